What follows belongs to an exercise in optimizing a design on an open flow for small area; a production flow would make more cautious choices.
The RTL was checked by simulation tests, not by an equivalence proof against the original design.
The runs stand in the order in which they began. Some may have run side by side, so a run need not build on the results above it, and the first need not be the original design.
The series may have gaps, and a smaller design here may also do less where the tests do not look.
No activity file was given, so power comes from the tool's default toggle rates. No driver is modelled on the clock port, so clocking that relies on it looks cheaper here than on a real chip.

[config.mk]
export PLATFORM = sky130hd
export DESIGN_NAME = vgax_core
export DESIGN_NICKNAME = vgax_core
export VERILOG_FILES = /design/flow/design.v
export SDC_FILE = /design/flow/constraint.sdc
export NUM_CORES = 4
export LEC_CHECK = 0
export CAP_MARGIN = 20
export CORE_MARGIN = 2
export CORE_UTILIZATION = 40
export SLEW_MARGIN = 20
[constraint.sdc]
create_clock -name core_clock -period 10.0 [get_ports {clk}]
set_input_delay 2.0000 -clock core_clock [delete_from_list [all_inputs] [get_ports {clk}]]
set_output_delay 2.0000 -clock core_clock [all_outputs]
set_load 0.01 [all_outputs]
[design.v]
module vgax_core (
    input  wire        clk,
    input  wire        rst,        
    input  wire [2:0]  h_cmd,      
    input  wire [15:0] h_addr,
    input  wire [7:0]  h_wdata,
    output reg  [31:0] h_rdata,
    output wire        h_ready,
    output wire        irq_v,
    output wire        irq_h,
    input  wire        iack,
    output wire        hsync,
    output wire        vsync,
    output wire [1:0]  color
);
    localparam VISIBLE_LINES = 20;
    localparam BPR           = 12;               
    localparam FB_SIZE       = VISIBLE_LINES * BPR;
    localparam VSCALE        = 4;
    localparam FRAME_LINES   = 90;
    localparam SKIP_LINES    = 6;
    localparam LINE_PERIOD   = 128;
    localparam FRAME_PERIOD  = FRAME_LINES * LINE_PERIOD;
    localparam HSYNC_WIDTH   = 12;
    localparam VSYNC_WIDTH   = 2 * LINE_PERIOD;
    localparam HSYNC_POL     = 1'b0;
    localparam VSYNC_POL     = 1'b0;
    localparam W             = 8;                
    localparam ENTRY_BASE    = 4;
    localparam CPS           = 2;                
    localparam NSAMPLES      = 4 * BPR;
    localparam SKIP_W  = 8;
    localparam ALINE_W = 16;
    localparam ROW_W   = 8;
    localparam REP_W   = 8;
    localparam ET_W    = 32;
    localparam HCNT_W  = $clog2(LINE_PERIOD);
    localparam VCNT_W  = $clog2(FRAME_PERIOD);
    localparam DLY_W   = $clog2(W);
    localparam K_W     = $clog2(NSAMPLES);
    localparam PH_W    = (CPS > 1) ? $clog2(CPS) : 1;
    localparam CMD_NOP   = 3'd0;
    localparam CMD_FBWR  = 3'd3;
    localparam CMD_FBRD  = 3'd4;
    localparam CMD_RDET  = 3'd5;
    localparam CMD_START = 3'd6;
    localparam CMD_STOP  = 3'd7;
    localparam SEQ_IDLE  = 2'd0;
    localparam SEQ_ALIGN = 2'd1;
    localparam SEQ_EMIT  = 2'd2;
    localparam [1:0] BLANK = 2'b00;
    reg [SKIP_W-1:0]  vskip;
    reg [ALINE_W-1:0] aline;
    reg [ROW_W-1:0]   row;
    reg [REP_W-1:0]   rep;
    reg [ET_W-1:0]    et;
    reg               run;
    reg               vpend;
    reg               hpend;
    reg [HCNT_W-1:0]  hcnt;
    reg [VCNT_W-1:0]  vcnt;
    reg [1:0]         seq;
    reg [DLY_W-1:0]   dly;
    reg [K_W-1:0]     k;
    reg [PH_W-1:0]    ph;
    reg [7:0]         curb;
    reg [1:0]         color_r;
    reg [7:0] fb [0:FB_SIZE-1];
    assign irq_v   = vpend;
    assign irq_h   = hpend;
    assign color   = color_r;
    assign hsync   = (run && hcnt < HSYNC_WIDTH) ? HSYNC_POL : ~HSYNC_POL;
    assign vsync   = (run && vcnt < VSYNC_WIDTH) ? VSYNC_POL : ~VSYNC_POL;
    assign h_ready = !rst && (seq == SEQ_IDLE) && !iack;
    wire        host_in_range = (h_addr < FB_SIZE);
    wire [7:0]  host_byte     = host_in_range ? fb[h_addr] : 8'h00;
    always @(*) begin
        if (h_cmd == CMD_RDET)
            h_rdata = et;
        else
            h_rdata = {{(32-8){1'b0}}, host_byte};
    end
    wire h_tick = run && (hcnt == LINE_PERIOD - 1);
    wire v_tick = run && (vcnt == FRAME_PERIOD - 1);
    wire entry   = iack && (seq == SEQ_IDLE) && (vpend || hpend);
    wire v_entry = entry && vpend;
    wire h_entry = entry && !vpend && hpend;
    wire h_skip  = (vskip != 0);
    wire h_emit  = !h_skip && (row < VISIBLE_LINES);
    wire [HCNT_W-1:0] jit       = hcnt - ENTRY_BASE;
    wire [DLY_W-1:0]  align_dly = (W - 1) - jit;
    wire [15:0]     row_base  = row * BPR;
    wire [K_W-1:0]  k_next    = k + 1'b1;
    wire [15:0]     byte_idx  = (seq == SEQ_ALIGN) ? 16'd0 : {{(16-K_W+2){1'b0}}, k_next[K_W-1:2]};
    wire [15:0]     hand_addr = row_base + byte_idx;
    wire [7:0]      hand_byte = fb[hand_addr];
    function [1:0] sample;
        input [7:0] b;
        input [1:0] pos;
        begin
            case (pos)
                2'd0: sample = b[7:6];
                2'd1: sample = b[5:4];
                2'd2: sample = b[3:2];
                default: sample = b[1:0];
            endcase
        end
    endfunction
    always @(posedge clk) begin
        if (!rst && h_ready && h_cmd == CMD_FBWR && host_in_range)
            fb[h_addr] <= h_wdata;
    end
    always @(posedge clk) begin
        if (rst) begin
            vskip   <= SKIP_LINES;
            aline   <= {ALINE_W{1'b1}};
            row     <= 0;
            rep     <= 0;
            et      <= 0;
            run     <= 1'b0;
            vpend   <= 1'b0;
            hpend   <= 1'b0;
            hcnt    <= 0;
            vcnt    <= 0;
            seq     <= SEQ_IDLE;
            dly     <= 0;
            k       <= 0;
            ph      <= 0;
            curb    <= 8'h00;
            color_r <= BLANK;
        end else begin
            if (run) begin
                hcnt <= h_tick ? {HCNT_W{1'b0}} : hcnt + 1'b1;
                vcnt <= v_tick ? {VCNT_W{1'b0}} : vcnt + 1'b1;
            end
            vpend <= (vpend && !v_entry) || v_tick;
            hpend <= (hpend && !h_entry) || h_tick;
            if (v_entry) begin
                aline <= {ALINE_W{1'b1}};
                vskip <= SKIP_LINES;
                rep   <= 0;
                row   <= 0;
                et    <= et + 1'b1;
            end else if (h_entry) begin
                if (h_skip) begin
                    vskip <= vskip - 1'b1;
                end else if (h_emit) begin
                    dly <= align_dly;
                    seq <= SEQ_ALIGN;
                end
            end else if (seq == SEQ_ALIGN) begin
                if (dly != 0) begin
                    dly <= dly - 1'b1;
                end else begin
                    curb    <= hand_byte;
                    color_r <= hand_byte[7:6];
                    k       <= 0;
                    ph      <= 0;
                    seq     <= SEQ_EMIT;
                end
            end else if (seq == SEQ_EMIT) begin
                if (ph != CPS - 1) begin
                    ph <= ph + 1'b1;
                end else if (k != NSAMPLES - 1) begin
                    k  <= k_next;
                    ph <= 0;
                    if (k_next[1:0] != 2'd0) begin
                        color_r <= sample(curb, k_next[1:0]);
                    end else begin
                        curb    <= hand_byte;
                        color_r <= hand_byte[7:6];
                    end
                end else begin
                    color_r <= BLANK;
                    aline   <= aline + 1'b1;
                    if (rep + 1'b1 == VSCALE) begin
                        rep <= 0;
                        row <= row + 1'b1;
                    end else begin
                        rep <= rep + 1'b1;
                    end
                    seq <= SEQ_IDLE;
                end
            end
            if (h_ready && h_cmd == CMD_START) begin
                run     <= 1'b1;
                hcnt    <= 0;
                vcnt    <= 0;
                vpend   <= 1'b0;
                hpend   <= 1'b0;
                color_r <= BLANK;
            end else if (h_ready && h_cmd == CMD_STOP) begin
                run   <= 1'b0;
                vpend <= 1'b0;
                hpend <= 1'b0;
            end
        end
    end
endmodule
[run.sh]
#!/bin/bash
# synth_recipe.tcl (not shown) runs the flow's synth.tcl, then flattens the netlist and writes it again
# the make line also repeats each setting of config.mk as NAME=value (left out here)
make -C /OpenROAD-flow-scripts/flow DESIGN_CONFIG=/design/flow/config.mk WORK_HOME=/design/flow/orfs CLKGATE_MAP_FILE= SYNTH_SCRIPT=/design/flow/synth_recipe.tcl finish
==> results list, run 1 <==
* Clock tree skew after final layout: 0.0338 ns
* Largest driver fanout on the critical path: 65
- For this design the top-level I/O count stands at 69.
- Yosys warnings: 1
- The initialized floorplan defines 180 standard-cell rows.
- Entering global routing, the biggest net connects 135 pins.
- STA classifies the critical path startpoint as an input pin.
- The routed design has 342000 um of wire.
- Of all flip-flops after synthesis, the portion carrying an async set or reset was 0%.
* Final Setup Violations: 0
- Outcome: timing/DRC/antenna clean
* Fmax: 107 MHz
- Max Cap Viol: 0
* Predominant post-synthesis flop cell: edfxtp_1
- The synthesized design devotes to its leading area cell type 59.7% of total area.
* Slew of the pin with the lowest slew margin: 1.27 ns
* RSZ-0062 raised after global routing: false
- In the final layout, the share of cells above drive strength 1 is 20.4%.
* Horizontal die dimension: 495 um
* Design internal power: 14.1 mW
- The initial antenna violation count was 16.
- The library cells used most frequently in the layout, excluding fill and tap cells, are 1920 x edfxtp_1, 1417 x nand2_1, 687 x mux4_2.
* Proportion of total power due to net switching: 22.7%
* Die boundary height: about 500 um
- Post-detailed-placement cell area: between 100000 and 150000 um2
* Count of state elements after synthesis: 2020
- After routing the design area is between 100000 and 150000 um2.
- Worst slew margin relative to its limit: between 10 and 15%
* Total grt overflow: 0
- After clock tree synthesis, the clock-pin slew on the worst setup and hold paths is 0.06 ns.
* CTS tree: built
- The number of nets handed over by synthesis was between 6000 and 7000.
* Endpoint required time on the critical path: 8.00 ns
- Total negative slack for setup checks: 0 ns
- Number of distinct library cell variants in the gate-level netlist after synthesis: 78
* Post-synth EDFFs: 1920
- After the first detailed-routing iteration, the DRC count stood at 10400.
- Number of buffers inserted to repair setup after CTS: 0
* Longest Clk Path Bufs: 3
- The mapped netlist covers 96600 um2.
- Syn Inst Count: 6849
- The analysis attributes to net switching a power of 4.14 mW.
* Flop pwr share: about half
- The first global-routing pass estimated 480000 um of wire.
- Max rail drop VDD: 0.138 mV
- After the last flow step, the layout net total stands at between 7000 and 8000.
- Wire per inst: 33.1 um
* CP endpoint kind: output port
* PnR Total Power: 18.2 mW
* Core outline area: between 200000 and 250000 um2
* Vias in the first global route: between 60000 and 70000
- By area the synthesized netlist is led by edfxtp_1 60%, mux4_2 16%, nand2_1 5.5%.
- The detail route stage leaves a number of antenna-violating nets equal to 0.
* DPL Wire Length: around 220000 um
* Final critical-path required period: approximately 9.4 ns
- For the worst-skew pair, the clock arrives at the later sink with an insertion delay of a little under 0.9 ns.
- Routability-driven placement congestion ratio: 0.924
- Sequential cells were found to cover 61.8% of the synthesized design area.
- Final clock period utilization by the worst path: a little over nine tenths
- Leaving out fill and tap cells, the most frequent cell in the layout is edfxtp_1.
- Leak pwr: 35.0 nW
* Initial Utilization: slightly above 40%
- Data arrives at the worst endpoint at 7.39 ns.
* Class of the most critical setup path: input pin to output port
* DR vias/cell: approximately 6.5
- Cells fill 45.3% of the core in the end.
* Power Dens Cells: 167 nW/um2
- The count of final hold-check violations is 0.
- Of the total power, combinational logic draws 6.0%.
- PostCTS Resize Cnt: 0
- CTS Root Cell: clkbuf_16
- The H-tree was split into 4 levels.
- Global Route Usage Sum: between 20 and 30%
- Vias after detailed routing: approximately 67000
- Counting every sink on the clock net gives 2020.
* Number of buffers created by CTS: just over 200
- The path class of the tightest hold or removal check is flip-flop to flip-flop.
- Area added between synthesis and finish: 12.8%
- Clock share of power: about 43%
- Post-Synthesis Mean Instance Area: ~14 um2
- Final max-slew violation count: 0
* Yosys top cell by area: edfxtp_1
* Post-CTS Hold Buffers: 0
* Number of input and output port buffers inserted: 68
- DR DRC count: 0
- Number of iterations in the first detailed-routing pass: 9
- Die area: approximately 250000 um2
[final timing paths]
kind / startpoint / end / slack, ns / cells after the start
setup / recovery: h_addr[1] / h_rdata[5] / 0.61 / 11
hold / removal: vskip[1] / vskip[1] / 0.47 / 1
setup reg to reg: k[0] / curb[2] / 3.24 / 18
hold reg to reg: vskip[1] / vskip[1] / 0.47 / 1
[routing by layer]
metal	vias to the layer above	part of all wire [%]	GRT usage (%)
li1	26900	-	-
met1	34000	36	35.8
met2	5059	45	41.6
met3	967	13	7.76
met4	8	6.3	14.9
met5	-	0.053	0
[Yosys cell counts (13+ instances only)]
cell type     n
a211oi_1     29
a21oi_1     140
a221oi_1     33
a22oi_1      15
a311oi_1     52
a31oi_1     109
a32oi_1      61
and2_1       27
and3_1       57
buf_1        51
buf_2       203
buf_4        44
buf_6        15
clkbuf_1    203
dfxtp_1     100
edfxtp_1   1920
ha_1         24
inv_1        32
mux2_2       13
mux2i_1     186
mux4_2      687
nand2_1    1419
nand3_1     544
nand4_1     119
nor2_1      396
nor2b_1      23
nor3_1       30
nor4_1       15
o2111ai_1    13
o21ai_0      45
o22ai_1      17
xnor2_1      30
xor2_1       43
[logic make-up after synthesis]
kind of cell | synth area share, %
and+or+nand+nor | 12.0
DFF | 61.8
muxes | 18.1
AOI/OAI and AO/OA | 4.38
buffers and inverters | 2.69
xor gates and xnor gates | 0.719
adders and majority gates | 0.352
[critical path, cell delays in order]
cell and delay (ns):
buf_8 0.73, buf_12 0.32, buf_4 0.25, mux4_2 0.53, mux4_2 0.58, a32oi_1 0.67
nand4_1 0.52, nor3_1 0.92, buf_4 0.25, nor2_1 0.06, clkdlybuf4s50_1 0.48
[power by group through the flow]
stage	sequential, mW	combinational, mW	clock, mW
finish	9.25	1.09	7.85
global route	9.25	1.11	8.23
CTS	9.25	1.05	7.91
detailed placement	9.43	1.05	0
global placement	9.43	1.04	0
floorplan	9.43	0.545	0
[final cells by class]
cell class,instances,area (um2)
Clock buffer,242,5380
Timing Repair Buffer,407,3640
Tap cell,3185,3990
Multi-Input combinational cell,4279,34700
Inverter,34,128
Clock inverter,138,1420
Antenna cell,11,27.5
Sequential cell,2020,59700
Fill cell,20800,131000
[stage by stage]
step | hold slack (ns) | instances | worst slack (ns)
global route | 0.491 | 10300 | 0.641
CTS | 0.471 | 10300 | 1.10
finish | 0.470 | 10300 | 0.613
floorplan | 0.435 | 6849 | 3.18
global placement | 0.445 | 9915 | 1.15
detailed placement | 0.457 | 9919 | 1.11
[registers in the layout, summed over array words and instances, names as in the netlist]
register and flops:
fb 1920, et 32, vcnt 14, rep 8, row 8, vskip 8
hcnt 7, curb 6, k 6, dly 3, color_r 2, seq 2
hpend 1, ph 1, run 1, vpend 1
==> run 2, diff against run 1 <==
==> design.v (replaced) <==
module vgax_core (
    input  wire        clk,
    input  wire        rst,        
    input  wire [2:0]  h_cmd,      
    input  wire [15:0] h_addr,
    input  wire [7:0]  h_wdata,
    output wire [31:0] h_rdata,
    output wire        h_ready,
    output wire        irq_v,
    output wire        irq_h,
    input  wire        iack,
    output wire        hsync,
    output wire        vsync,
    output wire [1:0]  color
);
    localparam FB_SIZE = 240;
    localparam CMD_FBWR  = 3'd3;
    localparam CMD_START = 3'd6;
    localparam CMD_STOP  = 3'd7;
    reg [2:0]  vskip;    
    reg [4:0]  row;      
    reg [1:0]  rep;
    reg [31:0] et;
    reg        run;
    reg        vpend;
    reg        hpend;
    reg [6:0]  hcnt;     
    reg [6:0]  lcnt;     
    reg        busy;     
    reg [7:0] fb [0:FB_SIZE-1];
    assign irq_v   = vpend;
    assign irq_h   = hpend;
    assign hsync   = !(run && hcnt < 7'd12);
    assign vsync   = !(run && lcnt < 7'd2);
    assign h_ready = !rst && !busy && !iack;
    wire [6:0] t        = hcnt - 7'd13;           
    wire [7:0] emit_adr = {row, 3'b000} + {1'b0, row, 2'b00} + {4'b0, t[6:3]};
    wire [7:0] adr      = busy ? emit_adr : h_addr[7:0];
    wire       in_range = busy || (h_addr[15:8] == 8'd0);
    reg  [15:0] lo;
    reg  [14:0] hi;
    reg  [7:0]  rbyte;
    reg  [7:0]  part;
    integer g, j;
    always @(*) begin
        for (j = 0; j < 16; j = j + 1)
            lo[j] = (adr[3:0] == j);
        for (g = 0; g < 15; g = g + 1)
            hi[g] = in_range && (adr[7:4] == g);
        rbyte = 8'h00;
        for (g = 0; g < 15; g = g + 1) begin
            part = 8'h00;
            for (j = 0; j < 16; j = j + 1)
                part = part | ({8{lo[j]}} & fb[16*g+j]);
            rbyte = rbyte | ({8{hi[g]}} & part);
        end
    end
    assign h_rdata = {et[31:8] & {24{h_cmd[0]}}, h_cmd[0] ? et[7:0] : rbyte};
    reg [1:0] smp;
    always @(*) begin
        case (t[2:1])
            2'd0: smp = rbyte[7:6];
            2'd1: smp = rbyte[5:4];
            2'd2: smp = rbyte[3:2];
            default: smp = rbyte[1:0];
        endcase
    end
    assign color = (busy && hcnt >= 7'd13) ? smp : 2'b00;
    wire h_tick  = run && (hcnt == 7'd127);
    wire v_tick  = h_tick && (lcnt == 7'd89);
    wire entry   = iack && !busy && (vpend || hpend);
    wire v_entry = entry && vpend;
    wire h_entry = entry && !vpend;
    wire h_skip  = (vskip != 3'd0);
    wire h_emit  = !h_skip && (row < 5'd20);
    wire cmd_start = h_ready && h_cmd == CMD_START;
    wire cmd_stop  = h_ready && h_cmd == CMD_STOP;
    wire wr = h_ready && h_cmd == CMD_FBWR;
    integer wg, wj;
    always @(posedge clk) begin
        for (wg = 0; wg < 15; wg = wg + 1)
            for (wj = 0; wj < 16; wj = wj + 1)
                if (wr && hi[wg] && lo[wj])
                    fb[16*wg+wj] <= h_wdata;
    end
    always @(posedge clk) begin
        if (rst) begin
            vskip <= 3'd6;
            row   <= 5'd0;
            rep   <= 2'd0;
            et    <= 32'd0;
            run   <= 1'b0;
            vpend <= 1'b0;
            hpend <= 1'b0;
            hcnt  <= 7'd0;
            lcnt  <= 7'd0;
            busy  <= 1'b0;
        end else begin
            if (run) begin
                hcnt <= hcnt + 1'b1;
                if (h_tick)
                    lcnt <= v_tick ? 7'd0 : lcnt + 1'b1;
            end
            vpend <= (vpend && !v_entry) || v_tick;
            hpend <= (hpend && !h_entry) || h_tick;
            if (v_entry) begin
                vskip <= 3'd6;
                rep   <= 2'd0;
                row   <= 5'd0;
                et    <= et + 1'b1;
            end else if (h_entry) begin
                if (h_skip)
                    vskip <= vskip - 1'b1;
                else if (h_emit)
                    busy <= 1'b1;
            end else if (busy && hcnt == 7'd108) begin
                busy <= 1'b0;
                rep  <= rep + 1'b1;
                if (rep == 2'd3)
                    row <= row + 1'b1;
            end
            if (cmd_start) begin
                run   <= 1'b1;
                hcnt  <= 7'd0;
                lcnt  <= 7'd0;
                vpend <= 1'b0;
                hpend <= 1'b0;
            end else if (cmd_stop) begin
                run   <= 1'b0;
                vpend <= 1'b0;
                hpend <= 1'b0;
            end
        end
    end
endmodule
==> flow/run.sh (new file) <==
#!/bin/bash
# Layout flow: the standard flow, with an area-oriented ABC mapping in
# synthesis (same Yosys script otherwise, so the registers are the standard
# synthesis's) and a clock tree built from fewer, larger sink clusters.
set -euo pipefail
W=$(pwd)
F=$W/flow

cat > $W/area_synth.tcl <<EOF
proc abc {args} {
  set i [lsearch -exact \$args -script]
  if {\$i >= 0} {
    set args [lreplace \$args [expr {\$i + 1}] [expr {\$i + 1}] $F/abc_area.script]
  }
  yosys abc {*}\$args
}
source $W/synth_recipe.tcl
EOF

CTS="-sink_clustering_enable -repair_clock_nets -dont_use_dummy_load"
CTS="$CTS -sink_clustering_size ${CTS_SIZE:-30} -sink_clustering_max_diameter ${CTS_DIAM:-120}"

bash $W/standard.sh SYNTH_SCRIPT=$W/area_synth.tcl "CTS_ARGS=$CTS" finish > $W/standard.log 2>&1
==> flow/abc_area.script (new file) <==
strash
&get -n
&dch -f
&nf -p -R 1000
&put
topo
==> standard.sh (new file) <==
#!/bin/bash
# synth_recipe.tcl (not shown) runs the flow's synth.tcl, then flattens the netlist and writes it again
# the make line also repeats each setting of config.mk as NAME=value (left out here)
make -C /OpenROAD-flow-scripts/flow DESIGN_CONFIG=/design/flow/config.mk WORK_HOME=/design/flow/orfs CLKGATE_MAP_FILE= SYNTH_SCRIPT=/design/flow/synth_recipe.tcl "${@:-finish}"
removed: run.sh
==> run 2 against run 1 <==
  * Sequential cell count decreased by 40
  * Clock skew increased by 0.021 ns
  * Maximum frequency decreased by 4.4%
  * Critical endpoint is now color[1]
==> results list, run 2 <==
* Outcome: timing/DRC/antenna clean
* Top Family by Delay on Critical Path: simple AND/OR/NAND/NOR gates
* Highest-delay cell along the critical path: or3_1
- The initial cell density of the core was 40.2% (about the same).
- The layout cell share with drive strength beyond 1 came to 6.46% (-14 points).
- The global routing usage on met1 is 30.9% (-4.9 points).
- The final count of pins violating max slew was 0 (unchanged).
- DR vias/cell: 6.17 (-4.8%)
- Counting flops per register, the top entry is fb.
* Part of the Yosys area used for sequential elements: 82.1% (+20 points)
- The global router's overall resource usage came to 21.7% (-5.7 points).
- The count of maximum capacitance violations came to 0 (unchanged).
* Proportion of total power due to net switching: 20.7% (-2.0 points)
- Number of distinct library cell variants in the gate-level netlist after synthesis: 45 (-42%)
- The clock-pin slew of the registers on the worst-case setup and hold paths is 0.12 ns (+0.06 ns).
* Number of rows created at floorplan: 155 (-14%)
- Post-route ant nets: 0 (unchanged)
* Flip-flop count of the largest register after layout: 1920 (unchanged)
- Worst Hold Path Cells: 2 (+1)
- Final WL: 202000 um (-41%)
- The final instance count without filler cells came to 6632 (-36%).
* Core outline area: 178000 um2 (-26%)
- Critical Path, Cell by Cell: clkinv_1, ha_1, nor2_1, nor3_1, xor2_1, fa_1, ha_2, mux2_1, nand2_1, nor2_4, buf_4, a222oi_1, nand3_1, o21ai_0, nand4_1, or3_1, nor3_2, o22ai_1, nor3_1, a211oi_1, clkdlybuf4s50_1
- The detailed placer's ending HPWL is 124000 um (-43%).
- Among all flip-flop cells after synthesis, the most frequent one is edfxtp_1.
* Number of cells on the worst reg-to-reg path: 16 (-2)
- The filler cell count is 15300 (-26%).
* Clock latency on the worst-skew pair: 0.72 ns (-0.17 ns)
- The power density of the placed cells was 170 nW/um2 (+1.5%).
- Placement Setup Slack: -0.0582 ns (-1.17 ns)
- Maximum single-stage delay on the critical path: 0.64 ns (-0.28 ns)
- Initial antenna violation count: 2 (-14)
- The pin count of the biggest net entering global routing is 191 (+41%).
- The number of synthesized flops with an enable pin is 1920 (unchanged).
- The worst setup path is of the flip-flop to output port kind.
- Clock tree skew after final layout: 0.0546 ns (+0.0208 ns)
* Global routing met2 resource utilization: 34.9% (-6.7 points)
- Horizontal die dimension: 427 um (-14%)
- The starting DRC count in detailed routing came to 6307 (-39%).
- Most common cell type on the critical path: nor3_1
- First-pass GRT wire length: 288000 um (-40%)
- Final Setup Violations: 0 (unchanged)
* CTS Root Cell: clkbuf_16
* H-tree level count: 3 (-1)
* Die area: 183000 um2 (-26%)
- Utilization after layout: 44.2% (-1.1 points)
- The min-delay analysis places its worst path in the category flip-flop to flip-flop.
* Vias in the first global route: 39100 (-39%)
- Design internal power: 10.6 mW (-25%)
- Syn Inst Count: 3979 (-42%)
- The library cell used most frequently in the layout, excluding fill and tap cells, is edfxtp_1.
- Count leader, synth: edfxtp_1
- Slew of the pin with the lowest slew margin: 1.16 ns (-0.108 ns)
- TritonCTS built the clock tree.
- CP endpoint kind: output port
- The post-synth net total came to 4031 (-42%).
- The number of buffers on the longest clock path came to 3 (unchanged).
- Total grt overflow: 0 (unchanged)
- The setup slack of the critical path after layout is 0.185 ns (-0.428 ns).
- Count of boundary I/O pins: 69 (unchanged)
* Flop pwr share: 67.9% (+17 points)
- The upper clock frequency limit came to 102 MHz (-4.4%).
- The maximum fanout along the worst path was 23 (-65%).
- Number of iterations in the first detailed-routing pass: 7 (-2)
- The share of Yosys cell area claimed by the top area cell type came to 80.4% (+21 points).
- Routability-driven placement congestion ratio: 0.836 (-9.6%)
* Endpoint required time on the critical path: 8.00 ns (about the same)
* Worst Min Path Start: vskip[2]
* Endpoint of the most critical register-to-register path: fb[78][6]
- The commonest cells after synthesis are 1920 x edfxtp_1, 534 x a22oi_1, 341 x nor2_1.
* Wire per inst: 30.5 um (-7.9%)
- The vertical die dimension was 427 um (-14%).
- Post-synthesis cell area: 71700 um2 (-26%)
* Number of input and output port buffers inserted: 68 (unchanged)
* Post-CTS Hold Buffers: 0 (unchanged)
- The worst hold path terminates at vskip[2].
* Most Used Layer, Global Route: met2
- The number of buffers and inverters on the critical path is 3 (-2).
- The average cell area after synthesis is 18.0 um2 (+28%).
- Met3 Track Usage GR: 3.51% (-4.3 points)
- Final clock period utilization by the worst path: 98.2% (+4.3 points)
* Final critical-path required period: 9.82 ns (+0.428 ns)
* CP startpoint kind: flip-flop
- The number of nets at the end of the flow is 4327 (-38%).
- The detailed-route DRC error count was 0 (unchanged).
- The total instance count after detailed placement was 6549 (-34%).
- Total count of hold-check failures in the final report: 0 (unchanged)
- Area added between synthesis and finish: 9.98%
* Reg-to-reg slack, setup: 3.78 ns (+0.54 ns)
* Most frequent cells in the layout: 1920 x edfxtp_1, 534 x a22oi_1, 320 x nor2_1
- Max rail drop VDD: 0.116 mV (-16%)
- Count of state elements after synthesis: 1980 (-2.0%)
- The async set-reset flop share out of synthesis came to 0% (unchanged).
- Clock tree sinks: 1980 (-2.0%)
* Yosys warnings: 2 (+1)
- The clock share of power came to 28.1% (-15 points).
- Number of buffers created by CTS: 76 (-63%)
- The net switching power of the design is 2.77 mW (-33%).
- Setup repair after global routing left no endpoint under its margin.
- Ranked by total cell area, the synthesized netlist is headed by edfxtp_1 80%, a22oi_1 5.6%, a222oi_1 2.7%.
* Worst slew margin relative to its limit: 22.1% (+7.8 points)
- The data arrival time at the worst-slack endpoint is 7.82 ns (+0.43 ns).
- Worst r2r src: hcnt[1]
- Leak pwr: 23.2 nW (-34%)
- Biggest regs: fb (1920), et (32)
- edfxtp_1 takes more of the synthesized area than any other cell.
- Final hold slack: 0.507 ns (+0.0369 ns)
* Power share of the combinational group: 3.9% (-2.1 points)
- Vias after detailed routing: 40900 (-39%)
-- run 2: changes by cell type after synthesis, moves of 96 or more --
| cell | change |
|---|---|
| clkbuf_1 | -203 |
| mux2i_1 | -181 |
| buf_2 | -203 |
| a31oi_1 | -104 |
| mux4_2 | -687 |
| a21oi_1 | -96 |
| a222oi_1 | +195 |
| a22oi_1 | +519 |
| nand3_1 | -476 |
| nand2_1 | -1208 |
-- run 2: layout make-up --
type                    instances  area [um2]  share of cell area (%)
clock buffers                  76        1900                    2.41
inverters                       8        30.0                  0.0381
flip-flops and latches       1980       58900                    74.7
diodes                          4        10.0                  0.0127
well taps                    2355        2950                    3.74
multi-input cells            1991       13000                    16.5
repair buffers                218        2070                    2.63
-- run 2: cell families after synthesis --
group / synth area share, %
adders and majority gates: 0.405
and+or+nand+nor: 6.02
muxes: 0.117
xor gates and xnor gates: 0.391
AOI/OAI and AO/OA: 10.9
buffers and inverters: 0.0419
DFF: 82.1
-- run 2: routing by layer --
layer | up-vias | wire length (um)
li1 | 17400 | -
met1 | 21200 | 82500
met2 | 2093 | 96300
met3 | 257 | 17700
met4 | 0 | 5730
met5 | - | 0
-- run 2: worst register-to-register path, stage by stage, from the launching register on --
cell,delay (ns)
dfxtp_1,0.43
clkinv_1,0.16
ha_1,0.27
nor2_1,0.19
nor3_1,0.08
xor2_1,0.20
fa_1,0.46
ha_2,0.20
fa_1,0.46
a21o_1,0.18
a21oi_1,0.22
xor2_2,0.39
a21o_1,0.22
nand2_1,0.24
nor2_2,0.50
nand2_1,0.64
nor2_1,0.98
-- run 2: how the worst max path moves through the flow --
| stage | from | to | slack, ns | depth (start not counted) |
|---|---|---|---|---|
| global route | hcnt[1] | color[0] | 0.007 | 26 |
| finish | hcnt[1] | color[1] | 0.18 | 21 |
| detailed placement | h_addr[1] | color[0] | -0.06 | 20 |
| CTS | hcnt[0] | color[0] | 0.03 | 26 |
| global placement | h_addr[1] | color[0] | -0.12 | 20 |
| floorplan | h_addr[1] | color[1] | 0.78 | 15 |
-- run 2: power by group through the flow --
stage / Combinational (mW) / Clock, mW / Sequential, mW
finish: 0.523 / 3.76 / 9.08
global route: 0.552 / 4.03 / 9.08
CTS: 0.518 / 3.79 / 9.08
detailed placement: 0.518 / 0 / 9.27
global placement: 0.510 / 0 / 9.27
floorplan: 0.191 / 0 / 9.27
-- run 2: what timing repair did --
| item | 4_1_cts | 5_1_grt |
|---|---|---|
| pin swaps | 0 | 3 |
| setup endpoints to repair | 2 | 3 |
| setup buffers | 0 | 1 |
| resized for setup | 5 | 20 |
-- run 2: metrics by stage --
stage          TNS (ns)  cell area [um2]  power [mW]
2_1_floorplan         0            71700        9.46
3_3_place_gp     -0.123            76800        9.78
3_5_place_dp    -0.0582            76800        9.79
4_1_cts               0            78700        13.4
5_1_grt               0            78800        13.7
6_report              0            78800        13.4
==> run 3, diff against run 2 <==
--- a/design.v
+++ b/design.v
@@ -29,2 +29,3 @@
     reg        busy;     
+    reg [1:0]  color_r;
     reg [7:0] fb [0:FB_SIZE-1];
@@ -35,3 +36,3 @@
     assign h_ready = !rst && !busy && !iack;
-    wire [6:0] t        = hcnt - 7'd13;           
+    wire [6:0] t        = hcnt - 7'd12;
     wire [7:0] emit_adr = {row, 3'b000} + {1'b0, row, 2'b00} + {4'b0, t[6:3]};
@@ -67,3 +68,4 @@
     end
-    assign color = (busy && hcnt >= 7'd13) ? smp : 2'b00;
+    assign color = color_r;
+    wire       emit_smp = busy && (hcnt >= 7'd12) && (hcnt != 7'd108);
     wire h_tick  = run && (hcnt == 7'd127);
@@ -97,3 +99,5 @@
             busy  <= 1'b0;
+            color_r <= 2'b00;
         end else begin
+            color_r <= emit_smp ? smp : 2'b00;
             if (run) begin
--- a/flow/run.sh
+++ b/flow/run.sh
@@ -22,2 +22,3 @@
 
-bash $W/standard.sh SYNTH_SCRIPT=$W/area_synth.tcl "CTS_ARGS=$CTS" finish > $W/standard.log 2>&1
+bash $W/standard.sh SYNTH_SCRIPT=$W/area_synth.tcl "CTS_ARGS=$CTS" \
+  "BUFFER_PORTS_ARGS=-buffer_cell sky130_fd_sc_hd__buf_1" finish > $W/standard.log 2>&1
==> run 3 against run 2 <==
  * Via count is 0.13% higher
  * Synthesized area hardly changed
  * Still clean
  * Largest cell class unchanged
  * Clock power hardly changed
  * Utilization is 0.48 points lower
  * Routed wire length is 0.63% higher
  * Synthesized cell count is 0.68% lower
  * Critical path type unchanged
  * Sequential power hardly changed
  * Hold slack worse by 0.025 ns
==> results list, run 3 <==
* Outcome: timing/DRC/antenna clean
* Endpoint required time on the critical path: 8.00 ns (about the same)
- The upper clock frequency limit came to 104 MHz (+2.0%).
* Register with the highest flop count: fb
- After synthesis, the cell types taking the most area are edfxtp_1 81%, a22oi_1 5.7%, a222oi_1 2.9%.
* Number of distinct library cell variants in the gate-level netlist after synthesis: 46 (+2.2%)
* Post-layout net count: 4262 (-1.5%)
* Wire per inst: 31.0 um (+1.7%)
- The clock-pin slew of the registers on the worst-case setup and hold paths came to 0.12 ns (about the same).
- The average cell area after synthesis came to 18.1 um2 (+0.60%).
- Count leader, synth: edfxtp_1
* Placement Setup Slack: 1.30 ns (+1.35 ns)
* Max Cap Viol: 0 (unchanged)
- Number of iterations in the first detailed-routing pass: 9 (+2)
- Total negative slack for setup checks: 0 ns (unchanged)
* Initial drt markers: 6411 (+1.6%)
- Area occupied by multi-input gates: 12800 um2 (-1.5%)
- Endpoint of the most critical register-to-register path: color_r[1]
* Worst Min Path Start: vskip[1]
- The via count came to 41000 (+0.13%).
* Post-synthesis cell area: 71600 um2 (about the same)
- Slew of the pin with the lowest slew margin: 1.18 ns (+0.0120 ns)
* Worst r2r src: hcnt[2]
* Post-CTS Hold Buffers: 0 (unchanged)
- Part of the Yosys area used for sequential elements: 82.2% (+0.12 points)
- Total count of hold-check failures in the final report: 0 (unchanged)
* Number of buffers created by CTS: 77 (+1.3%)
- The placeable core area is 178000 um2 (unchanged).
- In this run the worst hold path is classified as flip-flop to flip-flop.
* Utilization after layout: 43.7% (-0.48 points)
- The cell count of the worst reg-to-reg path came to 22 (+6).
- The number of port buffers is 68 (unchanged).
- DR DRC count: 0 (unchanged)
* RSZ-0062 raised after global routing: false
- The part of the cycle the worst path needs came to 96.2% (-2.0 points).
- The post-synthesis instance total is 3952 (-0.68%).
- The initial cell density of the core came to 40.2% (about the same).
- The library cell used most frequently in the layout, excluding fill and tap cells, is edfxtp_1.
- Count of boundary I/O pins: 69 (unchanged)
* Clock tree sinks: 1982 (+0.10%)
* CP startpoint kind: flip-flop
- The tree is rooted in a clkbuf_16.
- The final weighted congestion of routability-driven global placement was 0.872 (+4.4%).
- The power density of the placed cells came to 171 nW/um2 (+1.0%).
* Flip-flop count of the largest register after layout: 1920 (unchanged)
- The flop-to-flop setup slack is 3.10 ns (-0.68 ns).
* Startpoint of the worst setup timing path: hcnt[2]
* Final max-slew violation count: 0 (unchanged)
- Clock tree skew after final layout: 0.109 ns (+0.0548 ns)
* CP endpoint kind: output port
* Yosys warnings: 2 (unchanged)
- The area of all sequential standard cells is 58900 um2 (about the same).
* Final worst-path setup slack: 0.382 ns (+0.197 ns)
- Longest Clk Path Bufs: 3 (unchanged)
* Maximum number of pins on one net before global-route repair: 190 (-0.52%)
- Yosys top cell by area: edfxtp_1
* Die boundary height: 427 um (about the same)
- Fraction of registers with async set/reset: 0% (unchanged)
- Class of the most critical setup path: flip-flop to output port
* Hold EP: vskip[1]
- DPL Wire Length: 125000 um (+0.71%)
- Ratio of cells with drive above 1 in the final layout: 5.06% (-1.4 points)
- Mapped Nets: 4003 (-0.69%)
* Max rail drop VDD: 0.145 mV (+26%)
- The static leakage is 22.8 nW (-1.8%).
- Initial antenna violation count: 4 (+2)
- Sorting the synthesized cells by how often they occur yields 1920 x edfxtp_1, 547 x a22oi_1, 343 x nor2_1.
- The final instance count without filler cells is 6564 (-1.0%).
- Worst slew margin relative to its limit: 21.6% (-0.51 points)
- PostCTS Resize Cnt: 0 (-5)
- The maximum fanout along the worst path came to 49 (+110%).
- The number of global-route vias before repair is 38900 (-0.70%).
- Global Route Usage Sum: 21.9% (+0.17 points)
- The final antenna diode count is 0 (-4).
- The most used flip-flop cell after synthesis is edfxtp_1.
- Die area: 182000 um2 (about the same)
* Number of buffers inserted to repair setup after CTS: 0 (unchanged)
* Horizontal die dimension: 427 um (about the same)
* Final WL: 204000 um (+0.63%)
* Final Setup Violations: 0 (unchanged)
* Number of placed cells counting well taps: 6487 (-0.95%)
- The area growth from synthesis to layout is 8.88%.
- The number of nets still failing antenna checks after routing is 0 (unchanged).
- The library cells used most frequently in the layout, excluding fill and tap cells, are 1920 x edfxtp_1, 547 x a22oi_1, 327 x nor2_1.
- The share of Yosys cell area claimed by the top area cell type was 80.5% (about the same).
- The total congestion overflow is 0 (unchanged).
* Final critical-path required period: 9.62 ns (-0.197 ns)
* Clock latency on the worst-skew pair: 0.71 ns (about the same)
- In the final layout, the registers with the most flip-flops are fb (1920), et (32).
* DR vias/cell: 6.25 (+1.2%)
- Number of rows created at floorplan: 155 (unchanged)
- H-tree level count: 3 (unchanged)
* First-pass GRT wire length: 288000 um (about the same)
* Count of state elements after synthesis: 1982 (+0.10%)
- CTS tree: built
* CP arrival: 7.62 ns (-0.20 ns)
* Post-synth EDFFs: 1920 (unchanged)
- Worst Hold Path Cells: 1 (-1)
* Count of fill cells added during filler insertion: 15300 (+0.30%)
[run 3: changes by cell type after synthesis, sizes merged, moves of 5 or more]
cell / change
nand3: -11
a221oi: -15
o21ai: -7
o21a: +5
nand4: +13
a222oi: +13
or3: -5
and4: +6
o211ai: -7
nand2: -17
a22oi: +13
[run 3: layout make-up]
class	count	area share, %
multi-input cells	1963	16.4
flip-flops and latches	1982	75.5
clock buffers	77	2.47
well taps	2355	3.78
repair buffers	180	1.75
inverters	7	0.0337
[run 3: per-stage QoR]
step | cell area, um2 | hold WS [ns] | power, mW
after floorplan | 71600 | 0.444 | 9.46
after global placement | 76000 | 0.452 | 9.78
after detailed placement | 76000 | 0.458 | 9.78
after CTS | 78000 | 0.484 | 13.4
after global routing | 78000 | 0.501 | 13.7
final | 78000 | 0.482 | 13.4
[run 3: worst max-delay path by stage]
stage	endpoint	slack (ns)	cells after the start
floorplan	h_rdata[0]	0.02	13
global placement	h_rdata[4]	1.27	17
detailed placement	h_rdata[6]	1.30	17
CTS	h_rdata[0]	0.53	21
global route	h_rdata[0]	0.08	21
finish	h_rdata[0]	0.38	21
[run 3: worst max-delay path, stage by stage (launching register included)]
cell and delay [ns]:
dfxtp_1 0.44, ha_1 0.32, nor3_1 0.20, xor2_1 0.37, fa_1 0.50, ha_1 0.30
mux2_1 0.36, nand2_1 0.37, nor2_4 0.27, buf_12 0.29, a222oi_1 0.42, nand4_1 0.12
o21ai_0 0.61, o311ai_0 0.31, a21oi_1 0.33, nand4_1 0.15, a21oi_1 0.17, nand4_1 0.11
a21oi_1 0.53, and4_1 0.37, o21ai_0 0.13, buf_1 0.16
[run 3: cells by family (layout without fill, tap and decap cells)]
kind of cell	Yosys count	in the layout	synth area share [%]
and+or+nand+nor	906	906	5.94
muxes	10	10	0.147
AOI/OAI and AO/OA	996	996	10.9
buffers and inverters	7	264	0.0367
adders and majority gates	21	21	0.388
DFF	1982	1982	82.2
xor gates and xnor gates	30	30	0.367
[run 3: layer usage]
layer | wire (um) | vias up | global-route usage [%]
met4 | 7120 | 4 | 7.08
met5 | 22 | - | 0
met1 | 81700 | 21300 | 30.5
li1 | - | 17300 | -
met3 | 17800 | 301 | 3.45
met2 | 96900 | 2129 | 35.3
[run 3: power breakdown]
| group | leakage [nW] | switching, mW | internal, mW |
|---|---|---|---|
| sequential | 17.7 | 0.000395 | 9.09 |
| clock | 0.949 | 2.37 | 1.40 |
| combinational | 4.11 | 0.388 | 0.119 |
==> run 4, diff against run 3 <==
--- a/design.v
+++ b/design.v
@@ -40,20 +40,15 @@
     wire       in_range = busy || (h_addr[15:8] == 8'd0);
-    reg  [15:0] lo;
-    reg  [14:0] hi;
-    reg  [7:0]  rbyte;
-    reg  [7:0]  part;
-    integer g, j;
-    always @(*) begin
-        for (j = 0; j < 16; j = j + 1)
-            lo[j] = (adr[3:0] == j);
-        for (g = 0; g < 15; g = g + 1)
-            hi[g] = in_range && (adr[7:4] == g);
-        rbyte = 8'h00;
-        for (g = 0; g < 15; g = g + 1) begin
-            part = 8'h00;
-            for (j = 0; j < 16; j = j + 1)
-                part = part | ({8{lo[j]}} & fb[16*g+j]);
-            rbyte = rbyte | ({8{hi[g]}} & part);
+    wire [8*FB_SIZE-1:0] fbq;
+    wire [FB_SIZE-1:0]   we;
+    wire [7:0]           rbyte;
+    wire                 wr = h_ready && h_cmd == CMD_FBWR;
+    genvar gi;
+    generate
+        for (gi = 0; gi < FB_SIZE; gi = gi + 1) begin : fbq_g
+            assign fbq[8*gi +: 8] = fb[gi];
         end
-    end
+    endgenerate
+    vgax_fbport u_port (
+        .adr(adr), .en(in_range), .wr(wr), .q(fbq), .rd(rbyte), .we(we)
+    );
     assign h_rdata = {et[31:8] & {24{h_cmd[0]}}, h_cmd[0] ? et[7:0] : rbyte};
@@ -79,9 +74,7 @@
     wire cmd_stop  = h_ready && h_cmd == CMD_STOP;
-    wire wr = h_ready && h_cmd == CMD_FBWR;
-    integer wg, wj;
+    integer w;
     always @(posedge clk) begin
-        for (wg = 0; wg < 15; wg = wg + 1)
-            for (wj = 0; wj < 16; wj = wj + 1)
-                if (wr && hi[wg] && lo[wj])
-                    fb[16*wg+wj] <= h_wdata;
+        for (w = 0; w < FB_SIZE; w = w + 1)
+            if (we[w])
+                fb[w] <= h_wdata;
     end
@@ -139 +132,18 @@
 endmodule
+module vgax_fbport (
+    input  wire [7:0]    adr,
+    input  wire          en,
+    input  wire          wr,
+    input  wire [1919:0] q,
+    output reg  [7:0]    rd,
+    output reg  [239:0]  we
+);
+    integer i;
+    always @(*) begin
+        rd = 8'h00;
+        for (i = 0; i < 240; i = i + 1) begin
+            we[i] = en && wr && (adr == i);
+            rd    = rd | ({8{en && (adr == i)}} & q[8*i +: 8]);
+        end
+    end
+endmodule
==> flow/run.sh (replaced) <==
#!/bin/bash
# Layout flow: the standard flow, with
#  - the framebuffer port (module vgax_fbport: one-hot decode, write enables
#    and read mux) mapped by hand (gen_fbport.py) instead of by ABC;
#  - an area-oriented ABC mapping for the rest of the logic (same Yosys
#    script otherwise, so the registers are the standard synthesis's);
#  - a clock tree built from fewer, larger sink clusters, and small port
#    buffers.
set -euo pipefail
W=$(pwd)
F=$W/flow

python3 $F/gen_fbport.py > $W/fbport_gates.v

cat > $W/area_synth.tcl <<EOF
proc synth {args} { yosys synth -nofsm -noshare {*}\$args }
proc abc {args} {
  set i [lsearch -exact \$args -script]
  if {\$i >= 0} {
    set args [lreplace \$args [expr {\$i + 1}] [expr {\$i + 1}] $F/abc_area.script]
  }
  yosys abc {*}\$args
}
source \$::env(SCRIPTS_DIR)/synth.tcl
read_verilog -overwrite $W/fbport_gates.v
hierarchy -top \$::env(DESIGN_NAME)
# left out here: clear keep_hierarchy, flatten, clean up
yosys rename -hide {w:*\$func\$*}
set la {}
foreach f \$::env(LIB_FILES) { lappend la -liberty \$f }
tee -o \$::env(REPORTS_DIR)/synth_stat_final.txt stat {*}\$la
write_verilog -noattr -nohex -nodec \$::env(RESULTS_DIR)/1_2_yosys.v
EOF

CTS="-sink_clustering_enable -repair_clock_nets -dont_use_dummy_load"
CTS="$CTS -sink_clustering_size ${CTS_SIZE:-30} -sink_clustering_max_diameter ${CTS_DIAM:-120}"

bash $W/standard.sh SYNTH_SCRIPT=$W/area_synth.tcl SYNTH_KEEP_MODULES=vgax_fbport \
  "CTS_ARGS=$CTS" "BUFFER_PORTS_ARGS=-buffer_cell sky130_fd_sc_hd__buf_1" \
  ${STAGES:-finish} > $W/standard.log 2>&1
==> flow/gen_fbport.py (new file) <==
#!/usr/bin/env python3
"""Writes a gate-level vgax_fbport (the framebuffer's one-hot decode, write
enables and read mux) in sky130_fd_sc_hd cells, to stdout."""
P = "sky130_fd_sc_hd__"
N = 240
out = []
cells = [0]


def cell(kind, **pins):
    cells[0] += 1
    conn = ", ".join(f".{p}({n})" for p, n in pins.items())
    out.append(f"  {P}{kind} g{cells[0]} ({conn});")


def wire(*names):
    out.append("  wire " + ", ".join(names) + ";")


out.append("module vgax_fbport (adr, en, wr, q, rd, we);")
out.append("  input [7:0] adr; input en; input wr; input [1919:0] q;")
out.append("  output [7:0] rd; output [239:0] we;")
# true and complement address bits; en folded into bit 7, wr into bit 3
wire(*[f"an{b}" for b in range(8)], "enn", "wrn", "a7t", "a7c", "a3wt", "a3wc")
for b in range(8):
    cell("inv_1", A=f"adr[{b}]", Y=f"an{b}")
cell("inv_1", A="en", Y="enn")
cell("inv_1", A="wr", Y="wrn")
cell("and2_1", A="adr[7]", B="en", X="a7t")
cell("nor2_1", A="adr[7]", B="enn", Y="a7c")
cell("and2_1", A="adr[3]", B="wr", X="a3wt")
cell("nor2_1", A="adr[3]", B="wrn", Y="a3wc")


def lit(b, v):
    return f"adr[{b}]" if v else f"an{b}"


# group (adr[7:4]) and column (adr[3:0]) predecode, active low
wire(*[f"hin{g}" for g in range(15)], *[f"lon{j}" for j in range(16)],
     *[f"lwn{j}" for j in range(16)])
for g in range(15):
    cell("nand4_1", A="a7t" if g >> 3 & 1 else "a7c", B=lit(6, g >> 2 & 1),
         C=lit(5, g >> 1 & 1), D=lit(4, g & 1), Y=f"hin{g}")
for j in range(16):
    cell("nand4_1", A=lit(3, j >> 3 & 1), B=lit(2, j >> 2 & 1),
         C=lit(1, j >> 1 & 1), D=lit(0, j & 1), Y=f"lon{j}")
    cell("nand4_1", A="a3wt" if j >> 3 & 1 else "a3wc", B=lit(2, j >> 2 & 1),
         C=lit(1, j >> 1 & 1), D=lit(0, j & 1), Y=f"lwn{j}")
# entry selects and write enables
wire(*[f"s{i}" for i in range(N)])
for i in range(N):
    cell("nor2_1", A=f"hin{i // 16}", B=f"lon{i % 16}", Y=f"s{i}")
    cell("nor2_1", A=f"hin{i // 16}", B=f"lwn{i % 16}", Y=f"we[{i}]")
# read mux per bit: a222oi over entry triples, then nand4, nor4, final OR
for b in range(8):
    m = [f"m{b}_{k}" for k in range(N // 3)]
    n = [f"n{b}_{k}" for k in range(len(m) // 4)]
    o = [f"o{b}_{k}" for k in range(len(n) // 4)]
    wire(*m, *n, *o, f"z{b}_0", f"z{b}_1")
    for k in range(len(m)):
        e = [3 * k, 3 * k + 1, 3 * k + 2]
        cell("a222oi_1", A1=f"s{e[0]}", A2=f"q[{8 * e[0] + b}]",
             B1=f"s{e[1]}", B2=f"q[{8 * e[1] + b}]",
             C1=f"s{e[2]}", C2=f"q[{8 * e[2] + b}]", Y=m[k])
    for k in range(len(n)):
        cell("nand4_1", A=m[4 * k], B=m[4 * k + 1], C=m[4 * k + 2], D=m[4 * k + 3], Y=n[k])
    for k in range(len(o)):
        cell("nor4_1", A=n[4 * k], B=n[4 * k + 1], C=n[4 * k + 2], D=n[4 * k + 3], Y=o[k])
    cell("nand3_1", A=o[0], B=o[1], C=o[2], Y=f"z{b}_0")
    cell("nand2_1", A=o[3], B=o[4], Y=f"z{b}_1")
    cell("or2_1", A=f"z{b}_0", B=f"z{b}_1", X=f"rd[{b}]")
out.append("endmodule")
print("\n".join(out))
==> run 4 against run 3 <==
  * Still clean on timing, DRC and antenna
  * Die area decreased by 0.81%
  * Clock power decreased by 1%
  * Non-clock buffer count decreased by 6
  * Setup slack got worse by 0.16 ns
  * Global-route usage decreased by 0.77 points
  * Power decreased by 2.6%
  * Synthesized cell count decreased by 5.5%
  * Register-to-register slack got worse by 0.19 ns
  * Synthesized area decreased by 0.81%
  * Utilization about the same
  * Critical path depth unchanged
  * Highest routed layer unchanged
==> results list, run 4 <==
- The upper clock frequency limit came to 102 MHz (-1.7%).
- CP startpoint kind: flip-flop
- The initial cell density of the core was 40.3% (+0.11 points).
- The total detailed-routing wirelength was 197000 um (-3.0%).
* Total negative slack for setup checks: 0 ns (unchanged)
- Clock tree skew after final layout: 0.0748 ns (-0.0346 ns)
* Number of input and output port buffers inserted: 68 (unchanged)
- The final design utilization was 43.7% (about the same).
- Max Cap Viol: 0 (unchanged)
* Clock latency on the worst-skew pair: 0.72 ns (about the same)
* Initial antenna violation count: 10 (+6)
- H-tree level count: 3 (unchanged)
* Post-route ant nets: 0 (unchanged)
- CP endpoint kind: output port
- The global router's overall resource usage is 21.1% (-0.77 points).
* Initial drt markers: 8814 (+37%)
* Count of fill cells added during filler insertion: 15100 (-1.5%)
- The placeable core area is 176000 um2 (-1.1%).
- Clock tree sinks: 1982 (unchanged)
- In this run the worst hold path is classified as flip-flop to flip-flop.
- The static leakage is 22.5 nW (-1.5%).
- The transition time at the pin with the least slew margin is 1.18 ns (+0.00346 ns).
- Number of rows created at floorplan: 154 (-0.65%)
- Leaving out fill and tap cells, the most frequent cells in the layout are 1920 x edfxtp_1, 640 x a222oi_1, 541 x nor2_1.
- In the final layout, the registers with the most flip-flops are fb (1920), et (32).
- The count of final setup violators was 0 (unchanged).
- DR DRC count: 0 (unchanged)
- Number of iterations in the first detailed-routing pass: 22 (+13)
* Longest Clk Path Bufs: 3 (unchanged)
- Flip-flop count of the largest register after layout: 1920 (unchanged)
- The area growth from synthesis to layout is 8.52%.
- CTS Root Cell: clkbuf_16
- Maximum single-stage delay on the critical path: 0.82 ns (+0.21 ns)
* Power Dens Cells: 169 nW/um2 (-1.5%)
* Worst slew margin relative to its limit: 21.1% (-0.47 points)
* Endpoint required time on the critical path: 8.00 ns (about the same)
- Max rail drop VDD: 0.141 mV (-3.0%)
- Mapped Nets: 3784 (-5.5%)
- The post-route total power came to 13.0 mW (-2.6%).
* Clock slew seen by the registers of the worst setup and hold paths: 0.12 ns (about the same)
* Die area: 181000 um2 (-0.81%)
- Vias after detailed routing: 41000 (-0.046%)
- The final count of pins violating max slew was 0 (unchanged).
- The average cell area after synthesis was 19.0 um2 (+5.0%).
* Die boundary height: 425 um (-0.40%)
- The maximum fanout along the worst path came to 32 (-35%).
- Register with the highest flop count: fb
- The part of the cycle the worst path needs is 97.8% (+1.6 points).
- Leaving out fill and tap cells, the most frequent cell in the layout is edfxtp_1.
- The shortest clock period the worst path allows after layout was 9.78 ns (+0.163 ns).
- The pin count of the biggest net entering global routing was 211 (+11%).
* RSZ-0062 raised after global routing: false
- Total grt overflow: 0 (unchanged)
- The ratio of routed vias to standard cells was 6.48 (+3.7%).
* Post-layout net count: 4037 (-5.3%)
- The first-pass GRT wire length was 279000 um (-3.2%).
- The post-synthesis instance total is 3733 (-5.5%).
* Ratio of cells with drive above 1 in the final layout: 4.94% (-0.12 points)
- The final weighted congestion of routability-driven global placement came to 0.882 (+1.1%).
- The detailed placer's ending HPWL was 125000 um (about the same).
- Horizontal die dimension: 425 um (-0.40%)
- Outcome: timing/DRC/antenna clean
- Post-CTS Hold Buffers: 0 (unchanged)
- The number of CTS-inserted buffers was 77 (unchanged).
* Count of boundary I/O pins: 69 (unchanged)
- The number of global-route vias before repair is 38800 (-0.20%).
- TritonCTS built the clock tree.
- The critical path is of the flip-flop to output port type.
- Critical Path, Cell by Cell: ha_1, nor3_1, xnor2_1, fa_1, clkinv_1, ha_1, clkinv_1, fa_1, xor2_1, a21oi_1, inv_1, nand4_1, buf_4, nor2_1, a222oi_1, nand4_1, nor4_1, nand3_1, or2_1, mux2_1, buf_1
- The count of final hold-check violations was 0 (unchanged).
- Post-synthesis cell area: 71000 um2 (-0.81%)
- Highest-delay cell along the critical path: nor4_1
- Wire per inst: 31.2 um (+0.68%)
- Yosys warnings: 3 (+1)
* CP arrival: 7.78 ns (+0.16 ns)
==> run 4: cell count changes in the layout (fill, tap and decap cells not counted), sizes merged, moves of 16 or more <==
cell and delta:
a221o -50, a222oi +432, o21ai -97, nand4 +44, nor3 -16, nand3 -40
nor2 +198, nor4 +35, nand2 -161, a22oi -547
==> run 4: repair_timing <==
item / CTS / global route
setup buffers: 0 / 0
endpoints found under the setup margin: 0 / 4
gates resized for setup: 0 / 5
==> run 4: layout make-up <==
class	instances	area [um2]	area share [%]
Sequential cell	1982	58900	76.4
Multi-Input combinational cell	1728	12100	15.7
Tap cell	2340	2930	3.80
Clock buffer	77	1930	2.50
Timing Repair Buffer	174	1160	1.50
Inverter	23	86.3	0.112
Antenna cell	2	5.00	0.00649
==> run 4: worst paths after layout <==
kind / startpoint / end / slack, ns / cells past startpoint
setup / recovery: hcnt[2] / h_rdata[4] / 0.22 / 21
hold / removal: rep[0] / rep[0] / 0.48 / 1
setup reg to reg: hcnt[2] / color_r[1] / 2.91 / 21
hold reg to reg: rep[0] / rep[0] / 0.48 / 1
==> run 4: power by group <==
group          internal [mW]  leakage [nW]  switching, mW
sequential              9.09          17.7       0.000449
clock                   1.39         0.949           2.32
combinational         0.0218          3.76          0.192
total                   10.5          22.5           2.51
==> run 4: worst max-delay path, delay by kind of cell (launching register included) <==
kind / cells / cell delay [ns]
muxes: 1 / 0.37
and+or+nand+nor: 7 / 2.27
xor gates and xnor gates: 2 / 0.37
adders and majority gates: 4 / 1.34
AOI/OAI and AO/OA: 2 / 1.14
buffers and inverters: 5 / 0.93
DFF: 1 / 0.59
==> run 4: through the flow <==
step	instances	setup slack (ns)	instance area [um2]	hold slack [ns]
4_1_cts	6322	0.108	77000	0.478
6_report	6326	0.219	77100	0.481
2_1_floorplan	3733	2.88	71000	0.420
3_5_place_dp	6245	0.876	75100	0.458
5_1_grt	6324	0.000558	77100	0.511
3_3_place_gp	6245	0.931	75100	0.433
==> run 4: routing by layer <==
metal	routed length [um]	up-vias	track usage, %	part of all wire (%)
li1	-	17100	-	-
met1	79000	21200	30.0	40
met2	93300	2419	33.7	47
met3	18400	281	3.10	9.3
met4	6720	4	6.72	3.4
met5	26	-	0	0.013
==> run 5, diff against run 4 <==
--- a/design.v
+++ b/design.v
@@ -20,3 +20,3 @@
     reg [2:0]  vskip;    
-    reg [4:0]  row;      
+    reg [7:0]  ep;       
     reg [1:0]  rep;
@@ -36,5 +36,3 @@
     assign h_ready = !rst && !busy && !iack;
-    wire [6:0] t        = hcnt - 7'd12;
-    wire [7:0] emit_adr = {row, 3'b000} + {1'b0, row, 2'b00} + {4'b0, t[6:3]};
-    wire [7:0] adr      = busy ? emit_adr : h_addr[7:0];
+    wire [7:0] adr      = busy ? ep : h_addr[7:0];
     wire       in_range = busy || (h_addr[15:8] == 8'd0);
@@ -56,3 +54,3 @@
     always @(*) begin
-        case (t[2:1])
+        case ({~hcnt[2], hcnt[1]})
             2'd0: smp = rbyte[7:6];
@@ -71,3 +69,4 @@
     wire h_skip  = (vskip != 3'd0);
-    wire h_emit  = !h_skip && (row < 5'd20);
+    wire h_emit  = !h_skip && (ep != 8'd240);
+    wire ep_inc  = busy && (hcnt[2:0] == 3'd3) && (hcnt[6:3] != 4'd1);
     wire cmd_start = h_ready && h_cmd == CMD_START;
@@ -83,3 +82,3 @@
             vskip <= 3'd6;
-            row   <= 5'd0;
+            ep    <= 8'd0;
             rep   <= 2'd0;
@@ -105,3 +104,3 @@
                 rep   <= 2'd0;
-                row   <= 5'd0;
+                ep    <= 8'd0;
                 et    <= et + 1'b1;
@@ -115,4 +114,6 @@
                 rep  <= rep + 1'b1;
-                if (rep == 2'd3)
-                    row <= row + 1'b1;
+                if (rep != 2'd3)
+                    ep <= ep - 8'd12;     
+            end else if (ep_inc) begin
+                ep <= ep + 1'b1;
             end
--- a/flow/run.sh
+++ b/flow/run.sh
@@ -35,3 +35,3 @@
 CTS="-sink_clustering_enable -repair_clock_nets -dont_use_dummy_load"
-CTS="$CTS -sink_clustering_size ${CTS_SIZE:-30} -sink_clustering_max_diameter ${CTS_DIAM:-120}"
+CTS="$CTS -sink_clustering_size ${CTS_SIZE:-28} -sink_clustering_max_diameter ${CTS_DIAM:-110}"
 
==> run 5 against run 4 <==
  * Non-clock buffer count rose by 8
  * Synthesized area barely moved
  * Largest cell class unchanged
  * Clock power rose by 2%
  * Still clean
  * Die area barely moved
  * Hold slack improved by 0.0068 ns
==> results list, run 5 <==
- The run finished with no timing, DRC or antenna violations.
* CTS Root Cell: clkbuf_16
- Clock tree skew after final layout: 0.0681 ns (-0.00668 ns)
- Syn Inst Count: 3737 (+0.11%)
* CP arrival: 7.17 ns (-0.61 ns)
* Final clock period utilization by the worst path: 91.7% (-6.1 points)
* Vias in the first global route: 38600 (-0.52%)
- Initial Utilization: 40.3% (about the same)
* Clock latency on the worst-skew pair: 0.74 ns (+0.02 ns)
- Final max-slew violation count: 0 (unchanged)
* Number of placed cells counting well taps: 6258 (+0.21%)
- The ratio of routed vias to standard cells is 6.39 (-1.3%).
* Post-layout net count: 4045 (+0.20%)
- The CTS sink count is 1985 (+0.15%).
- Maximum number of pins on one net before global-route repair: 196 (-7.1%)
* Yosys warnings: 3 (unchanged)
- Power Dens Cells: 170 nW/um2 (+0.52%)
- Worst Hold Path Cells: 1 (unchanged)
* Slew of the pin with the lowest slew margin: 1.18 ns (+0.00347 ns)
- Power share of the combinational group: 1.6% (about the same)
* Clock slew seen by the registers of the worst setup and hold paths: 0.07 ns (-0.05 ns)
* Proportion of total power due to net switching: 19.2% (-0.085 points)
* DR DRC count: 0 (unchanged)
- The flop-to-flop setup slack is 4.34 ns (+1.43 ns).
- The largest registers in the layout are fb (1920), et (32), ep (8).
* Worst r2r src: busy
- Worst slew margin relative to its limit: 20.9% (-0.23 points)
- Final Setup Violations: 0 (unchanged)
- Post-Layout Cell Count: 6342 (+0.25%)
- The first-pass GRT wire length was 277000 um (-0.67%).
* Largest driver fanout on the critical path: 17 (-47%)
* NetSw: 2.52 mW (+0.19%)
* Total grt overflow: 0 (unchanged)
- Final hold slack: 0.488 ns (+0.00676 ns)
- The maximum resistive drop on vdd was 0.122 mV (-13%).
- The detailed placer's ending HPWL was 124000 um (-0.76%).
* Clock share of power: 28.9% (+0.4 points)
- The path with the worst hold slack has its endpoint at rep[0].
- Final critical-path required period: 9.17 ns (-0.613 ns)
- The average detailed-routed wire length per instance is 30.7 um (-1.6%).
- Worst Min Path Start: rep[0]
- The average cell area after synthesis is 19.0 um2 (-0.14%).
* Leak pwr: 22.5 nW (+0.11%)
- Number of rows created at floorplan: 154 (unchanged)
* Most common library cell in the layout ignoring fill and taps: edfxtp_1
* Longest Clk Path Bufs: 3 (unchanged)
- Number of buffers created by CTS: 81 (+5.2%)
* Design internal power: 10.6 mW (+0.74%)
- The required time of the critical path came to 8.00 ns (about the same).
- The global router's overall resource usage is 20.9% (-0.21 points).
- Routability-driven placement congestion ratio: 0.871 (-1.2%)
* Number of cells on the worst reg-to-reg path: 13 (-38%)
* H-tree level count: 3 (unchanged)
- The register with the most flip-flops in the final layout is fb.
* Horizontal die dimension: 425 um (about the same)
* Die area: 181000 um2 (about the same)
- The summed negative setup slack over all endpoints is 0 ns (unchanged).
* Number of iterations in the first detailed-routing pass: 14 (-36%)
* Initial antenna violation count: 1 (-9)
- The total of cells resized after clock tree synthesis came to 0 (unchanged).
- The via count was 40500 (-1.0%).
- Count of boundary I/O pins: 69 (unchanged)
- CP startpoint kind: input pin
- The number of nets still failing antenna checks after routing was 0 (unchanged).
- The filler cell count was 15200 (+0.66%).
- The area of all sequential standard cells came to 59000 um2 (+0.10%).
- The placeable core area came to 176000 um2 (unchanged).
- CP endpoint kind: output port
- The multi-input gate area in the final layout came to 12000 um2 (-0.86%).
- In this run the critical register-to-register path is captured at color_r[0].
- Fmax: 109 MHz (+6.7%)
- Post-synthesis cell area: 71000 um2 (about the same)
- The post-cts hold buffer count is 0 (unchanged).
- RSZ-0062 raised after global routing: false
- The vertical die dimension is 425 um (about the same).
- The number of port buffers came to 68 (unchanged).
- Highest-delay cell along the critical path: nor4_1
* Ratio of cells with drive above 1 in the final layout: 5.10% (+0.16 points)
- Area of all placed cells without fillers: 77200 um2 (+0.12%)
* Maximum single-stage delay on the critical path: 0.96 ns (+0.14 ns)
* Most frequent cells in the layout: 1920 x edfxtp_1, 640 x a222oi_1, 546 x nor2_1
- The number of post-CTS setup repair buffers came to 0 (unchanged).
- Area added between synthesis and finish: 8.68%
- Traced cell by cell, the critical path runs through buf_1, nor2_1, a21oi_1, buf_4, inv_1, nand4_1, nor2_1, a222oi_1, nand4_1, nor4_1, nand3_1, or2_1, mux2_1, buf_1.
- Mapped Nets: 3780 (-0.11%)
- Final WL: 195000 um (-1.4%)
- Post-detailed-placement cell area: 75100 um2 (about the same)
- The count of maximum capacitance violations was 0 (unchanged).
- Flop pwr share: 69.5% (-0.3 points)
- Flip-flop count of the largest register after layout: 1920 (unchanged)
- The count of final hold-check violations is 0 (unchanged).
* Class of the most critical setup path: input pin to output port
* CTS tree: built
* Worst min-delay path category: flip-flop to flip-flop
* Initial drt markers: 8518 (-3.4%)
[run 5: cell count changes in the layout (fill, tap and decap cells not counted), sizes merged, moves of 4 or more]
cell / previous run / this run
o21ai: 5 / 10
nand2: 33 / 39
a21oi: 31 / 25
clkbuf: 86 / 90
nor2: 541 / 546
ha: 19 / 13
buf: 165 / 173
[run 5: layer usage]
metal / share of wire [%] / track usage, % / vias to the layer above
met5: 0 / 0 / -
met3: 9.8 / 3.13 / 250
met1: 41 / 30.3 / 20800
met4: 3.0 / 6.14 / 0
li1: - / - / 17100
met2: 47 / 32.9 / 2417
[run 5: area by class of cell]
class	count	area share [%]
well taps	2340	3.79
inverters	20	0.0973
diodes	2	0.00649
repair buffers	182	1.56
clock buffers	81	2.63
flip-flops and latches	1985	76.4
multi-input cells	1732	15.5
[run 5: power by group through the flow]
stage	registers [mW]	logic, mW	clock network, mW
after global routing	9.10	0.226	4.10
after detailed placement	9.29	0.216	0
after CTS	9.10	0.215	3.85
final	9.10	0.212	3.78
after floorplan	9.29	0.0199	0
after global placement	9.29	0.208	0
[run 5: worst max-delay path by stage]
stage,from,end,slack [ns],cells after the start
2_1_floorplan,h_addr[2],h_rdata[0],2.89,11
3_3_place_gp,h_addr[2],h_rdata[0],0.93,14
3_5_place_dp,h_addr[1],h_rdata[1],1.11,14
4_1_cts,h_addr[1],h_rdata[1],1.10,14
5_1_grt,h_addr[1],h_rdata[2],0.96,14
6_report,h_addr[1],h_rdata[2],0.83,14
[run 5: per-stage QoR]
stage               power [mW]  setup slack (ns)  util [%]
floorplan                 9.31              2.89         -
global route              13.4             0.959      43.8
global placement          9.50             0.931      42.6
finish                    13.1             0.832      43.8
CTS                       13.2              1.10      43.8
detailed placement        9.51              1.11      42.6
[run 5: critical path, delay by kind of cell]
family	cells	cell delay, ns
and+or+nand+nor	7	3.18
muxes	1	0.37
AOI/OAI and AO/OA	2	0.84
buffers and inverters	4	0.75
==> run 6, diff against run 5 <==
--- a/config.mk
+++ b/config.mk
@@ -7,5 +7,5 @@
 export LEC_CHECK = 0
-export CAP_MARGIN = 20
+export CAP_MARGIN = 10
 export CORE_MARGIN = 2
-export CORE_UTILIZATION = 40
-export SLEW_MARGIN = 20
+export CORE_UTILIZATION = 55
+export SLEW_MARGIN = 10
==> run 6 against run 5 <==
  * Still clean on timing, DRC and antenna
  * Register-to-register slack worse by 1.2 ns
  * Power is essentially flat
  * Maximum frequency down 5.7%
  * Critical path depth down 1
  * Die area fell by 27%
  * Clock-buffer cell count is the same
  * Via count is 1.3% higher
  * Sequential share of layout area is 0.89 points higher
  * Clock skew down 0.016 ns
  * Critical endpoint is now h_rdata[5]
==> results list, run 6 <==
- The flow ran to the end and the layout has no timing, DRC or antenna violations.
- For this design, the slowest cell found on the critical path is a21oi_1.
- The register with the most flip-flops in the final layout is fb.
- Clock slew seen by the registers of the worst setup and hold paths: 0.10 ns (+0.03 ns)
* Number of rows created at floorplan: 131 (-15%)
- Number of placed cells counting well taps: 5574 (-11%)
- Post-CTS Hold Buffers: 0 (unchanged)
* Clock tree sinks: 1985 (unchanged)
- The required time of the critical path is 8.00 ns (about the same).
- The data arrival time at the worst-slack endpoint is 7.72 ns (+0.55 ns).
* Die area: 132000 um2 (-27%)
- Flip-flop count of the largest register after layout: 1920 (unchanged)
* Count of fill cells added during filler insertion: 9371 (-38%)
- The via count is 41100 (+1.3%).
- Wire per inst: 35.0 um (+14%)
- The detailed placer's ending HPWL is 124000 um (-0.54%).
- The number of post-CTS setup repair buffers came to 0 (unchanged).
* Clock tree skew after final layout: 0.0517 ns (-0.0164 ns)
* Power Dens Cells: 172 nW/um2 (+1.1%)
* Final clock period utilization by the worst path: 97.2% (+5.5 points)
* Final WL: 198000 um (+1.6%)
* Number of buffers created by CTS: 81 (unchanged)
- The pin count of the biggest net entering global routing is 183 (-6.6%).
- Post-route ant nets: 0 (unchanged)
* Critical Path, Cell by Cell: buf_1, nor2_1, a21oi_1, inv_1, nand4_1, nor2_1, a222oi_1, nand4_1, nor4_1, nand2_1, or2_1, mux2_1, buf_1
- The number of nets at the end of the flow was 4038 (-0.17%).
* Worst min-delay path category: flip-flop to flip-flop
- Maximum single-stage delay on the critical path: 0.85 ns (-0.11 ns)
* Vias in the first global route: 38600 (+0.026%)
- In the layout the commonest cells are 1920 x edfxtp_1, 640 x a222oi_1, 546 x nor2_1.
- Class of the most critical setup path: input pin to output port
* Yosys warnings: 3 (unchanged)
- Longest Clk Path Bufs: 3 (unchanged)
* PnR Total Power: 13.1 mW (about the same)
- The shortest clock period the worst path allows after layout came to 9.72 ns (+0.552 ns).
* Initial antenna violation count: 7 (+6)
* Global Route Usage Sum: 29.6% (+8.6 points)
- Worst path bufs/invs: 3 (-1)
- The average cell area after synthesis was 19.0 um2 (unchanged).
- The post-placement worst setup slack came to 0.565 ns (-0.542 ns).
- DR DRC count: 0 (unchanged)
- Worst slew margin relative to its limit: 21.9% (+0.97 points)
* Routability-driven placement congestion ratio: 0.903 (+3.7%)
* Leak pwr: 22.4 nW (-0.15%)
- The top-level port count came to 69 (unchanged).
- Number of input and output port buffers inserted: 68 (unchanged)
* CP endpoint kind: output port
- Relative to the synthesized area, the layout overhead comes to 7.43%.
* CTS tree: built
* Initial drt markers: 7887 (-7.4%)
- The tree is rooted in a clkbuf_16.
- The die outline width came to 363 um (-15%).
- RSZ-0062 raised after global routing: false
- The initial cell density of the core came to 55.5% (+15 points).
- The worst setup path is launched from an input pin.
- Final worst-path setup slack: 0.280 ns (-0.552 ns)
- The post-route standard cell area excluding fillers is 76300 um2 (-1.2%).
- Total grt overflow: 0 (unchanged)
* Syn Inst Count: 3737 (unchanged)
- Max Cap Viol: 0 (unchanged)
* Total count of hold-check failures in the final report: 0 (unchanged)
* Clock latency on the worst-skew pair: 0.72 ns (-0.02 ns)
- Final Setup Violations: 0 (unchanged)
- PostCTS Resize Cnt: 0 (unchanged)
- Top Family by Delay on Critical Path: simple AND/OR/NAND/NOR gates
* Final max-slew violation count: 0 (unchanged)
- Number of iterations in the first detailed-routing pass: 14 (unchanged)
- The transition time at the pin with the least slew margin came to 1.17 ns (-0.0145 ns).
- The ratio of routed vias to standard cells was 7.26 (+14%).
- The maximum fanout along the worst path came to 11 (-6).
* Biggest regs: fb (1920), et (32), ep (8)
* Max rail drop VDD: 0.149 mV (+22%)
- The layout cell share with drive strength beyond 1 is 5.01% (-0.091 points).
- The post-detailed-placement cell area came to 74200 um2 (-1.2%).
- The vertical die dimension came to 363 um (-15%).
- Most common library cell in the layout ignoring fill and taps: edfxtp_1
- The post-synthesis instance area is 71000 um2 (unchanged).
* Fmax: 103 MHz (-5.7%)
* Core outline area: 128000 um2 (-27%)
* Mapped Nets: 3780 (unchanged)
* First-pass GRT wire length: 279000 um (+0.67%)
- The final instance count without filler cells came to 5657 (-11%).
* Total negative slack for setup checks: 0 ns (unchanged)
* H-tree level count: 3 (unchanged)
## run 6: layout make-up
| class | count | area, um2 | share of cell area, % |
|---|---|---|---|
| Sequential cell | 1985 | 59000 | 77.3 |
| Multi-Input combinational cell | 1732 | 12000 | 15.7 |
| Tap cell | 1662 | 2080 | 2.73 |
| Clock buffer | 81 | 2030 | 2.66 |
| Timing Repair Buffer | 175 | 1140 | 1.50 |
| Inverter | 20 | 75.1 | 0.0984 |
| Antenna cell | 2 | 5.00 | 0.00656 |
## run 6: worst register-to-register path, stage by stage, from the launching register on
cell and delay [ns]:
dfxtp_1 0.97, nor2_1 0.20, a21oi_1 0.85, inv_1 0.35, nand4_1 0.83, nor2_1 0.46
a222oi_1 0.64, nand4_1 0.28, nor4_1 0.83, nand2_1 0.34, or2_1 0.47, and3_1 0.26
a31oi_1 0.14, a31oi_1 0.10
## run 6: final timing paths
kind	start	end	slack [ns]	cells after the start
min reg2reg	rep[0]	rep[0]	0.47	1
min	rep[0]	rep[0]	0.47	1
max reg2reg	busy	color_r[1]	3.15	13
max	h_addr[3]	h_rdata[5]	0.28	13
## run 6: through the flow
stage / hold slack [ns] / util, %
6_report: 0.467 / 59.7
5_1_grt: 0.490 / 59.7
4_1_cts: 0.464 / 59.7
3_5_place_dp: 0.449 / 58.1
3_3_place_gp: 0.440 / 58.1
2_1_floorplan: 0.428 / -
## run 6: metal layers
layer	wire length, um	vias to the layer above	share of wire (%)	track usage, %
li1	-	17100	-	-
met5	0	-	0	0
met4	6580	0	3.3	8.64
met2	92000	2621	46	45.8
met3	20900	284	11	5.20
met1	78400	21100	40	43.5
## run 6: report_power, final
part	internal, mW	total (mW)	switching [mW]
Clock	1.46	3.78	2.32
Sequential	9.10	9.10	0.000406
Combinational	0.0213	0.211	0.190
==> run 7, diff against run 6 <==
--- a/design.v
+++ b/design.v
@@ -22,3 +22,3 @@
     reg [1:0]  rep;
-    reg [31:0] et;
+    reg [31:0] etn;      
     reg        run;
@@ -27,3 +27,5 @@
     reg [6:0]  hcnt;     
-    reg [6:0]  lcnt;     
+    reg [6:0]  lfsr;     
+    localparam [6:0] LINE0  = 7'b1111111;
+    localparam [6:0] LINE89 = 7'b0111101;
     reg        busy;     
@@ -34,3 +36,3 @@
     assign hsync   = !(run && hcnt < 7'd12);
-    assign vsync   = !(run && lcnt < 7'd2);
+    assign vsync   = !(run && lfsr[6:1] == 6'b111111);     
     assign h_ready = !rst && !busy && !iack;
@@ -51,3 +53,3 @@
     );
-    assign h_rdata = {et[31:8] & {24{h_cmd[0]}}, h_cmd[0] ? et[7:0] : rbyte};
+    assign h_rdata = {~etn[31:8] & {24{h_cmd[0]}}, h_cmd[0] ? ~etn[7:0] : rbyte};
     reg [1:0] smp;
@@ -64,3 +66,3 @@
     wire h_tick  = run && (hcnt == 7'd127);
-    wire v_tick  = h_tick && (lcnt == 7'd89);
+    wire v_tick  = h_tick && (lfsr == LINE89);
     wire entry   = iack && !busy && (vpend || hpend);
@@ -84,3 +86,3 @@
             rep   <= 2'd0;
-            et    <= 32'd0;
+            etn   <= 32'hffffffff;
             run   <= 1'b0;
@@ -89,3 +91,3 @@
             hcnt  <= 7'd0;
-            lcnt  <= 7'd0;
+            lfsr  <= LINE0;
             busy  <= 1'b0;
@@ -97,3 +99,3 @@
                 if (h_tick)
-                    lcnt <= v_tick ? 7'd0 : lcnt + 1'b1;
+                    lfsr <= v_tick ? LINE0 : {lfsr[5:0], lfsr[6] ^ lfsr[5]};
             end
@@ -105,3 +107,3 @@
                 ep    <= 8'd0;
-                et    <= et + 1'b1;
+                etn   <= etn - 1'b1;
             end else if (h_entry) begin
@@ -122,3 +124,3 @@
                 hcnt  <= 7'd0;
-                lcnt  <= 7'd0;
+                lfsr  <= LINE0;
                 vpend <= 1'b0;
--- a/flow/run.sh
+++ b/flow/run.sh
@@ -6,4 +6,4 @@
 #    script otherwise, so the registers are the standard synthesis's);
-#  - a clock tree built from fewer, larger sink clusters, and small port
-#    buffers.
+#  - a clock tree built from fewer, larger sink clusters, small port
+#    buffers, and downsizing of non-critical cells after global routing.
 set -euo pipefail
@@ -35,6 +35,6 @@
 CTS="-sink_clustering_enable -repair_clock_nets -dont_use_dummy_load"
-CTS="$CTS -sink_clustering_size ${CTS_SIZE:-28} -sink_clustering_max_diameter ${CTS_DIAM:-110}"
+CTS="$CTS -sink_clustering_size ${CTS_SIZE:-30} -sink_clustering_max_diameter ${CTS_DIAM:-110}"
 
 bash $W/standard.sh SYNTH_SCRIPT=$W/area_synth.tcl SYNTH_KEEP_MODULES=vgax_fbport \
-  "CTS_ARGS=$CTS" "BUFFER_PORTS_ARGS=-buffer_cell sky130_fd_sc_hd__buf_1" \
+  "CTS_ARGS=$CTS" "BUFFER_PORTS_ARGS=-buffer_cell sky130_fd_sc_hd__buf_1" RECOVER_POWER=100 \
   ${STAGES:-finish} > $W/standard.log 2>&1
--- a/config.mk
+++ b/config.mk
@@ -7,5 +7,5 @@
 export LEC_CHECK = 0
-export CAP_MARGIN = 10
+export CAP_MARGIN = 20
 export CORE_MARGIN = 2
-export CORE_UTILIZATION = 55
-export SLEW_MARGIN = 10
+export CORE_UTILIZATION = 40
+export SLEW_MARGIN = 20
==> run 7 against run 6 <==
  * The layout now fails its checks (capacitance limit, slew limit)
  * Die area up 37%
  * Critical path depth is 3 higher
  * First-iteration DRC count down 1.4%
  * Power is 0.34% lower
  * Combinational power grew 4%
  * Sequential cell count unchanged
  * Maximum frequency increased by 1.2%
  * Synthesized cell count is 0.54% higher
  * Global-route usage is 8.3 points lower
==> results list, run 7 <==
* Biggest regs: fb (1920), etn (32), ep (8)
* Post-layout net count: 4052 (+0.35%)
- Setup repair after global routing left no endpoint under its margin.
* Outcome: finished with violations
- The vertical die dimension was 425 um (+17%).
- NetSw: 2.53 mW (+0.68%)
- Max rail drop VDD: 0.117 mV (-21%)
* Endpoint required time on the critical path: 8.00 ns (about the same)
- Vias after detailed routing: 40900 (-0.29%)
* PostCTS Resize Cnt: 0 (unchanged)
* DPL Wire Length: 124000 um (+0.56%)
- Design internal power: 10.5 mW (-0.59%)
* Mapped Nets: 3799 (+0.50%)
* Number of buffers created by CTS: 76 (-6.2%)
* CP endpoint kind: output port
- The layout checks failed on capacitance limit, slew limit.
- Fmax: 104 MHz (+1.2%)
* Flop pwr share: 69.9% (+0.4 points)
- Global Route Usage Sum: 21.3% (-8.3 points)
* Clock tree skew after final layout: 0.0611 ns (+0.00937 ns)
- Post-synthesis cell area: 70900 um2 (-0.14%)
- The warning count from the yosys run came to 3 (unchanged).
- DR vias/cell: 6.44 (-11%)
- Worst path bufs/invs: 5 (+2)
* Final WL: 199000 um (+0.36%)
- CTS Root Cell: clkbuf_16
* Startpoint of the worst setup timing path: h_addr[1]
- Number of placed cells counting well taps: 6269 (+12%)
- The row count came to 154 (+18%).
- Final clock period utilization by the worst path: 96.1% (-1.1 points)
- The combinational group share of total power was 1.7% (about the same).
- The shortest clock period the worst path allows after layout was 9.61 ns (-0.111 ns).
* Clock share of power: 28.4% (-0.5 points)
- The post-cts hold buffer count came to 0 (unchanged).
- The worst setup path is of the input pin to output port kind.
* Longest Clk Path Bufs: 3 (unchanged)
* Horizontal die dimension: 425 um (+17%)
- Total negative slack for setup checks: 0 ns (unchanged)
- Clock latency on the worst-skew pair: 0.74 ns (+0.02 ns)
- Maximum number of pins on one net before global-route repair: 196 (+7.1%)
* Worst Min Path Start: rep[0]
- Total grt overflow: 0 (unchanged)
- Maximum single-stage delay on the critical path: 1.04 ns (+0.19 ns)
- Worst slew margin relative to its limit: -206% (-230 points)
- The final weighted congestion of routability-driven global placement was 0.861 (-4.7%).
* Power Dens Cells: 170 nW/um2 (-0.93%)
- The initial antenna violation count was 8 (+1).
* CP startpoint kind: input pin
* Utilization after layout: 43.6% (-16 points)
- Count of boundary I/O pins: 69 (unchanged)
- The post-route total power is 13.0 mW (-0.34%).
* Slew of the pin with the lowest slew margin: 4.59 ns (+3.42 ns)
* Post-Synthesis Mean Instance Area: 18.9 um2 (-0.67%)
- The number of flip-flops under the largest register name came to 1920 (unchanged).
- Top Family by Delay on Critical Path: simple AND/OR/NAND/NOR gates
- Worst r2r src: busy
- Register with the highest flop count: fb
- The maximum fanout along the worst path is 16 (+5).
- The average detailed-routed wire length per instance came to 31.2 um (-11%).
* Die area: 181000 um2 (+37%)
- Ratio of cells with drive above 1 in the final layout: 3.64% (-1.4 points)
- Counting stages on the worst path, the most repeated cell is nor2_1.
- Critical Path, Cell by Cell: buf_1, nor2_1, a21oi_1, inv_1, nand4_1, buf_4, buf_4, nor2_1, a222oi_1, nand4_1, nor4_1, nand3_1, or2_0, nor2_1, a21oi_1, buf_1
* Clock slew seen by the registers of the worst setup and hold paths: 0.11 ns (about the same)
* Final max-slew violation count: 2181 (+2181)
- CTS tree: built
* Clock tree sinks: 1985 (unchanged)
* Initial drt markers: 7778 (-1.4%)
- The static leakage came to 22.2 nW (-1.2%).
* DR DRC count: 0 (unchanged)
- Worst min-delay path category: flip-flop to flip-flop
* Area added between synthesis and finish: 8.22%
- Leaving out fill and tap cells, the most frequent cell in the layout is edfxtp_1.
- The top cell types in the final layout, fill and taps aside, are 1920 x edfxtp_1, 640 x a222oi_1, 551 x nor2_1.
- The switching part of the total was 19.4% (+0.20 points).
- Core outline area: 176000 um2 (+38%)
- The count of final setup violators came to 0 (unchanged).
- Max Cap Viol: 40 (+40)
- The first-pass iteration count of the detailed router is 13 (-1).
- The number of post-CTS setup repair buffers is 0 (unchanged).
* Total count of hold-check failures in the final report: 0 (unchanged)
* H-tree level count: 3 (unchanged)
- Initial Utilization: 40.3% (-15 points)
- The number of port buffers was 68 (unchanged).
- The data arrival time at the worst-slack endpoint is 7.61 ns (-0.11 ns).
- The final instance count without filler cells came to 6360 (+12%).
- Vias in the first global route: 38800 (+0.61%)
- On the critical path, the stage with the largest delay is an instance of nor4_1.
- First-pass GRT wire length: 280000 um (+0.49%)
- Post-route ant nets: 0 (unchanged)
- Syn Inst Count: 3757 (+0.54%)
* Reg-to-reg slack, setup: 3.81 ns (+0.66 ns)
[run 7: changes by cell type in the layout (fill, tap and decap cells not counted), moves of 14 or more]
cell,delta
nand4_1,-14
a21oi_1,+15
buf_4,-42
clkbuf_1,+46
and2_0,-23
nand2_1,+23
nor2b_1,+24
o21ai_0,+17
[run 7: final cells by class]
cell class	instances	area, um2
sequential	1985	59000
multi-input combinational	1747	11900
timing repair buffer	175	967
tap	2340	2930
clock buffer	76	1900
antenna	12	30.0
fill	15300	99400
inverter	25	93.8
[run 7: path summary, 6_finish.rpt]
| check | endpoint | cells after the start |
|---|---|---|
| setup reg to reg | color_r[0] | 14 |
| hold / removal | rep[0] | 1 |
| hold reg to reg | rep[0] | 1 |
| setup / recovery | h_rdata[7] | 16 |
[run 7: stage by stage]
| stage | hold WS, ns | area, um2 | setup slack, ns |
|---|---|---|---|
| 2_1_floorplan | 0.428 | 70900 | 3.04 |
| 3_3_place_gp | 0.443 | 75000 | 0.768 |
| 3_5_place_dp | 0.450 | 75000 | 0.689 |
| 4_1_cts | 0.468 | 76900 | 0.676 |
| 5_1_grt | 0.487 | 76700 | 0.410 |
| 6_report | 0.467 | 76700 | 0.391 |
[run 7: power groups by stage]
stage	clock network [mW]	logic (mW)	registers, mW
finish	3.70	0.219	9.12
global route	4.01	0.234	9.13
CTS	3.78	0.227	9.10
detailed placement	0	0.227	9.29
global placement	0	0.220	9.29
floorplan	0	0.0249	9.29
[run 7: routing by layer]
metal | GRT usage, % | up-vias | part of all wire [%]
li1 | - | 17100 | -
met1 | 29.9 | 21300 | 39
met2 | 33.9 | 2266 | 48
met3 | 3.87 | 299 | 10
met4 | 6.55 | 2 | 3.0
met5 | 0 | - | 0.020
==> run 8, diff against run 7 <==
--- a/flow/run.sh
+++ b/flow/run.sh
@@ -6,4 +6,4 @@
 #    script otherwise, so the registers are the standard synthesis's);
-#  - a clock tree built from fewer, larger sink clusters, small port
-#    buffers, and downsizing of non-critical cells after global routing.
+#  - a clock tree built from fewer, larger sink clusters, and small port
+#    buffers.
 set -euo pipefail
@@ -35,6 +35,6 @@
 CTS="-sink_clustering_enable -repair_clock_nets -dont_use_dummy_load"
-CTS="$CTS -sink_clustering_size ${CTS_SIZE:-30} -sink_clustering_max_diameter ${CTS_DIAM:-110}"
+CTS="$CTS -sink_clustering_size ${CTS_SIZE:-28} -sink_clustering_max_diameter ${CTS_DIAM:-110}"
 
 bash $W/standard.sh SYNTH_SCRIPT=$W/area_synth.tcl SYNTH_KEEP_MODULES=vgax_fbport \
-  "CTS_ARGS=$CTS" "BUFFER_PORTS_ARGS=-buffer_cell sky130_fd_sc_hd__buf_1" RECOVER_POWER=100 \
+  "CTS_ARGS=$CTS" "BUFFER_PORTS_ARGS=-buffer_cell sky130_fd_sc_hd__buf_1" \
   ${STAGES:-finish} > $W/standard.log 2>&1
==> run 8 against run 7 <==
  * The run now finishes clean
  * Synthesized cell count unchanged
  * Non-clock buffer count unchanged
  * Clock power up 3%
  * Final cell count about the same
  * Clock-buffer cell count up 5
  * Synthesized area unchanged
  * Via count up 0.15%
  * Power up 0.62%
  * Sequential cell count unchanged
  * Hold slack better by 0.00054 ns
  * Cell area up 0.44%
  * Largest cell class unchanged
==> results list, run 8 <==
* Top metal layer carrying routed signals: met5
* Placement Setup Slack: 0.689 ns (unchanged)
- Final WL: 198000 um (-0.17%)
- Final hold slack: 0.468 ns (+0.000536 ns)
- Worst slew margin relative to its limit: 15.0% (+220 points)
- On the critical path the largest part of the delay comes from simple AND/OR/NAND/NOR gates.
- The biggest cell delay along the critical path came to 0.92 ns (-0.12 ns).
- Slew of the pin with the lowest slew margin: 1.26 ns (-3.33 ns)
* Number of buffers created by CTS: 81 (+6.6%)
- CP arrival: 7.40 ns (-0.21 ns)
* Fmax: 106 MHz (+2.2%)
* Wire per inst: 31.2 um (-0.19%)
* Die boundary height: 425 um (unchanged)
- Number of placed cells counting well taps: 6269 (unchanged)
- The critical path in this run is classified as input pin to output port.
* Routed length on met2: 94600 um (about the same)
* Clock tree skew after final layout: 0.0464 ns (-0.0146 ns)
- The number of nets still failing antenna checks after routing is 0 (unchanged).
- Among all stages on the critical path, the largest delay is contributed by nand4_1.
- The maximum resistive drop on vdd came to 0.116 mV (-1.3%).
- The setup slack of the critical path after layout is 0.600 ns (+0.209 ns).
* DR vias/cell: 6.45 (+0.13%)
- The post-synth net total came to 3799 (unchanged).
- CTS Root Cell: clkbuf_16
- The power density of the placed cells came to 170 nW/um2 (+0.18%).
* Routability-driven placement congestion ratio: 0.861 (unchanged)
* Total count of hold-check failures in the final report: 0 (unchanged)
- The total of cells resized after clock tree synthesis is 0 (unchanged).
- The layout cell share with drive strength beyond 1 came to 4.93% (+1.3 points).
* Biggest regs: fb (1920), etn (32), ep (8)
- The worst-skew pair later-pin latency is 0.74 ns (about the same).
- In this run the worst hold path is classified as flip-flop to flip-flop.
- Area added between synthesis and finish: 8.69%
- The total congestion overflow was 0 (unchanged).
- The pin count of the biggest net entering global routing came to 196 (unchanged).
* Clock tree sinks: 1985 (unchanged)
* Most frequent cells in the layout: 1920 x edfxtp_1, 640 x a222oi_1, 551 x nor2_1
- The number of buffers and inverters on the critical path was 4 (-1).
* Endpoint required time on the critical path: 8.00 ns (about the same)
- The warning count from the yosys run is 3 (unchanged).
- The number of post-CTS setup repair buffers was 0 (unchanged).
* Largest driver fanout on the critical path: 16 (unchanged)
* Die area: 181000 um2 (unchanged)
- DPL Wire Length: 124000 um (unchanged)
* Most common library cell in the layout ignoring fill and taps: edfxtp_1
- The post-cts hold buffer count came to 0 (unchanged).
- Vias in the first global route: 38800 (+0.039%)
- Syn Inst Count: 3757 (unchanged)
- The count of maximum capacitance violations is 0 (-100%).
- Post-Layout Cell Count: 6361 (+0.016%)
- Most common cell type on the critical path: nor2_1
* Initial Utilization: 40.3% (unchanged)
- Final max-slew violation count: 0 (-100%)
* H-tree level count: 3 (unchanged)
- Routed met1 length: 78100 um (+0.59%)
- Outcome: timing/DRC/antenna clean
- Number of rows created at floorplan: 154 (unchanged)
- STA classifies the critical path endpoint as an output port.
* Post-synthesis cell area: 70900 um2 (unchanged)
- The number of flip-flops under the largest register name was 1920 (unchanged).
* Final critical-path required period: 9.40 ns (-0.209 ns)
- Met3 wirelength from detailed routing: 19900 um (-2.1%)
- The number of port buffers came to 68 (unchanged).
* RSZ-0062 raised after global routing: false
* Core outline area: 176000 um2 (unchanged)
* Leak pwr: 22.4 nW (+1.1%)
- Post-layout net count: 4057 (+0.12%)
- The count of final setup violators is 0 (unchanged).
* Number of iterations in the first detailed-routing pass: 14 (+1)
- The first-pass GRT wire length was 280000 um (about the same).
- The summed negative setup slack over all endpoints is 0 ns (unchanged).
- DR DRC count: 0 (unchanged)
- Vias after detailed routing: 41000 (+0.15%)
* Register with the highest flop count: fb
* CP startpoint kind: input pin
- Count of boundary I/O pins: 69 (unchanged)
* Initial antenna violation count: 8 (unchanged)
- Area of all placed cells without fillers: 77100 um2 (+0.44%)
- The post-detailed-placement cell area was 75000 um2 (unchanged).
- Global Route Usage Sum: 21.3% (about the same)
- Horizontal die dimension: 425 um (unchanged)
- Longest Clk Path Bufs: 3 (unchanged)
- The part of the cycle the worst path needs was 94.0% (-2.1 points).
* Critical Path, Cell by Cell: buf_1, nor2_1, a21oi_1, inv_1, nand4_1, buf_4, nor2_1, a222oi_1, nand4_1, nor4_1, nand3_1, or2_1, nor2_1, a21oi_1, buf_1
- The clock-pin slew of the registers on the worst-case setup and hold paths is 0.10 ns (about the same).
* CTS tree: built
- Post-Synthesis Mean Instance Area: 18.9 um2 (unchanged)
* Initial drt markers: 7649 (-1.7%)
## run 8: metrics by stage
| stage | total power, mW | util, % |
|---|---|---|
| floorplan | 9.31 | - |
| global placement | 9.51 | 42.6 |
| detailed placement | 9.52 | 42.6 |
| CTS | 13.2 | 43.7 |
| global route | 13.5 | 43.8 |
| finish | 13.1 | 43.8 |
## run 8: cell type report
| cell class | count | area, um2 |
|---|---|---|
| tap | 2340 | 2930 |
| sequential | 1985 | 59000 |
| antenna | 8 | 20.0 |
| inverter | 25 | 93.8 |
| multi-input combinational | 1747 | 11900 |
| timing repair buffer | 175 | 1180 |
| clock buffer | 81 | 2030 |
| fill | 15200 | 99000 |
## run 8: worst register-to-register path, cell delays in order, from the launching register on
cell	delay, ns
dfxtp_1	0.64
nor2_1	0.15
a21oi_1	0.64
inv_1	0.44
nand4_1	0.92
buf_4	0.36
nor2_1	0.20
a222oi_1	0.45
nand4_1	0.39
nor4_1	0.92
nand2_1	0.28
or2_1	0.32
and3_1	0.19
a31oi_1	0.13
a31oi_1	0.11
## run 8: final timing paths
kind | slack (ns) | depth (start not counted) | from | to
worst max register to register | 3.73 | 14 | busy | color_r[0]
worst min register to register | 0.47 | 1 | rep[0] | rep[0]
worst max-delay path | 0.60 | 15 | h_addr[1] | h_rdata[1]
worst min-delay path | 0.47 | 1 | rep[0] | rep[0]
## run 8: routing by layer
metal  vias to the layer above  GRT usage, %
li1                      17100             -
met1                     21200          29.9
met2                      2383          34.0
met3                       277          3.77
met4                         4          6.24
met5                         -             0
## run 8: report_power, final
part / total (mW) / internal (mW) / switching [mW] / leakage [nW]
logic: 0.223 / 0.0251 / 0.198 / 3.65
registers: 9.10 / 9.10 / 0.000460 / 17.8
clock network: 3.81 / 1.46 / 2.34 / 0.998
==> run 9, diff against run 8 <==
--- a/flow/run.sh
+++ b/flow/run.sh
@@ -35,3 +35,3 @@
 CTS="-sink_clustering_enable -repair_clock_nets -dont_use_dummy_load"
-CTS="$CTS -sink_clustering_size ${CTS_SIZE:-28} -sink_clustering_max_diameter ${CTS_DIAM:-110}"
+CTS="$CTS -sink_clustering_size ${CTS_SIZE:-30} -sink_clustering_max_diameter ${CTS_DIAM:-110}"
 
==> run 9 against run 8 <==
  * Global-route usage barely moved
  * Utilization is 0.070 points lower
  * First-iteration DRC count grew 3.3%
  * Sequential power about the same
  * Combinational power barely moved
  * Cell area is 0.16% lower
  * Die area unchanged
  * Power decreased by 0.79%
  * Register-to-register slack improved by 0.18 ns
  * Synthesized cell count unchanged
  * Setup slack worse by 0.14 ns
  * Largest power group unchanged
==> results list, run 9 <==
- Worst path bufs/invs: 5 (+1)
- The area growth from synthesis to layout is 8.52%.
- In the layout the commonest cells are 1920 x edfxtp_1, 640 x a222oi_1, 551 x nor2_1.
* Final clock period utilization by the worst path: 95.4% (+1.4 points)
- The setup path with the least slack is of type input pin to output port.
- The met3 wirelength from detailed routing was 19100 um (-4.0%).
* Final hold slack: 0.467 ns (-0.000546 ns)
* Fmax: 105 MHz (-1.4%)
- The count of final hold-check violations was 0 (unchanged).
- Max rail drop VDD: 0.117 mV (+0.97%)
* Mapped Nets: 3799 (unchanged)
- The starting DRC count in detailed routing came to 7905 (+3.3%).
- The number of post-CTS setup repair buffers was 0 (unchanged).
* CP endpoint kind: output port
- Core outline area: 176000 um2 (unchanged)
- Wire per inst: 31.2 um (about the same)
- CP arrival: 7.54 ns (+0.14 ns)
* Critical Path, Cell by Cell: buf_1, nor2_1, a21oi_1, inv_1, nand4_1, buf_4, buf_4, nor2_1, a222oi_1, nand4_1, nor4_1, nand3_1, or2_1, nor2_1, a21oi_1, buf_1
* Number of iterations in the first detailed-routing pass: 14 (unchanged)
- In this run the top signal layer used is met5.
* Slew of the pin with the lowest slew margin: 1.31 ns (+0.0457 ns)
- CTS tree: built
- Die boundary height: 425 um (unchanged)
- Clock tree sinks: 1985 (unchanged)
* Number of buffers created by CTS: 76 (-6.2%)
- The worst-skew pair later-pin latency was 0.74 ns (about the same).
- Biggest regs: fb (1920), etn (32), ep (8)
- Worst slew margin relative to its limit: 11.9% (-3.1 points)
* Area of all placed cells without fillers: 76900 um2 (-0.16%)
- The startpoint identified for the worst register-to-register timing path is busy.
- The die outline width was 425 um (unchanged).
- The count of final setup violators came to 0 (unchanged).
* PostCTS Resize Cnt: 0 (unchanged)
- Syn Inst Count: 3757 (unchanged)
- The number of port buffers is 68 (unchanged).
* Clock tree skew after final layout: 0.0633 ns (+0.0169 ns)
- Routed met1 length: 78900 um (+1.1%)
* Endpoint required time on the critical path: 8.00 ns (about the same)
- Startpoint of the worst setup timing path: h_addr[1]
* Worst Min Path Start: rep[0]
- The static leakage was 22.4 nW (-0.28%).
- Maximum number of pins on one net before global-route repair: 196 (unchanged)
- Flip-flop count of the largest register after layout: 1920 (unchanged)
- The final count of pins violating max slew came to 0 (unchanged).
- Power Dens Cells: 169 nW/um2 (-0.63%)
- CTS Root Cell: clkbuf_16
* Outcome: timing/DRC/antenna clean
* Total negative slack for setup checks: 0 ns (unchanged)
- Worst min-delay path category: flip-flop to flip-flop
- Maximum single-stage delay on the critical path: 1.12 ns (+0.20 ns)
- The via count is 40800 (-0.38%).
- Post-detailed-placement cell area: 75000 um2 (unchanged)
- Leaving out fill and tap cells, the most frequent cell in the layout is edfxtp_1.
- The detailed placer's ending HPWL came to 124000 um (unchanged).
- Highest-delay cell along the critical path: nor4_1
* DR vias/cell: 6.42 (-0.35%)
- The depth of the CTS H-tree is 3 (unchanged).
* Most common cell type on the critical path: nor2_1
* CP startpoint kind: input pin
- Longest Clk Path Bufs: 3 (unchanged)
* Die area: 181000 um2 (unchanged)
- Post-route ant nets: 0 (unchanged)
* Number of rows created at floorplan: 154 (unchanged)
- Routability-driven placement congestion ratio: 0.861 (unchanged)
- Final WL: 198000 um (about the same)
* Clock slew seen by the registers of the worst setup and hold paths: 0.11 ns (about the same)
* Max Cap Viol: 0 (unchanged)
- The detailed-route DRC error count is 0 (unchanged).
- Register with the highest flop count: fb
- Final critical-path required period: 9.54 ns (+0.135 ns)
- The total congestion overflow came to 0 (unchanged).
* Post-synthesis cell area: 70900 um2 (unchanged)
- The average cell area after synthesis was 18.9 um2 (unchanged).
* Global Route Usage Sum: 21.3% (about the same)
- The initial antenna violation count is 8 (unchanged).
- Ratio of cells with drive above 1 in the final layout: 4.79% (-0.14 points)
- The post-cts hold buffer count came to 0 (unchanged).
- Largest driver fanout on the critical path: 16 (unchanged)
- The met2 wire length was 94100 um (-0.54%).
* RSZ-0062 raised after global routing: false
- The final design utilization came to 43.7% (-0.070 points).
- First-pass GRT wire length: 280000 um (about the same)
- The number of global-route vias before repair was 38800 (-0.039%).
* Top Family by Delay on Critical Path: simple AND/OR/NAND/NOR gates
* Post-layout net count: 4052 (-0.12%)
- The initial cell density of the core came to 40.3% (unchanged).
* Count of boundary I/O pins: 69 (unchanged)
- The warning count from the yosys run was 3 (unchanged).
[run 9: routing by layer]
metal  vias to the layer above  track usage (%)
li1                      17100                -
met1                     21200             29.9
met2                      2253             33.9
met3                       288             3.87
met4                         4             6.55
met5                         -                0
[run 9: cell type report]
type	count	area, um2
inverters	25	93.8
repair buffers	175	1180
well taps	2340	2930
flip-flops and latches	1985	59000
clock buffers	76	1900
fillers	15300	99200
multi-input cells	1747	11900
diodes	11	27.5
[run 9: where the power goes]
| part | switching (mW) | internal, mW | total, mW | leakage (nW) |
|---|---|---|---|---|
| sequential | 0.000458 | 9.10 | 9.10 | 17.8 |
| combinational | 0.199 | 0.0251 | 0.224 | 3.65 |
| clock | 2.32 | 1.38 | 3.70 | 0.937 |
[run 9: metrics by stage]
step           instances  setup slack (ns)  power (mW)
5_1_grt             6356             0.514        13.4
4_1_cts             6345             0.676        13.1
2_1_floorplan       3757              3.04        9.31
3_3_place_gp        6268             0.768        9.51
6_report            6359             0.464        13.0
3_5_place_dp        6269             0.689        9.52
[run 9: worst paths after layout]
kind	endpoint	slack, ns	cells after the start
setup / recovery	h_rdata[7]	0.46	16
hold / removal	rep[0]	0.47	1
setup reg to reg	color_r[1]	3.91	14
hold reg to reg	rep[0]	0.47	1
==> run 10, diff against run 9 <==
--- a/flow/run.sh
+++ b/flow/run.sh
@@ -35,3 +35,3 @@
 CTS="-sink_clustering_enable -repair_clock_nets -dont_use_dummy_load"
-CTS="$CTS -sink_clustering_size ${CTS_SIZE:-30} -sink_clustering_max_diameter ${CTS_DIAM:-110}"
+CTS="$CTS -sink_clustering_size ${CTS_SIZE:-32} -sink_clustering_max_diameter ${CTS_DIAM:-110}"
 
==> run 10 against run 9 <==
  * Largest power group unchanged
  * Synthesized area unchanged
  * Synthesized cell count is the same
  * Critical endpoint is now h_rdata[0]
  * Clock skew shrank 0.0072 ns
  * Largest cell class unchanged
  * First-iteration DRC count decreased by 2.1%
  * Power fell by 0.58%
==> results list, run 10 <==
* Die boundary height: 425 um (unchanged)
- CP startpoint kind: input pin
- Clock tree skew after final layout: 0.0561 ns (-0.00720 ns)
* Leak pwr: 22.3 nW (-0.21%)
- Leaving out fill and tap cells, the most frequent cell in the layout is edfxtp_1.
- The final instance count without filler cells came to 6354 (-0.079%).
* Maximum single-stage delay on the critical path: 1.04 ns (-0.08 ns)
- Routability-driven placement congestion ratio: 0.861 (unchanged)
- Clock tree sinks: 1985 (unchanged)
- PnR Total Power: 13.0 mW (-0.58%)
* Critical Path, Cell by Cell: buf_1, nor2_1, a21oi_1, inv_1, nand4_1, buf_4, nor2_1, a222oi_1, nand4_1, nor4_1, nand2_1, or2_1, nor2_1, a21oi_1, buf_1
- Placement Setup Slack: 0.689 ns (unchanged)
- The starting DRC count in detailed routing is 7737 (-2.1%).
- Syn Inst Count: 3757 (unchanged)
- The global router's overall resource usage came to 21.3% (about the same).
- The placeable core area is 176000 um2 (unchanged).
* Yosys warnings: 3 (unchanged)
* Clock latency on the worst-skew pair: 0.71 ns (-0.03 ns)
* Maximum number of pins on one net before global-route repair: 196 (unchanged)
* DPL Wire Length: 124000 um (unchanged)
* Largest driver fanout on the critical path: 16 (unchanged)
- The worst setup path is of the input pin to output port kind.
- Endpoint required time on the critical path: 8.00 ns (about the same)
* Utilization after layout: 43.6% (-0.055 points)
- The tightest min-delay check is of the flip-flop to flip-flop type.
- The transition time at the pin with the least slew margin is 1.19 ns (-0.121 ns).
* Highest-delay cell along the critical path: nor4_1
- Longest Clk Path Bufs: 3 (unchanged)
- Initial antenna violation count: 7 (-1)
- NetSw: 2.51 mW (-0.34%)
- The internal power was 10.4 mW (-0.63%).
* H-tree level count: 3 (unchanged)
- The first-pass iteration count of the detailed router was 14 (unchanged).
* Max Cap Viol: 0 (unchanged)
- The run finished with no timing, DRC or antenna violations.
* Register with the highest flop count: fb
* Die area: 181000 um2 (unchanged)
- The layout cell share with drive strength beyond 1 came to 4.72% (-0.070 points).
- Final Setup Violations: 0 (unchanged)
* Wire per inst: 31.2 um (+0.11%)
- Final hold slack: 0.467 ns (-0.000433 ns)
* Post-CTS Hold Buffers: 0 (unchanged)
- The clock share of power was 28.0% (-0.4 points).
* Most frequent cells in the layout: 1920 x edfxtp_1, 640 x a222oi_1, 551 x nor2_1
* Total grt overflow: 0 (unchanged)
- Count of fill cells added during filler insertion: 15300 (+0.066%)
- The clock-pin slew of the registers on the worst-case setup and hold paths was 0.10 ns (about the same).
- The top-level port count was 69 (unchanged).
* Mapped Nets: 3799 (unchanged)
* Worst slew margin relative to its limit: 20.0% (+8.1 points)
* Final critical-path required period: 9.50 ns (-0.0315 ns)
- Proportion of total power due to net switching: 19.4% (+0.046 points)
- Broken down by cell family, the worst path's largest delay share belongs to simple AND/OR/NAND/NOR gates.
- The post-route standard cell area excluding fillers was 76800 um2 (-0.13%).
- The setup slack of the critical path after layout came to 0.496 ns (+0.0315 ns).
* DR DRC count: 0 (unchanged)
- Power Dens Cells: 169 nW/um2 (-0.45%)
* Post-Synthesis Mean Instance Area: 18.9 um2 (unchanged)
* Post-layout net count: 4048 (-0.099%)
- TritonCTS built the clock tree.
- The number of post-CTS setup repair buffers is 0 (unchanged).
- Compared with the post-synthesis result, the final layout area differs by 8.38%.
- The die outline width came to 425 um (unchanged).
- The post-synthesis instance area is 70900 um2 (unchanged).
- The register share of total power came to 70.3% (+0.4 points).
- Final max-slew violation count: 0 (unchanged)
- The row count is 154 (unchanged).
- The data arrival time at the worst-slack endpoint is 7.50 ns (-0.04 ns).
- DR vias/cell: 6.42 (about the same)
- Fmax: 105 MHz (+0.33%)
- Most common cell type on the critical path: nor2_1
- Reg-to-reg slack, setup: 3.79 ns (-0.12 ns)
- The number of port buffers came to 68 (unchanged).
- Biggest regs: fb (1920), etn (32), ep (8)
* Post-detailed-placement cell area: 75000 um2 (unchanged)
* Max rail drop VDD: 0.106 mV (-9.6%)
* PostCTS Resize Cnt: 0 (unchanged)
- Total count of hold-check failures in the final report: 0 (unchanged)
- CTS Root Cell: clkbuf_16
* Final WL: 198000 um (about the same)
- Total negative slack for setup checks: 0 ns (unchanged)
- The first-pass GRT wire length came to 280000 um (about the same).
- The initial cell density of the core was 40.3% (unchanged).
- The worst setup path is captured at an output port.
- The total instance count after detailed placement is 6269 (unchanged).
- RSZ-0062 raised after global routing: false
* Vias in the first global route: 38800 (-0.021%)
- Number of buffers created by CTS: 72 (-5.3%)
- The number of buffers and inverters on the critical path is 4 (-1).
* Power share of the combinational group: 1.7% (about the same)
* Flip-flop count of the largest register after layout: 1920 (unchanged)
* Post-route ant nets: 0 (unchanged)
- The via count was 40800 (-0.091%).
* Final clock period utilization by the worst path: 95.0% (-0.32 points)
run 10: routing by layer:
metal,wire (um),GRT usage [%],vias up
met5,0,0,-
met4,6110,6.83,0
met3,19300,3.86,255
met2,93900,33.8,2282
met1,79000,29.9,21200
li1,-,-,17100
run 10: power groups by stage:
stage	registers, mW	logic [mW]	clock network, mW
after detailed placement	9.29	0.227	0
after global placement	9.29	0.220	0
after CTS	9.10	0.227	3.70
final	9.10	0.223	3.63
after global routing	9.10	0.239	3.94
after floorplan	9.29	0.0249	0
run 10: final timing paths:
kind / from / end / cells after the start
setup / recovery: h_addr[1] / h_rdata[0] / 15
hold / removal: rep[0] / rep[0] / 1
setup reg to reg: busy / color_r[0] / 14
hold reg to reg: rep[0] / rep[0] / 1
run 10: worst reg2reg max path, stage by stage, from the launching register on:
cell	delay, ns
dfxtp_1	0.64
nor2_1	0.15
a21oi_1	0.68
inv_1	0.46
nand4_1	0.90
buf_4	0.36
nor2_1	0.21
a222oi_1	0.45
nand4_1	0.38
nor4_1	0.82
nand2_1	0.30
or2_1	0.33
and3_1	0.19
a31oi_1	0.13
a31oi_1	0.11
run 10: area by class of cell:
cell class,count,area [um2],share of cell area [%]
timing repair buffer,175,1180,1.54
sequential,1985,59000,76.7
inverter,25,93.8,0.122
tap,2340,2930,3.81
antenna,10,25.0,0.0326
clock buffer,72,1800,2.34
multi-input combinational,1747,11900,15.4

re-timing with driven ports:
How much do the figures lean on ideal ports? The routed layouts below were timed once more, with nothing changed but the port constraints. Step 1: set_driving_cell puts a clkbuf_16 on clk and a buf_2 on each other input, an assumption about the parent block. Step 2 also shifts input and output timing later by t, the mid clock arrival at the registers, as if the neighbouring blocks saw the same clock. Slacks: ideal ports / drivers / drivers and shift; pairs: ideal ports / drivers.
run	t, ns	slack for setup (ns)	clock arrival spread, ns	worst data-port slew with drivers (ns)	pins driven straight from the clock port
run 1	0.976	0.613 / 0.562 / 0.562	0.047 / 0.048	0.10	1
run 2	0.790	0.185 / 0.098 / 0.353	0.086 / 0.085	0.05	1
run 3	0.756	0.382 / 0.298 / 1.054	0.142 / 0.143	0.07	1
run 4	0.773	0.219 / 0.139 / 0.877	0.099 / 0.098	0.09	1
run 5	0.776	0.832 / 0.806 / 0.806	0.099 / 0.099	0.07	1
run 6	0.756	0.280 / 0.250 / 0.250	0.085 / 0.085	0.03	1
run 7	0.787	0.391 / 0.360 / 0.360	0.068 / 0.068	0.08	1
run 8	0.782	0.600 / 0.570 / 0.570	0.088 / 0.088	0.07	1
run 9	0.792	0.464 / 0.434 / 0.434	0.068 / 0.068	0.07	1
run 10	0.779	0.496 / 0.466 / 0.466	0.079 / 0.079	0.07	1
For run 1, which loses most, drivers alone change the setup slack by -0.051 ns; drivers and shift together by -0.051 ns.
